This is an optimization exercise on Yosys and OpenROAD, whose aim is a short achievable clock period and few clock cycles, not a production implementation.
Only simulation tests tie the RTL to the original design; equivalence was not proved.
Runs are listed by start time; runs that overlapped did not see each other's results, and the first one shown may already differ from the original design.
Some runs may be left out. An edit can pass the tests and still lose a function that they never use.

## run.sh

```bash
#!/bin/bash
# synth_recipe.tcl (not shown) runs the flow's synth.tcl, then flattens the netlist and writes it again
# the make line also repeats each setting of config.mk as NAME=value (left out here)
make -C /OpenROAD-flow-scripts/flow DESIGN_CONFIG=/design/flow/config.mk WORK_HOME=/design/flow/orfs CLKGATE_MAP_FILE= SYNTH_SCRIPT=/design/flow/synth_recipe.tcl finish
```

## config.mk

```make
export PLATFORM = sky130hd
export DESIGN_NAME = rlgr_decoder
export DESIGN_NICKNAME = rlgr_decoder
export VERILOG_FILES = /design/flow/design.v
export SDC_FILE = /design/flow/constraint.sdc
export NUM_CORES = 4
export LEC_CHECK = 0
export CAP_MARGIN = 20
export CORE_MARGIN = 2
export CORE_UTILIZATION = 40
export SLEW_MARGIN = 20
```

## constraint.sdc

```tcl
create_clock -name core_clock -period 9.0 [get_ports {clk}]
set_input_delay 1.8000 -clock core_clock [delete_from_list [all_inputs] [get_ports {clk}]]
set_output_delay 1.8000 -clock core_clock [all_outputs]
set_load 0.01 [all_outputs]
```

## design.v

```verilog
module rlgr_decoder (
    input  wire        clk,
    input  wire        rst,           
    input  wire        start,
    input  wire [12:0] count,         
    input  wire [16:0] len,           
    input  wire [3:0]  kr_init,
    input  wire [3:0]  kgr_init,
    output wire        busy,
    output reg         done,
    output reg         err,
    output reg  [19:0] bits_used,
    output reg  [12:0] emitted,
    output reg  [3:0]  kr_out,
    output reg  [3:0]  kgr_out,
    output wire        in_ren,
    output wire [13:0] in_addr,
    input  wire [31:0] in_rdata,
    output wire        coef_we,
    output wire [11:0] coef_addr,
    output wire [15:0] coef_wdata
);
    localparam [3:0] S_IDLE = 4'd0,
                     S_REQ  = 4'd1,    
                     S_WAIT = 4'd2,    
                     S_BIT  = 4'd3,    
                     S_NZ   = 4'd4,    
                     S_ZRUN = 4'd5,    
                     S_FILL = 4'd6,    
                     S_FIN  = 4'd7,    
                     S_ERR  = 4'd8;    
    localparam [1:0] PH_UNARY = 2'd0,
                     PH_RUN   = 2'd1,
                     PH_REM   = 2'd2,
                     PH_SIGN  = 2'd3;
    reg  [3:0]  state;
    reg  [1:0]  phase;
    reg  [12:0] n_tgt;        
    reg  [19:0] nbits;        
    reg  [3:0]  kr, kgr;
    reg  [19:0] p;            
    reg  [19:0] pos;          
    reg  [12:0] idx;          
    reg  [12:0] n_emit;       
    reg  [19:0] q;            
    reg  [14:0] acc;          
    reg  [3:0]  cnt;          
    reg         sign;
    reg  [15:0] run;          
    reg  [31:0] word;
    reg  [13:0] word_addr;
    reg         word_ok;
    wire [4:0]  bit_sel  = {p[4:3], ~p[2:0]};
    wire        cur_bit  = word[bit_sel];
    wire        have_bit = word_ok && (word_addr == p[18:5]);
    wire [14:0] acc_next = {acc[13:0], cur_bit};
    wire [35:0] mag     = ({16'd0, q - 20'd1} << kgr) + {21'd0, acc};
    wire [35:0] mag1    = mag + 36'd1;
    reg  [5:0]  log2_mag1;
    integer     b;
    always @(*) begin
        log2_mag1 = 6'd0;
        for (b = 0; b < 36; b = b + 1)
            if (mag1[b]) log2_mag1 = b[5:0];
    end
    wire [15:0] nz_value = sign ? ((mag >= 36'd32768) ? 16'h8000 : (~mag1[15:0] + 16'd1))
                                : ((mag >= 36'd32767) ? 16'h7fff : mag1[15:0]);
    wire [3:0]  kgr_next = ({2'b00, kgr} > log2_mag1) ? (kgr - log2_mag1[3:0]) : 4'd0;
    wire [3:0]  kr_next  = (kr == 4'd15) ? 4'd15 : kr + 4'd1;
    wire        last_coef = (idx + 13'd1 == n_tgt);
    assign busy       = (state != S_IDLE);
    assign in_ren     = (state == S_REQ);
    assign in_addr    = p[18:5];
    assign coef_we    = (state == S_NZ) || (state == S_ZRUN) ||
                        ((state == S_FILL) && (idx != n_tgt));
    assign coef_addr  = idx[11:0];
    assign coef_wdata = (state == S_NZ) ? nz_value : 16'd0;
    always @(posedge clk) begin
        if (rst) begin
            state     <= S_IDLE;
            phase     <= PH_UNARY;
            done      <= 1'b0;
            err       <= 1'b0;
            bits_used <= 20'd0;
            emitted   <= 13'd0;
            kr_out    <= 4'd0;
            kgr_out   <= 4'd0;
            word_ok   <= 1'b0;
        end else begin
            done <= 1'b0;
            case (state)
            S_IDLE: begin
                if (start) begin
                    n_tgt   <= count;
                    nbits   <= {len, 3'b000};
                    kr      <= kr_init;
                    kgr     <= kgr_init;
                    p       <= 20'd0;
                    pos     <= 20'd0;
                    idx     <= 13'd0;
                    n_emit  <= 13'd0;
                    q       <= 20'd0;
                    phase   <= PH_UNARY;
                    word_ok <= 1'b0;
                    if (count > 13'd4096 || len > 17'd65536)
                        state <= S_ERR;
                    else if (count == 13'd0)
                        state <= S_FIN;
                    else
                        state <= S_BIT;
                end
            end
            S_REQ: state <= S_WAIT;
            S_WAIT: begin
                word      <= in_rdata;
                word_addr <= p[18:5];
                word_ok   <= 1'b1;
                state     <= S_BIT;
            end
            S_BIT: begin
                if (p >= nbits) begin
                    n_emit <= idx;
                    state  <= S_FILL;
                end else if (!have_bit) begin
                    state <= S_REQ;
                end else begin
                    p <= p + 20'd1;
                    case (phase)
                    PH_UNARY: begin
                        if (cur_bit) begin
                            if (q == 20'd0) begin
                                if (kr == 4'd0) begin
                                    run   <= 16'd1;
                                    state <= S_ZRUN;
                                end else begin
                                    phase <= PH_RUN;
                                    cnt   <= kr;
                                    acc   <= 15'd0;
                                end
                            end else begin
                                acc <= 15'd0;
                                if (kgr == 4'd0) begin
                                    phase <= PH_SIGN;
                                end else begin
                                    phase <= PH_REM;
                                    cnt   <= kgr;
                                end
                            end
                        end else begin
                            q <= q + 20'd1;
                        end
                    end
                    PH_RUN: begin
                        acc <= acc_next;
                        cnt <= cnt - 4'd1;
                        if (cnt == 4'd1) begin
                            run   <= {1'b0, acc_next} + 16'd1;
                            state <= S_ZRUN;
                        end
                    end
                    PH_REM: begin
                        acc <= acc_next;
                        cnt <= cnt - 4'd1;
                        if (cnt == 4'd1)
                            phase <= PH_SIGN;
                    end
                    PH_SIGN: begin
                        sign  <= cur_bit;
                        state <= S_NZ;
                    end
                    endcase
                end
            end
            S_NZ: begin
                idx   <= idx + 13'd1;
                kgr   <= kgr_next;
                kr    <= kr_next;
                pos   <= p;
                q     <= 20'd0;
                phase <= PH_UNARY;
                if (last_coef) begin
                    n_emit <= n_tgt;
                    state  <= S_FIN;
                end else begin
                    state  <= S_BIT;
                end
            end
            S_ZRUN: begin
                idx <= idx + 13'd1;
                run <= run - 16'd1;
                if (run == 16'd1 || last_coef) begin
                    kr    <= kr_next;
                    pos   <= p;
                    q     <= 20'd0;
                    phase <= PH_UNARY;
                    if (last_coef) begin
                        n_emit <= n_tgt;
                        state  <= S_FIN;
                    end else begin
                        state  <= S_BIT;
                    end
                end
            end
            S_FILL: begin
                if (idx == n_tgt)
                    state <= S_FIN;
                else
                    idx <= idx + 13'd1;
            end
            S_FIN: begin
                done      <= 1'b1;
                err       <= 1'b0;
                bits_used <= pos;
                emitted   <= n_emit;
                kr_out    <= kr;
                kgr_out   <= kgr;
                state     <= S_IDLE;
            end
            S_ERR: begin
                done  <= 1'b1;
                err   <= 1'b1;
                state <= S_IDLE;
            end
            default: state <= S_IDLE;
            endcase
        end
    end
endmodule
```

==> impl_metrics.toml, run 1 <==
[status]
status = "complete, no violations"

[detailed_routing]
num_vias = 15316
viasPerCell = 5.70
initialDrtViolationCount = 1201
drtPass1Iterations = 5
route.detailed.drc = 0
ant_nets = 0
routed_wirelength_mm = 51.2
routedWlPerCell_microns = 19.1

[clock_network]
cts_buffers = 29
cts_root_buf = "clkbuf_16"
clk_path_buf_depth = 3
cts_hold_buf = 0
clkTransAtPathRegs_ns = 0.06
clkLatencyLatePin_ns = 0.57
cts_sinks = 256
htree_levels = 1
cts_tree = "done"

[finish]
layout_commonest_cell = "nand2_1"
seqCellArea_sq_mm = 0.00719
postLayoutCellArea_sq_mm = 0.0214
drive_gt1_frac = 0.108
nNetsFinal = 2201
multi_input_area_sq_mm = 0.0102
fillers = 4149
layout_common_cells = "nand2_1 (212), edfxtp_1 (206), nor2_1 (151), clkdlybuf4s50_1 (143), a21oi_1 (120)"
area_delta_synth_final_pct = 19.6

[sta]
max_freq_mhz = 116
finalCritPeriodShare = 0.957
finalMaxSlewViolations = 0
period_needed_ns = 8.62
hold_viol = 0
rsz0062_at_grt = "no"
worstMarginPinSlew_ns = 1.02
skew_ns = 0.0152
slew-limit-headroom = 0.319
final-setup-viol-count = 0

[logic_synthesis]
syn_avg_cell_area_sq_um = 9.24
synth-seq-area-share = 0.402
async_reset_ff_frac = 0
ys_ff_latch = 256
syn_nets = 2066
synth_edf_count = 206
syn-cell-area_sq_mm = 0.0179
yosysWarnings = 1
synthCells = 1937
synthFlopType = "edfxtp_1"
synth.distinct_cells = 100

[job]
cap_violations = 0

[worst_setup_path]
cpPeakStageDelay_ns = 0.63
worstPathArrival_ns = 6.82
start_kind = "register"
path_cells = "or4_4, buf_4, or4_4, a21o_1, a32oi_2, o21a_1, nand2_1, o21ai_0, ha_1, a21o_1, a22o_1, a2111o_1, a31o_2, o21a_2, nand3_2, or4_4, and2_0, o2111ai_1, or4_4, nand2b_4, buf_4, o31ai_1, a21oi_1, dlymetal6s2s_1"
cp_common_cell = "or4_4"
critPathSlowestCell = "or4_4"
cp-end-kind = "primary output"
critPathRequiredTime_ns = 7.20
crit_type = "register to primary output"
crit_fanout = 11

[placed_design]
place_area_sq_mm = 0.0201
dp_hpwl_mm = 37.8
port_buffers = 160
gp_congestion = 0.904

[global_routing]
grt_max_degree = 59
grt_pass1_vias = 14866
antenna_found_initial = 2
grt_pass1_wl_mm = 81.3
track_usage = 0.215
gr-total-overflow = 0

[floorplanning]
coreArea_sq_mm = 0.0442
dieArea_sq_mm = 0.0465
io_pins = 161
chipWidth_microns = 216
initial_utilization = 0.405
dieHeight_microns = 216
rows = 77

[min_path]
min_path_type = "register to register"
through the flow:
step	hold WS (ns)	std cells	util	setup TNS [ns]	setup slack [ns]
2_1_floorplan	0.437	1937	-	0	0.588
3_3_place_gp	0.445	2621	0.455	0	0.264
3_5_place_dp	0.449	2621	0.455	-0.00804	-0.00645
4_1_cts	0.457	2676	0.479	0	0.000336
5_1_grt	0.471	2687	0.484	0	0.0133
6_report	0.454	2688	0.484	0	0.383
timing repair:
| item | CTS | global route |
|---|---|---|
| cloned | 0 | 0 |
| setup buffers | 2 | 8 |
| gates resized for setup | 20 | 36 |
| pin swaps | 2 | 6 |
| setup endpoints to repair | 16 | 20 |
worst paths after layout:
kind,start,endpoint,slack [ns],depth (start not counted)
hold / removal,emitted[7]$_SDFFE_PP0P_,emitted[7]$_SDFFE_PP0P_,0.45,2
setup / recovery,q[6]$_SDFFCE_PN0P_,coef_wdata[1],0.38,24
hold reg to reg,emitted[7]$_SDFFE_PP0P_,emitted[7]$_SDFFE_PP0P_,0.45,2
setup reg to reg,q[6]$_SDFFCE_PN0P_,kgr[0]$_DFFE_PP_,0.60,29
final cells by class:
cell class                      count  share of cell area
Antenna cell                        2            0.000234
Clock buffer                       40              0.0377
Clock inverter                     13             0.00625
Inverter                           54             0.00947
Multi-Input combinational cell   1503               0.475
Sequential cell                   256               0.336
Tap cell                          592              0.0346
Timing Repair Buffer              228               0.101
cells in the mapped netlist (all sizes together) (11+ instances only):
cell type  instances  area share
o21a              20      0.0084
o31ai             23      0.0099
a21oi            123       0.035
nand3             86       0.024
a22o              15      0.0073
clkbuf            81       0.017
inv               53       0.011
o21ai             69       0.020
a21o              22      0.0092
and2              53       0.019
nand2b            21      0.0073
edfxtp           206        0.35
and3              35       0.012
or3               26      0.0091
o211ai            21      0.0099
dfxtp             50       0.056
nor3              45       0.013
xnor2             96       0.047
mux2i             20       0.011
nand2            212       0.044
nor2             158       0.033
buf               43       0.016
a211oi            19      0.0095
o22ai             18      0.0063
or4               24       0.011
xor2              74       0.036
a31oi             14      0.0049
mux4              11       0.014
nand4             31       0.011
nor4              37       0.016
ha                54       0.038
or2               13      0.0045
nor2b             11      0.0038
sequential cells by signal, summed over array words and instances (netlist names), 2 cells and up:
register	count
nbits	17
q	20
n_emit	13
kgr_out	4
idx	13
bits_used	20
p	20
n_tgt	13
kr_out	4
word	32
run	16
emitted	13
kgr	4
phase	2
kr	4
cnt	4
acc	15
state	4
pos	20
word_addr	14
cells by family after synthesis:
group                    after synthesis  share of synthesized area
AND/OR/NAND/NOR                      783                      0.223
buffers and inverters                178                     0.0444
flip-flops                           256                      0.402
multiplexers                          34                     0.0269
AO/OA/AOI/OAI                        460                      0.181
XOR/XNOR                             170                     0.0832
adder cells (fa/ha/maj)               56                     0.0400
worst max-delay path: cells and delay by family (launching register included):
| kind | cells | cell delay (ns) |
|---|---|---|
| and+or+nand+nor | 8 | 2.45 |
| DFF | 1 | 0.38 |
| adders and majority gates | 1 | 0.30 |
| buffers and inverters | 3 | 0.59 |
| AOI/OAI and AO/OA | 12 | 2.52 |
per-layer routing:
layer	track usage	wire [microns]
met5	0	0
met1	0.297	23500
met3	0.0307	2810
met2	0.354	23700
met4	0.0593	1210
Testbench counts, summed over its fixed seeds: cycles 1,466,652.
Power of run 1 is not shown: the default activity estimate is doubtful for this run.
==> run 2: changes to the inputs <==
==> design.v (replaced) <==
module rlgr_decoder (
    input  wire        clk,
    input  wire        rst,           
    input  wire        start,
    input  wire [12:0] count,         
    input  wire [16:0] len,           
    input  wire [3:0]  kr_init,
    input  wire [3:0]  kgr_init,
    output wire        busy,
    output reg         done,
    output reg         err,
    output reg  [19:0] bits_used,
    output reg  [12:0] emitted,
    output reg  [3:0]  kr_out,
    output reg  [3:0]  kgr_out,
    output wire        in_ren,
    output wire [13:0] in_addr,
    input  wire [31:0] in_rdata,
    output wire        coef_we,
    output wire [11:0] coef_addr,
    output wire [15:0] coef_wdata
);
    localparam B  = 128;    
    localparam FD = 16;     
    reg         busy_r;
    reg  [12:0] n_tgt;
    reg  [16:0] len_r;
    reg  [3:0]  kr0_r, kgr0_r;
    wire bad_cmd = (count[12] && (count[11:0] != 12'd0)) ||
                   (len[16] && (len[15:0] != 16'd0));
    wire go = start && !busy_r;
    assign busy = busy_r;
    reg         ren_r;
    reg  [13:0] raddr_r;
    reg  [5:0]  rtag_r;       
    reg  [14:0] faddr;        
    reg         rdv;          
    reg  [5:0]  rdtag;
    reg         wv;           
    reg  [5:0]  wbits;
    reg  [31:0] wreg;
    assign in_ren  = ren_r;
    assign in_addr = raddr_r;
    reg  [B-1:0] bbuf;
    reg  [7:0]   fill;
    reg  [3:0]   kr, kgr;
    reg          uact;         
    reg          dact;         
    reg  [4:0]   fcnt;         
    wire         more_words = ({faddr, 2'b00} < {2'b00, len_r});
    wire         eos = !more_words && !ren_r && !rdv && !wv;
    wire [B-1:0] ins  = wv ? ({wreg[7:0], wreg[15:8], wreg[23:16], wreg[31:24], {(B-32){1'b0}}} >> fill)
                           : {B{1'b0}};
    wire [B-1:0] bufi = bbuf | ins;
    wire [7:0]   filli = fill + (wv ? {2'b00, wbits} : 8'd0);
    wire [47:0]  d  = bbuf[B-1 -: 48];
    wire [31:0]  dz = d[47:16];
    reg  [4:0]   lz;
    integer      j;
    always @(*) begin
        lz = 5'd0;
        for (j = 0; j < 32; j = j + 1)
            if (dz[j]) lz = 5'd31 - j[4:0];
    end
    wire         allz = (dz == 32'd0);
    wire         isrun = !uact && d[47];
    wire [8:0]   fill9 = {1'b0, fill};
    wire         run_ok = (fill9 >= {5'd0, kr} + 9'd1);
    wire [8:0]   vlim = fill9 - {5'd0, kgr} - 9'd2;           
    wire         val_ok = !vlim[8] && (vlim >= {4'd0, lz});
    wire         sym_ok = !allz && (isrun ? run_ok : val_ok);
    wire         chk_ok = allz && (fill >= 8'd32);
    wire         den = dact && (fcnt <= FD - 3);
    wire         c_sym = den && sym_ok;
    wire         c_chk = den && chk_ok;
    wire         stuck = den && !sym_ok && !chk_ok && eos;
    wire [5:0]   sym_len = isrun ? ({2'b00, kr} + 6'd1) : ({1'b0, lz} + {2'b00, kgr} + 6'd2);
    wire [B-1:0] pre   = isrun ? (bufi << ({1'b0, kr} + 5'd1)) : (bufi << ({1'b0, kgr} + 5'd2));
    wire [B-1:0] shs   = pre << lz;
    wire [B-1:0] buf_n = c_sym ? shs : c_chk ? (bufi << 32) : bufi;
    wire [7:0]   fill_n = filli - (c_sym ? {2'b00, sym_len} : c_chk ? 8'd32 : 8'd0);
    wire [47:0]  dsh = d << lz;
    wire [15:0]  pay = dsh[46:31];
    wire [3:0]   kr_inc = (kr == 4'd15) ? 4'd15 : kr + 4'd1;
    wire [15:0]  rem1f  =   
                         ({1'b0, d[45:31]} >> (4'd15 - kgr)) + 16'd1;
    reg  [3:0]   lg;
    always @(*) begin
        lg = 4'd0;
        for (j = 0; j < 16; j = j + 1)
            if (rem1f[j]) lg = j[3:0];
    end
    wire         q_is1 = !uact && (d[47:46] == 2'b01);
    wire [3:0]   kgr_val = q_is1 ? (kgr - lg) : 4'd0;
    localparam [1:0] EV_CHK = 2'd0, EV_RUN = 2'd1, EV_VAL = 2'd2, EV_STOP = 2'd3;
    reg         ev_v;
    reg  [1:0]  ev_k;
    reg  [4:0]  ev_lz;
    reg  [15:0] ev_pay;
    reg  [3:0]  ev_kr, ev_kgr;        
    reg  [3:0]  ev_krn, ev_kgrn;      
    reg  [5:0]  ev_len;
    reg         s2act;
    reg  [14:0] qch;          
    reg  [19:0] p2;           
    reg  [12:0] rem2;         
    reg  [19:0] res_pos;
    reg  [3:0]  res_kr, res_kgr;
    reg  [12:0] res_emit;
    wire [15:0] rv   = {1'b0, ev_pay[15:1]} >> (4'd15 - ev_kr);
    wire [16:0] run  = {1'b0, rv} + 17'd1;
    wire        run_cut = (run >= {4'd0, rem2});
    wire [12:0] run_n = run_cut ? rem2 : run[12:0];
    wire [19:0] q    = {qch, ev_lz};
    wire [19:0] qm1  = q - 20'd1;
    wire [34:0] qsh  = {15'd0, qm1} << ev_kgr;
    wire [15:0] remv = {1'b0, ev_pay[15:1]} >> (4'd15 - ev_kgr);
    wire        sgn  = ev_pay[4'd15 - ev_kgr];
    wire        big  = (qsh[34:15] != 20'd0);
    wire [14:0] mag  = qsh[14:0] | remv[14:0];
    wire [15:0] val  = big ? (sgn ? 16'h8000 : 16'h7fff)
                     : sgn ? {1'b1, ~mag}
                     : (mag == 15'h7fff) ? 16'h7fff : {1'b0, mag} + 16'd1;
    reg  [15:0] fq_val [0:FD-1];
    reg  [12:0] fq_cnt [0:FD-1];
    reg  [3:0]  fq_wp, fq_rp;
    reg  [4:0]  fq_n;
    reg         push;
    reg  [15:0] push_val;
    reg  [12:0] push_cnt;
    reg         w_act;
    reg  [15:0] w_val;
    reg  [12:0] w_cnt;
    reg  [12:0] widx;
    reg  [12:0] wrem;         
    reg         we_r;
    reg  [11:0] wa_r;
    reg  [15:0] wd_r;
    assign coef_we    = we_r;
    assign coef_addr  = wa_r;
    assign coef_wdata = wd_r;
    wire        fq_ne = (fq_n != 5'd0);
    wire [15:0] h_val = fq_val[fq_rp];
    wire [12:0] h_cnt = fq_cnt[fq_rp];
    wire        wr    = busy_r && (w_act || fq_ne);
    wire [15:0] wr_v  = w_act ? w_val : h_val;
    wire [12:0] wr_c  = w_act ? w_cnt : h_cnt;
    wire        pop   = busy_r && !w_act && fq_ne;
    always @(*) begin
        push     = 1'b0;
        push_val = 16'd0;
        push_cnt = 13'd1;
        if (ev_v && s2act) begin
            case (ev_k)
            EV_RUN:  begin push = 1'b1; push_cnt = run_n; end
            EV_VAL:  begin push = 1'b1; push_val = val; end
            EV_STOP: begin push = 1'b1; push_cnt = rem2; end
            default: ;
            endcase
        end
    end
    integer k;
    always @(posedge clk) begin
        if (rst) begin
            busy_r    <= 1'b0;
            done      <= 1'b0;
            err       <= 1'b0;
            bits_used <= 20'd0;
            emitted   <= 13'd0;
            kr_out    <= 4'd0;
            kgr_out   <= 4'd0;
            ren_r     <= 1'b1;
            raddr_r   <= 14'd0;
            rdv       <= 1'b0;
            wv        <= 1'b0;
            dact      <= 1'b0;
            ev_v      <= 1'b0;
            s2act     <= 1'b0;
            w_act     <= 1'b0;
            we_r      <= 1'b0;
            fq_n      <= 5'd0;
            fq_wp     <= 4'd0;
            fq_rp     <= 4'd0;
            fcnt      <= 5'd0;
            faddr     <= 15'd0;
            len_r     <= 17'd0;
        end else begin
            done <= 1'b0;
            we_r <= 1'b0;
            if (go) begin
                n_tgt   <= count;
                len_r   <= len;
                kr0_r   <= kr_init;
                kgr0_r  <= kgr_init;
                kr      <= kr_init;
                kgr     <= kgr_init;
                bbuf    <= {B{1'b0}};
                fill    <= 8'd0;
                uact    <= 1'b0;
                ev_v    <= 1'b0;
                qch     <= 15'd0;
                p2      <= 20'd0;
                rem2    <= count;
                res_pos <= 20'd0;
                res_kr  <= kr_init;
                res_kgr <= kgr_init;
                res_emit <= 13'd0;
                w_act   <= 1'b0;
                widx    <= 13'd0;
                wrem    <= count;
                fq_n    <= 5'd0;
                fq_wp   <= 4'd0;
                fq_rp   <= 4'd0;
                fcnt    <= 5'd0;
                wv      <= 1'b0;
                rdv     <= (len != 17'd0);
                rdtag   <= (len[16:2] != 15'd0) ? 6'd32 : {1'b0, len[1:0], 3'b000};
                ren_r   <= 1'b1;
                raddr_r <= 14'd0;
                faddr   <= 15'd1;
                if (bad_cmd) begin
                    done  <= 1'b1;
                    err   <= 1'b1;
                    dact  <= 1'b0;
                    s2act <= 1'b0;
                end else if (count == 13'd0) begin
                    done      <= 1'b1;
                    err       <= 1'b0;
                    bits_used <= 20'd0;
                    emitted   <= 13'd0;
                    kr_out    <= kr_init;
                    kgr_out   <= kgr_init;
                    dact      <= 1'b0;
                    s2act     <= 1'b0;
                end else begin
                    busy_r  <= 1'b1;
                    dact    <= 1'b1;
                    s2act   <= 1'b1;
                    ren_r   <= (len > 17'd4);
                    raddr_r <= 14'd1;
                    rtag_r  <= (len >= 17'd8) ? 6'd32 : {1'b0, len[1:0], 3'b000};
                    faddr   <= (len > 17'd4) ? 15'd2 : 15'd1;
                end
            end else if (busy_r) begin
                rdv   <= ren_r;
                rdtag <= rtag_r;
                wv    <= rdv;
                wbits <= rdtag;
                wreg  <= in_rdata;
                if (more_words &&
                    ({1'b0, fill} + {3'd0, ren_r, 5'd0} + {3'd0, rdv, 5'd0} + {3'd0, wv, 5'd0}
                     <= B - 32)) begin
                    ren_r   <= 1'b1;
                    raddr_r <= faddr[13:0];
                    rtag_r  <= ({faddr, 2'b11} < {2'b00, len_r}) ? 6'd32 : {1'b0, len_r[1:0], 3'b000};
                    faddr   <= faddr + 15'd1;
                end else begin
                    ren_r   <= 1'b0;
                end
                bbuf <= buf_n;
                fill <= fill_n;
                ev_v <= c_sym || c_chk || stuck;
                ev_lz  <= lz;
                ev_pay <= pay;
                ev_kr  <= kr;
                ev_kgr <= kgr;
                ev_krn <= kr_inc;
                ev_kgrn <= isrun ? kgr : kgr_val;
                ev_len <= c_chk ? 6'd32 : sym_len;
                ev_k   <= stuck ? EV_STOP : c_chk ? EV_CHK : isrun ? EV_RUN : EV_VAL;
                if (stuck)
                    dact <= 1'b0;
                if (c_chk)
                    uact <= 1'b1;
                if (c_sym) begin
                    uact <= 1'b0;
                    kr   <= kr_inc;
                    if (!isrun) kgr <= kgr_val;
                end
                fcnt <= fcnt + {4'd0, c_sym | stuck} - {4'd0, pop};
                if (ev_v && s2act) begin
                    case (ev_k)
                    EV_CHK: begin
                        qch <= qch + 15'd1;
                        p2  <= p2 + 20'd32;
                    end
                    EV_RUN, EV_VAL: begin
                        qch     <= 15'd0;
                        p2      <= p2 + {14'd0, ev_len};
                        res_pos <= p2 + {14'd0, ev_len};
                        res_kr  <= ev_krn;
                        res_kgr <= ev_kgrn;
                        rem2    <= rem2 - push_cnt;
                        if (rem2 == push_cnt) begin
                            s2act    <= 1'b0;
                            dact     <= 1'b0;
                            res_emit <= n_tgt;
                        end
                    end
                    EV_STOP: begin
                        s2act    <= 1'b0;
                        res_emit <= n_tgt - rem2;
                    end
                    endcase
                end
                if (push) begin
                    fq_val[fq_wp] <= push_val;
                    fq_cnt[fq_wp] <= push_cnt;
                    fq_wp <= fq_wp + 4'd1;
                end
                fq_n <= fq_n + {4'd0, push} - {4'd0, pop};
                if (pop)
                    fq_rp <= fq_rp + 4'd1;
                if (wr) begin
                    we_r  <= 1'b1;
                    wa_r  <= widx[11:0];
                    wd_r  <= wr_v;
                    widx  <= widx + 13'd1;
                    wrem  <= wrem - 13'd1;
                    w_val <= wr_v;
                    w_cnt <= wr_c - 13'd1;
                    w_act <= (wr_c != 13'd1);
                    if (wrem == 13'd1) begin
                        done      <= 1'b1;
                        busy_r    <= 1'b0;
                        err       <= 1'b0;
                        bits_used <= res_pos;
                        emitted   <= res_emit;
                        kr_out    <= res_kr;
                        kgr_out   <= res_kgr;
                        ren_r     <= 1'b1;
                        raddr_r   <= 14'd0;
                    end
                end
            end else begin
                ren_r   <= 1'b1;
                raddr_r <= 14'd0;
            end
        end
    end
endmodule
==> run 2 against run 1 <==
  * Still clean
  * Global-route usage up 27 points
  * Non-clock buffer count up 424
  * Final area rose to 4.0 times the previous value
  * Routed wire length rose to 9.2 times the previous value
  * Die area rose to 4.1 times the previous value
  * Core utilization down 2.6 points
==> impl_metrics.toml, run 2 <==
[status]
status = "complete, no violations"

[clock_network]
postCtsResizedCells = 0
cts_sinks = 983
cts_hold_buf = 0
clkLatencyLatePin_ns = 0.79
cts_setup_buffers = 0
cts_tree = "done"
cts_buffers = 102
cts_root_buf = "clkbuf_16"
clk_path_buf_depth = 3
clkTransAtPathRegs_ns = 0.07
htree_levels = 3

[sta]
skew_ns = 0.0484
max_freq_mhz = 123
slew-limit-headroom = 0.0988
setup_slack_ns = 0.848
finalMaxSlewViolations = 0
rsz0062_at_grt = "no"
hold_viol = 0
final-setup-viol-count = 0
period_needed_ns = 8.15
finalCritPeriodShare = 0.906
worstMarginPinSlew_ns = 1.34
timing.setup.tns_ns = 0

[logic_synthesis]
syn_avg_cell_area_sq_um = 9.34
synth_common_cells = "edfxtp_1 (863), nor2_1 (793), nand2_1 (771)"
yosys.area.top_type_share = 0.349
synth.most_common_cell = "edfxtp_1"
synth_comb_area_leader = "compound AO/OA/AOI/OAI gates"
synth_compound_area_frac = 0.242
synth_edf_count = 863
synthFlopType = "edfxtp_1"
synth-seq-area-share = 0.381
synthCells = 7951
synth.top_cells.by_area = "edfxtp_1 (35%), mux4_2 (6.1%), mux2i_1 (5.0%), nor2_1 (4.0%), nand2_1 (3.9%)"
synthMuxAreaShare = 0.130
synthXorXnorAreaFrac = 0.0164
synth_top_cell_by_area = "edfxtp_1"
synth_fa_ha_area_frac = 0.0277
ys_ff_latch = 983
async_reset_ff_frac = 0
synth_simple_gate_area_frac = 0.161
synth.distinct_cells = 112
yosysWarnings = 1
syn_nets = 8180
syn-cell-area_sq_mm = 0.0742

[worst_setup_path]
crit_fanout = 23
worstPathArrival_ns = 8.62
cp_num_buf_inv = 5
path_cells = "buf_4, mux2i_1, nand2_1, a32oi_1, and3_1, a221o_1, nor2_1, o32ai_1, buf_4, a2111oi_0, buf_4, nand2_1, nand3_1, o211ai_1, o21ai_0, buf_4, a221oi_1, buf_4, o21ai_0"
cp-end-kind = "register"
startpoint = "fill[0]$_SDFFCE_PP0P_"
critPathRequiredTime_ns = 9.47
critPathSlowestCell = "mux2i_1"
cp_common_cell = "buf_4"
worstReg2RegStart = "fill[0]$_SDFFCE_PP0P_"
cp_top_family = "compound AO/OA/AOI/OAI gates"
crit_type = "register to register"
start_kind = "register"
cpPeakStageDelay_ns = 0.90

[finish]
layout_common_cells = "edfxtp_1 (863), nand2_1 (761), nor2_1 (754), a21oi_1 (489), buf_4 (472)"
largest_register_ffs = 256
regMostFlops = "fq_val"
nNetsFinal = 8308
drive_gt1_frac = 0.148
layout_commonest_cell = "edfxtp_1"
fillers = 17560
area_delta_synth_final_pct = 14.1
reg.largest.list = "fq_val (256), fq_cnt (208), bbuf (128)"

[detailed_routing]
routed_wirelength_mm = 471
routedWlPerCell_microns = 44.1
initialDrtViolationCount = 13595
ant_nets = 0
num_vias = 78968
drtPass1Iterations = 11
viasPerCell = 7.39
route.detailed.drc = 0

[global_routing]
gr-total-overflow = 0
antenna_found_initial = 34
track_usage = 0.481
grt_max_degree = 101
grt_pass1_wl_mm = 634
grt_pass1_vias = 73738

[placed_design]
pre_cts_slack_ns = 1.11
gp_congestion = 1.13
dp_hpwl_mm = 358
port_buffers = 160

[floorplanning]
chipWidth_microns = 435
coreArea_sq_mm = 0.185
rows = 158
io_pins = 161
initial_utilization = 0.402
dieHeight_microns = 435
dieArea_sq_mm = 0.189

[min_path]
min_path_type = "register to register"
hold_start = "rdtag[4]$_DFFE_PP_"

[job]
cap_violations = 0
run 2: cell types whose count changed after synthesis, sizes merged, moves of 128 or more:
| cell | change |
|---|---|
| o21ai | +398 |
| o211ai | +128 |
| edfxtp | +657 |
| mux2i | +348 |
| clkbuf | +400 |
| a211oi | +165 |
| nand3 | +188 |
| nor3 | +167 |
| a21oi | +379 |
| nor2 | +635 |
| mux4 | +190 |
| nand2 | +559 |
run 2: logic make-up (layout without fill, tap and decap cells):
group	count (synthesis)	count (layout)
and+or+nand+nor	2600	2600
AOI/OAI and AO/OA	2584	2584
DFF	983	983
buffers and inverters	792	1008
muxes	697	697
adders and majority gates	156	156
xor gates and xnor gates	139	139
other	0	38
run 2: metal layers:
metal	up-vias	track usage	part of all wire
li1	31388	-	-
met1	38826	0.561	0.35
met2	6610	0.713	0.42
met3	2128	0.157	0.12
met4	16	0.412	0.11
met5	-	0.00731	0.00058
run 2: worst reg2reg max path, cell delays in order, from the launching register on:
cell	delay, ns
edfxtp_1	0.52
buf_4	0.39
mux2i_1	0.91
nand2_1	0.60
a32oi_1	0.85
and3_1	0.35
a221o_1	0.62
nor2_1	0.43
o32ai_1	0.63
buf_4	0.22
a2111oi_0	0.16
buf_4	0.20
nand2_1	0.09
nand3_1	0.11
o211ai_1	0.18
o21ai_0	0.13
buf_4	0.22
a221oi_1	0.91
buf_4	0.25
o21ai_0	0.11
run 2: final timing paths:
kind         slack [ns]                      to  depth (start not counted)
max                0.85  bbuf[85]$_SDFFCE_PP0P_                         19
max reg2reg        0.85  bbuf[85]$_SDFFCE_PP0P_                         19
min                0.42      wbits[4]$_DFFE_PP_                          0
min reg2reg        0.42      wbits[4]$_DFFE_PP_                          0
run 2: stage by stage:
step	util	instances	hold WS, ns	instance area (sq um)
finish	0.458	10685	0.421	84700
global route	0.458	10655	0.444	84600
CTS	0.457	10640	0.423	84400
detailed placement	0.438	10448	0.409	81000
global placement	0.438	10445	0.405	80900
floorplan	-	7951	0.400	74200
run 2: layout make-up:
cell class	count	area (sq um)	area share
Sequential cell	983	28300	0.334
Multi-Input combinational cell	6176	43600	0.514
Tap cell	2480	3100	0.0366
Inverter	164	636	0.00750
Antenna cell	38	95.1	0.00112
Timing Repair Buffer	652	5480	0.0647
Clock inverter	71	865	0.0102
Clock buffer	121	2620	0.0310
Testbench counts for the RTL of run 2, summed over its fixed seeds: cycles 197,992.
Power of run 2 is not shown: the default activity estimate is doubtful for this run.
==> run 3: changes to the inputs <==
--- a/config.mk
+++ b/config.mk
@@ -8,4 +8,5 @@
 export CAP_MARGIN = 20
 export CORE_MARGIN = 2
 export CORE_UTILIZATION = 40
+export SETUP_SLACK_MARGIN = 5
 export SLEW_MARGIN = 20
==> run 3 against run 2 <==
  * Register-to-register slack improved by 1.3 ns
  * Global-route usage increased by 1.9 points
  * Via count grew 9.1%
  * Fmax increased by 19%
  * Highest routed layer unchanged
  * Count of clock-buffer cells in the layout is 10 higher
  * Setup slack improved by 1.3 ns
  * Still clean on timing, DRC and antenna
  * Area after synthesis did not move
  * Critical endpoint is now res_emit[3]$_SDFFCE_PP0P_
  * Flip-flop and latch count stayed put
  * Core utilization increased by 11 points
  * Routed wire length up 6.0%
==> impl_metrics.toml, run 3 <==
[worst_setup_path]
cpPeakStageDelay_ns = 0.54
critPathRequiredTime_ns = 9.52
crit_fanout = 7
crit_type = "register to register"
cp-end-kind = "register"
worstPathArrival_ns = 7.34
start_kind = "register"
cp_common_cell = "o21a_1"
critPathSlowestCell = "edfxtp_1"

[logic_synthesis]
yosys.area.top_type_share = 0.349
synth.most_common_cell = "edfxtp_1"
yosysWarnings = 1
syn_nets = 8180
synth-seq-area-share = 0.381
synth_edf_count = 863
synth_common_cells = "edfxtp_1 (863), nor2_1 (793), nand2_1 (771)"
syn_avg_cell_area_sq_um = 9.34
synth.top_cells.by_area = "edfxtp_1 (35%), mux4_2 (6.1%), mux2i_1 (5.0%), nor2_1 (4.0%), nand2_1 (3.9%)"
synthCells = 7951
synth.distinct_cells = 112
synth_top_cell_by_area = "edfxtp_1"
synthFlopType = "edfxtp_1"
async_reset_ff_frac = 0
syn-cell-area_sq_mm = 0.0742
ys_ff_latch = 983

[finish]
drive_gt1_frac = 0.371
seqCellArea_sq_mm = 0.0283
fillers = 15986
nNetsFinal = 9137
largest_register_ffs = 256
reg.largest.list = "fq_val (256), fq_cnt (208), bbuf (128)"
multi_input_area_sq_mm = 0.0540
regMostFlops = "fq_val"
instances_no_fill = 11518
area_delta_synth_final_pct = 40.2
layout_commonest_cell = "buf_4"
layout_common_cells = "buf_4 (915), edfxtp_1 (863), nand2_1 (687), nor2_1 (677), a21oi_1 (353)"

[clock_network]
clk_path_buf_depth = 3
cts_hold_buf = 0
clkTransAtPathRegs_ns = 0.07
cts_buffers = 109
cts_tree = "done"
cts_root_buf = "clkbuf_16"
cts_sinks = 983
clkLatencyLatePin_ns = 0.84
htree_levels = 3

[detailed_routing]
met2WireLength_mm = 199
drtPass1Iterations = 19
wl_met3_mm = 70.3
ant_nets = 0
route.detailed.drc = 0
top_layer_used = "met5"
viasPerCell = 7.48
num_vias = 86181
initialDrtViolationCount = 15101
routedWlPerCell_microns = 43.3
routed_wirelength_mm = 499
wl_met1_mm = 172

[global_routing]
grt_pass1_vias = 79127
grt_pass1_wl_mm = 663
gr-total-overflow = 0
antenna_found_initial = 42
grt_max_degree = 132
track_usage = 0.500

[sta]
timing.setup.tns_ns = 0
period_needed_ns = 6.82
skew_ns = 0.0726
finalMaxSlewViolations = 0
holdWs_ns = 0.428
hold_viol = 0
final-setup-viol-count = 0
finalCritPeriodShare = 0.758
max_freq_mhz = 147
rsz0062_at_grt = "yes"
slew-limit-headroom = 0.0577
worstMarginPinSlew_ns = 1.41

[floorplanning]
initial_utilization = 0.402
chipWidth_microns = 435
dieHeight_microns = 435
io_pins = 161
dieArea_sq_mm = 0.189
coreArea_sq_mm = 0.185
rows = 158

[min_path]
min_path_type = "register to register"

[placed_design]
gp_congestion = 1.13
dp_hpwl_mm = 346
dpl.cell_count = 10367
port_buffers = 160

[status]
status = "complete, no violations"

[job]
cap_violations = 0
==> run 3: cell families after synthesis <==
family | count (synthesis) | share of synthesized area
AOI/OAI and AO/OA | 2584 | 0.242
xor gates and xnor gates | 139 | 0.0164
adders and majority gates | 156 | 0.0277
buffers and inverters | 792 | 0.0412
DFF | 983 | 0.381
muxes | 697 | 0.130
and+or+nand+nor | 2600 | 0.161
==> run 3: path summary, 6_finish.rpt <==
path	from	end	slack, ns	depth (start not counted)
worst max-delay path	ev_kr[0]$_DFFE_PP_	res_emit[3]$_SDFFCE_PP0P_	2.18	31
worst min-delay path	rdtag[3]$_DFFE_PP_	wbits[3]$_DFFE_PP_	0.43	0
worst max register to register	ev_kr[0]$_DFFE_PP_	res_emit[3]$_SDFFCE_PP0P_	2.18	31
worst min register to register	rdtag[3]$_DFFE_PP_	wbits[3]$_DFFE_PP_	0.43	0
==> run 3: cell type report <==
cell class / count / area share
Antenna cell: 36 / 0.000865
Clock buffer: 131 / 0.0276
Clock inverter: 74 / 0.00794
Inverter: 164 / 0.00709
Multi-Input combinational cell: 6202 / 0.519
Sequential cell: 983 / 0.272
Tap cell: 2480 / 0.0298
Timing Repair Buffer: 1445 / 0.136
Timing Repair inverter: 3 / 0.000276
==> run 3: through the flow <==
stage / area (sq um) / setup WS, ns / utilization
2_1_floorplan: 76300 / 2.23 / -
3_3_place_gp: 81800 / 0.918 / 0.442
3_5_place_dp: 81800 / 1.12 / 0.443
4_1_cts: 99100 / 2.25 / 0.536
5_1_grt: 104000 / 1.95 / 0.563
6_report: 104000 / 2.18 / 0.563
==> run 3: what timing repair did <==
action,in CTS,in global routing
setup endpoints to repair,880,798
setup buffers,641,213
gates resized for setup,1576,583
pin swaps,400,337
cloned,37,16
==> run 3: worst max-delay path, delay by kind of cell (launching register included) <==
family	cells	cell delay (ns)
multiplexers	2	0.68
AND/OR/NAND/NOR	8	1.62
buffers and inverters	5	0.64
adder cells (fa/ha/maj)	3	0.63
flip-flops	1	0.54
AO/OA/AOI/OAI	13	2.40
==> run 3: per-layer routing <==
metal	global-route usage	vias up
met4	0.424	24
met3	0.200	2714
met1	0.596	42254
met5	0.00529	-
li1	-	33136
met2	0.701	8053
Power of run 3 is not shown: the default activity estimate is doubtful for this run.
==> run 4: changes to the inputs <==
==> design.v (replaced) <==
module rlgr_decoder (
    input  wire        clk,
    input  wire        rst,           
    input  wire        start,
    input  wire [12:0] count,         
    input  wire [16:0] len,           
    input  wire [3:0]  kr_init,
    input  wire [3:0]  kgr_init,
    output wire        busy,
    output reg         done,
    output reg         err,
    output reg  [19:0] bits_used,
    output reg  [12:0] emitted,
    output reg  [3:0]  kr_out,
    output reg  [3:0]  kgr_out,
    output wire        in_ren,
    output wire [13:0] in_addr,
    input  wire [31:0] in_rdata,
    output wire        coef_we,
    output wire [11:0] coef_addr,
    output wire [15:0] coef_wdata
);
    localparam FD = 16;     
    function [20:0] add20;
        input [19:0] a;
        input [19:0] b;
        input        cin;
        reg   [19:0] g, p, gg, pp, gn, pn;
        integer      i, s;
        begin
            g = a & b;
            p = a ^ b;
            gg = g;
            pp = p;
            gg[0] = g[0] | (p[0] & cin);
            for (s = 1; s < 20; s = s * 2) begin
                gn = gg;
                pn = pp;
                for (i = s; i < 20; i = i + 1) begin
                    gn[i] = gg[i] | (pp[i] & gg[i-s]);
                    pn[i] = pp[i] & pp[i-s];
                end
                gg = gn;
                pp = pn;
            end
            add20[0] = p[0] ^ cin;
            for (i = 1; i < 20; i = i + 1)
                add20[i] = p[i] ^ gg[i-1];
            add20[20] = gg[19];
        end
    endfunction
    function [19:0] inc20;
        input [19:0] x;
        integer i;
        begin
            inc20[0] = ~x[0];
            for (i = 1; i < 20; i = i + 1)
                inc20[i] = x[i] ^ (&(x | ~((20'd1 << i) - 20'd1)));
        end
    endfunction
    function [19:0] dec20;
        input [19:0] x;
        integer i;
        begin
            dec20[0] = ~x[0];
            for (i = 1; i < 20; i = i + 1)
                dec20[i] = x[i] ^ ~(|(x & ((20'd1 << i) - 20'd1)));
        end
    endfunction
    function ge16;
        input [15:0] a;
        input [15:0] b;
        reg   [15:0] gt, eq, gn, en;
        integer      i, s;
        begin
            gt = a & ~b;
            eq = ~(a ^ b);
            for (s = 1; s < 16; s = s * 2) begin
                gn = gt;
                en = eq;
                for (i = 0; i + s < 16; i = i + 2 * s) begin
                    gn[i] = gt[i+s] | (eq[i+s] & gt[i]);
                    en[i] = eq[i+s] & eq[i];
                end
                gt = gn;
                eq = en;
            end
            ge16 = gt[0] | eq[0];
        end
    endfunction
    function [2:0] lzc4;
        input [3:0] x;
        begin
            lzc4[2] = (x == 4'd0);
            lzc4[1] = (x[3:2] == 2'd0);
            lzc4[0] = x[3] ? 1'b0 : x[2] ? 1'b1 : x[1] ? 1'b0 : 1'b1;
        end
    endfunction
    function [3:0] lzc8;
        input [7:0] x;
        reg   [2:0] h, l;
        begin
            h = lzc4(x[7:4]);
            l = lzc4(x[3:0]);
            lzc8 = h[2] ? {l[2], 1'b1, l[1:0]} : {1'b0, 1'b0, h[1:0]};
        end
    endfunction
    function [4:0] lzc16;
        input [15:0] x;
        reg   [3:0] h, l;
        begin
            h = lzc8(x[15:8]);
            l = lzc8(x[7:0]);
            lzc16 = h[3] ? {l[3], 1'b1, l[2:0]} : {1'b0, 1'b0, h[2:0]};
        end
    endfunction
    reg         busy_r;
    reg         go_r;         
    reg  [12:0] n_tgt;
    reg  [16:0] len_r;
    reg  [3:0]  kr0_r, kgr0_r;
    reg         bad_r, n0_r;
    assign busy = busy_r;
    reg         ren_r;
    reg  [13:0] raddr_r;
    reg         iss_v;        
    reg  [5:0]  iss_t;        
    reg         rdv;          
    reg  [5:0]  rdt;
    reg         wv;           
    reg  [5:0]  wt;
    reg  [31:0] wreg;         
    reg  [14:0] faddr;        
    reg  [14:0] nwm1;
    assign in_ren  = ren_r;
    assign in_addr = raddr_r;
    reg  [31:0] wq_d [0:3];
    reg  [5:0]  wq_t [0:3];
    reg  [2:0]  wq_n;
    wire        wq_ne   = (wq_n != 3'd0);
    reg         more_w;       
    wire [2:0]  inflt   = wq_n + {2'd0, iss_v} + {2'd0, rdv} + {2'd0, wv};
    wire        issue   = busy_r && more_w && !inflt[2];
    wire        eos     = !more_w && !iss_v && !rdv && !wv && !wq_ne;
    reg  [79:0] bbuf;         
    reg  [6:0]  fill;         
    reg  [3:0]  kr, kgr;
    reg         kz;           
    reg         uact;         
    reg         dact;
    reg         sB, sC;       
    reg  [4:0]  f_in, f_out;  
    reg  [5:0]  s_len;
    reg  [3:0]  s_lz;
    reg  [15:0] s_pay;
    reg         s_run;
    reg  [3:0]  s_krn;
    reg  [14:0] s_r;          
    reg         s_q1;
    wire        f16 = fill[6] | fill[5] | fill[4];
    wire        f32 = fill[6] | fill[5];
    wire        f64 = fill[6];
    wire [4:0]  f_dif = f_in - f_out;
    wire        den = dact && (f_dif < 5'd15);    
    wire [4:0]  f_in1 = f_in + 5'd1;
    wire [4:0]  f_out1 = f_out + 5'd1;
    wire        sA     = !sB && !sC;
    wire        ins_ok = wq_ne && !fill[6] && !(fill[5] && fill[4]) && sA;    
    wire [79:0] keep   = ~({80{1'b1}} >> fill[5:0]);
    wire [79:0] ins    = {wq_d[0], 48'd0} >> fill[5:0];
    wire [79:0] bufi   = ins_ok ? ((bbuf & keep) | ins) : bbuf;
    wire [6:0]  tg     = ins_ok ? {1'b0, wq_t[0]} : 7'd0;
    wire [6:0]  filli  = ins_ok ? fw : fill;
    wire [15:0] top16 = bbuf[79:64];
    wire [4:0]  lzr   = lzc16(top16);
    wire        z16   = lzr[4];
    wire [3:0]  lz    = lzr[3:0];
    wire        z32   = z16 && (bbuf[63:48] == 16'd0);
    wire        z64   = z32 && (bbuf[47:16] == 32'd0);
    wire        isrun = !uact && bbuf[79];
    wire        c64   = z64 && f64;
    wire        c32   = z32 && f32 && !c64;
    wire        chunk = dact && sA && z16 && f16;
    wire [6:0]  clen  = c64 ? 7'd64 : c32 ? 7'd32 : 7'd16;
    wire        fast  = den && sA && kz && f32 && !z16;
    wire [79:0] insf  = {32'd0, wq_d[0], 16'd0} >> fill[3:0];      
    wire [79:0] keepf = ~({80{1'b1}} >> {2'b10, fill[3:0]});
    wire [79:0] bfi   = ins_ok ? ((bbuf & keepf) | insf) : bbuf;
    wire [79:0] fsh_r = {bfi[78:0], 1'b0} << kr;
    wire [79:0] fsh_v = {bfi[77:0], 2'd0} << lz;
    wire [47:0] dsh   = bbuf[79:32] << lz;
    wire [15:0] pay   = dsh[46:31];
    wire [79:0] fsh   = isrun ? fsh_r : fsh_v;
    wire [5:0]  flen  = isrun ? {2'd0, kr} + 6'd1 : {2'd0, lz} + 6'd2;
    wire [6:0]  fw    = add20({13'd0, fill}, {14'd0, wq_t[0]}, 1'b0);
    wire [6:0]  fa_v0 = add20({13'd0, fill}, 20'hffffe, 1'b0);              
    wire [6:0]  fa_v1 = add20({13'd0, fill}, {14'd0, wq_t[0]} + 20'hffffe, 1'b0);
    wire [6:0]  fa_r0 = add20({13'd0, fill}, ~{16'd0, kr}, 1'b0);           
    wire [6:0]  fa_r1 = add20({13'd0, fw}, ~{16'd0, kr}, 1'b0);
    wire [6:0]  ff_v0 = add20({13'd0, fa_v0}, ~{16'd0, lz}, 1'b1);
    wire [6:0]  ff_v1 = add20({13'd0, fa_v1}, ~{16'd0, lz}, 1'b1);
    wire [6:0]  ff_n  = isrun ? (ins_ok ? fa_r1 : fa_r0) : (ins_ok ? ff_v1 : ff_v0);
    wire        slowA = dact && sA && !z16 && !(kz && f32);
    wire        stopA = den && sA && z16 && !f16 && eos;
    wire [20:0] s_cmp = add20({13'd0, fill}, ~{14'd0, s_len}, 1'b1);
    wire [7:0]  th_r  = add20({13'd0, fill}, ~{16'd0, kr}, 1'b0);           
    wire [7:0]  th_v  = add20({13'd0, fill}, ~{16'd0, kgr}, 1'b0);          
    wire        ok_a  = isrun ? !th_r[7] : (!th_v[7] && (th_v[6:4] != 3'd0 || th_v[3:0] > lz));
    reg         s_ok;
    reg  [79:0] s_pre;        
    wire        slowC = sC && den;
    reg         s_eos;        
    wire        stopB = sB && !s_ok && s_eos && den;
    wire        stop  = stopA || stopB;
    wire [3:0]  kr_inc = (kr == 4'd15) ? 4'd15 : kr + 4'd1;
    wire        q_is1  = !uact && (bbuf[79:78] == 2'b01);
    wire [14:0] s_rp   = s_r | (15'h7fff >> kgr);
    wire [4:0]  s_rl   = lzc16({s_rp, 1'b1});
    wire        s_ra   = ((s_rp >> 1) & ~s_rp) == 15'd0;
    wire [3:0]  s_kgv  = s_ra ? s_rl[3:0] : s_rl[3:0] + 4'd1;
    wire [3:0]  s_kgrb = s_run ? kgr : s_q1 ? s_kgv : 4'd0;
    reg  [3:0]  s_kgrn;
    reg  [79:0] buf_n;
    reg  [6:0]  fill_n;
    always @(*) begin
        if (fast) begin
            buf_n  = fsh;
            fill_n = ff_n;
        end else if (chunk) begin
            buf_n  = bufi << clen;
            fill_n = add20({13'd0, filli}, ~{13'd0, clen}, 1'b1);
        end else if (slowC) begin
            buf_n  = s_pre << s_lz;
            fill_n = s_cmp[6:0];
        end else begin
            buf_n  = bufi;
            fill_n = filli;
        end
    end
    localparam [1:0] EV_CHK = 2'd0, EV_RUN = 2'd1, EV_VAL = 2'd2, EV_STOP = 2'd3;
    reg         ev_v;
    reg  [1:0]  ev_k;
    reg  [3:0]  ev_lz;
    reg  [15:0] ev_pay;
    reg  [3:0]  ev_kr, ev_kgr;        
    reg  [3:0]  ev_krn, ev_kgrn;      
    reg  [6:0]  ev_len;               
    reg  [15:0] qacc;         
    reg  [15:0] qaccm1;
    reg  [13:0] p_hi;         
    reg  [6:0]  p_lo;
    reg         a_v;
    reg  [1:0]  a_k;
    reg  [14:0] a_rv;         
    reg  [14:0] a_mag;
    reg         a_big, a_sgn;
    reg  [13:0] a_phi;
    reg  [6:0]  a_plo;
    reg  [3:0]  a_krn, a_kgrn;
    wire [19:0] qm1   = (ev_lz != 4'd0) ? {qacc, ev_lz - 4'd1} : {qaccm1, 4'hf};
    wire [34:0] qsh   = {15'd0, qm1} << ev_kgr;
    wire [15:0] remv  = {1'b0, ev_pay[15:1]} >> (4'd15 - ev_kgr);
    wire [15:0] rvv   = {1'b0, ev_pay[15:1]} >> (4'd15 - ev_kr);
    wire [6:0]  plo_n = add20({14'd0, p_lo[5:0]}, {13'd0, ev_len}, 1'b0);
    wire [13:0] phi_n = p_lo[6] ? inc20({6'd0, p_hi}) : p_hi;
    wire [2:0]  cgrp  = ev_len[6] ? 3'd4 : ev_len[5] ? 3'd2 : 3'd1;
    reg         s2act;
    reg  [12:0] rm1;          
    reg  [19:0] res_pos;
    reg  [3:0]  res_kr, res_kgr;
    reg  [12:0] res_emit;
    wire        r_fin = ge16({1'b0, a_rv}, {3'd0, rm1});
    wire [12:0] rm1_r = add20({7'd0, rm1}, {5'd0, ~a_rv}, 1'b0);   
    wire [12:0] rm1_v = dec20({7'd0, rm1});
    wire        rm1_z = (rm1 == 13'd0);
    wire [15:0] vinc  = inc20({5'd0, a_mag});
    wire [15:0] val   = a_big ? (a_sgn ? 16'h8000 : 16'h7fff)
                      : a_sgn ? {1'b1, ~a_mag}
                      : (a_mag == 15'h7fff) ? 16'h7fff : vinc;
    reg         stop_seen;
    wire [12:0] emit_stop = add20({7'd0, n_tgt}, {7'd0, ~rm1}, 1'b0);  
    reg         push;
    reg  [15:0] push_val;
    reg  [12:0] push_cm1;     
    reg         push_z;       
    always @(*) begin
        push     = 1'b0;
        push_val = 16'd0;
        push_cm1 = 13'd0;
        push_z   = 1'b1;
        if (a_v && s2act) begin
            case (a_k)
            EV_RUN: begin
                push     = 1'b1;
                push_cm1 = r_fin ? rm1 : a_rv[12:0];
                push_z   = r_fin ? rm1_z : (a_rv == 15'd0);
            end
            EV_VAL: begin
                push     = 1'b1;
                push_val = val;
            end
            EV_STOP: begin
                push     = 1'b1;
                push_cm1 = rm1;
                push_z   = rm1_z;
            end
            default: ;
            endcase
        end
    end
    reg         pr_v;
    reg  [15:0] pr_val;
    reg  [12:0] pr_cm1;
    reg         pr_z;
    reg  [15:0] fq_val [0:FD-1];
    reg  [12:0] fq_cm1 [0:FD-1];
    reg         fq_z   [0:FD-1];
    reg  [3:0]  fq_wp, fq_rp;
    reg  [4:0]  fq_n;         
    reg         hv;           
    reg  [15:0] h_val;
    reg  [12:0] h_cm1;
    reg         h_z;
    reg         w_act;
    reg  [15:0] w_val;
    reg  [12:0] w_cm1;        
    reg         w_last;       
    reg  [12:0] widx;
    reg  [12:0] wrem;         
    reg         wrem1;        
    reg         we_r;
    reg  [11:0] wa_r;
    reg  [15:0] wd_r;
    assign coef_we    = we_r;
    assign coef_addr  = wa_r;
    assign coef_wdata = wd_r;
    wire        fq_ne = (fq_n != 5'd0);
    wire        wr    = busy_r && !go_r && (w_act || hv);
    wire        pop   = busy_r && !go_r && !w_act && hv;
    wire        hload = !hv || pop;
    wire [12:0] w_dec = dec20({7'd0, w_act ? w_cm1 : h_cm1});
    integer k;
    always @(posedge clk) begin
        if (!busy_r) begin
            n_tgt  <= count;
            len_r  <= len;
            kr0_r  <= kr_init;
            kgr0_r <= kgr_init;
            bad_r  <= (count[12] && (count[11:0] != 12'd0)) ||
                      (len[16] && (len[15:0] != 16'd0));
            n0_r   <= (count == 13'd0);
        end
        wreg <= {in_rdata[7:0], in_rdata[15:8], in_rdata[23:16], in_rdata[31:24]};
        wt   <= rdt;
        rdt  <= iss_t;
        if (!busy_r) begin
            rdv   <= start;
            rdt   <= (len[16:2] != 15'd0) ? 6'd32 : {1'b0, len[1:0], 3'b000};
            iss_v <= start && (len > 17'd4);
            iss_t <= (len[16:3] != 14'd0) ? 6'd32 : {1'b0, len[1:0], 3'b000};
            wv    <= 1'b0;
        end else begin
            rdv   <= iss_v;
            wv    <= rdv;
            iss_v <= issue;
            iss_t <= (faddr == nwm1 && len_r[1:0] != 2'd0) ? {1'b0, len_r[1:0], 3'b000} : 6'd32;
        end
        bbuf <= buf_n;
        fill <= fill_n;
        if (fast || chunk || slowC)
            uact <= chunk;
        if (slowA)
            sB <= 1'b1;
        else if (sB && (s_ok || stopB || !s_eos))
            sB <= 1'b0;
        if (sB && s_ok)
            sC <= 1'b1;
        else if (slowC)
            sC <= 1'b0;
        if (sB)
            s_kgrn <= s_kgrb;
        if (sB)
            s_pre <= s_run ? bbuf << ({1'b0, kr} + 5'd1) : bbuf << ({1'b0, kgr} + 5'd2);
        if (slowA) begin
            s_len  <= isrun ? {2'd0, kr} + 6'd1 : {2'd0, lz} + {2'd0, kgr} + 6'd2;
            s_lz   <= lz;
            s_ok   <= ok_a;
            s_eos  <= eos;
            s_pay  <= pay;
            s_run  <= isrun;
            s_krn  <= kr_inc;
            s_r    <= bbuf[77:63];
            s_q1   <= q_is1;
        end
        if (fast)
            kr <= kr_inc;
        if (slowC) begin
            kr <= s_krn;
            kgr <= s_kgrn;
            kz <= (s_kgrn == 4'd0);
        end
        if (stop)
            dact <= 1'b0;
        if (fast | slowC | stop)
            f_in <= f_in1;
        if (pop)
            f_out <= f_out1;
        ev_v    <= fast || chunk || slowC || stop;
        ev_k    <= stop ? EV_STOP : chunk ? EV_CHK : (sC ? s_run : isrun) ? EV_RUN : EV_VAL;
        ev_lz   <= sC ? s_lz : lz;
        ev_pay  <= sC ? s_pay : pay;
        ev_kr   <= kr;
        ev_kgr  <= kgr;
        ev_krn  <= sC ? s_krn : kr_inc;
        ev_kgrn <= sC ? s_kgrn : kgr;
        ev_len  <= chunk ? clen : {1'b0, sC ? s_len : flen};
        a_v    <= ev_v;
        a_k    <= ev_k;
        a_rv   <= rvv[14:0];
        a_big  <= (qsh[34:15] != 20'd0);
        a_mag  <= qsh[14:0] | remv[14:0];
        a_sgn  <= ev_pay[4'd15 - ev_kgr];
        a_krn  <= ev_krn;
        a_kgrn <= ev_kgrn;
        a_phi  <= phi_n;
        a_plo  <= plo_n;
        if (ev_v && ev_k != EV_STOP) begin
            p_lo <= plo_n;
            p_hi <= phi_n;
        end
        if (ev_v && ev_k == EV_CHK) begin
            qacc   <= add20({4'd0, qacc}, {17'd0, cgrp}, 1'b0);
            qaccm1 <= add20({4'd0, qaccm1}, {17'd0, cgrp}, 1'b0);
        end else if (ev_v && ev_k == EV_VAL) begin
            qacc   <= 16'd0;
            qaccm1 <= 16'hffff;
        end
        stop_seen <= 1'b0;
        if (a_v && s2act) begin
            case (a_k)
            EV_RUN, EV_VAL: begin
                res_pos <= {a_plo[6] ? inc20({6'd0, a_phi}) : a_phi, a_plo[5:0]};
                res_kr  <= a_krn;
                res_kgr <= a_kgrn;
                rm1     <= (a_k == EV_RUN) ? rm1_r : rm1_v;
                if ((a_k == EV_RUN) ? r_fin : rm1_z) begin
                    s2act    <= 1'b0;
                    res_emit <= n_tgt;
                end
            end
            EV_STOP: begin
                s2act    <= 1'b0;
                stop_seen <= 1'b1;
            end
            default: ;
            endcase
        end
        if (stop_seen)
            res_emit <= emit_stop;
        pr_v   <= push;
        pr_val <= push_val;
        pr_cm1 <= push_cm1;
        pr_z   <= push_z;
        if (hload) begin
            if (fq_ne) begin
                h_val <= fq_val[fq_rp];
                h_cm1 <= fq_cm1[fq_rp];
                h_z   <= fq_z[fq_rp];
                hv    <= 1'b1;
                fq_rp <= fq_rp + 4'd1;
            end else begin
                h_val <= pr_val;
                h_cm1 <= pr_cm1;
                h_z   <= pr_z;
                hv    <= pr_v;
            end
        end
        if (pr_v && !(hload && !fq_ne)) begin
            fq_val[fq_wp] <= pr_val;
            fq_cm1[fq_wp] <= pr_cm1;
            fq_z[fq_wp]   <= pr_z;
            fq_wp <= fq_wp + 4'd1;
        end
        case ({pr_v && !(hload && !fq_ne), hload && fq_ne})
        2'b10:   fq_n <= fq_n + 5'd1;
        2'b01:   fq_n <= fq_n - 5'd1;
        default: ;
        endcase
        we_r <= wr;
        if (wr) begin
            wa_r  <= widx[11:0];
            wd_r  <= w_act ? w_val : h_val;
            widx  <= inc20({7'd0, widx});
            wrem  <= dec20({7'd0, wrem});
            wrem1 <= (wrem == 13'd2);
            if (w_act) begin
                w_act  <= !w_last;
                w_cm1  <= w_dec;
                w_last <= (w_cm1 == 13'd1);
            end else begin
                w_act  <= !h_z;
                w_val  <= h_val;
                w_cm1  <= w_dec;
                w_last <= (h_cm1 == 13'd1);
            end
        end
        if (busy_r && !go_r) begin
            for (k = 0; k < 4; k = k + 1) begin
                if (ins_ok) begin
                    if (k == 3 || wq_n == k + 1) begin
                        wq_d[k] <= wreg;
                        wq_t[k] <= wt;
                    end else begin
                        wq_d[k] <= wq_d[k+1 > 3 ? 3 : k+1];
                        wq_t[k] <= wq_t[k+1 > 3 ? 3 : k+1];
                    end
                end else if (wq_n == k) begin
                    wq_d[k] <= wreg;
                    wq_t[k] <= wt;
                end
            end
            wq_n <= wq_n + {2'd0, wv} - {2'd0, ins_ok};
        end
        ren_r <= 1'b1;
        if (busy_r) begin
            raddr_r <= faddr[13:0];
            if (issue) begin
                faddr  <= inc20({5'd0, faddr});
                more_w <= (faddr != nwm1);
            end
        end else begin
            raddr_r <= {13'd0, start};
        end
        done <= 1'b0;
        if (!busy_r) begin
            busy_r <= start;
            go_r   <= start;
        end else begin
            go_r <= 1'b0;
        end
        if (go_r) begin
            more_w  <= (len_r > 17'd8);
            nwm1    <= (len_r[1:0] != 2'd0) ? len_r[16:2] : dec20({5'd0, len_r[16:2]});
            faddr   <= 15'd2;
            iss_v   <= 1'b0;
            wq_n    <= 3'd0;
            fill    <= 7'd0;
            kr      <= kr0_r;
            kgr     <= kgr0_r;
            kz      <= (kgr0_r == 4'd0);
            uact    <= 1'b0;
            sB      <= 1'b0;
            sC      <= 1'b0;
            f_in    <= 5'd0;
            f_out   <= 5'd0;
            ev_v    <= 1'b0;
            a_v     <= 1'b0;
            qacc    <= 16'd0;
            qaccm1  <= 16'hffff;
            p_hi    <= 14'd0;
            p_lo    <= 7'd0;
            rm1     <= dec20({7'd0, n_tgt});
            res_pos <= 20'd0;
            res_kr  <= kr0_r;
            res_kgr <= kgr0_r;
            fq_n    <= 5'd0;
            fq_wp   <= 4'd0;
            fq_rp   <= 4'd0;
            hv      <= 1'b0;
            pr_v    <= 1'b0;
            w_act   <= 1'b0;
            widx    <= 13'd0;
            wrem    <= n_tgt;
            wrem1   <= (n_tgt == 13'd1);
            if (bad_r) begin
                done   <= 1'b1;
                err    <= 1'b1;
                busy_r <= 1'b0;
                dact   <= 1'b0;
                s2act  <= 1'b0;
                raddr_r <= 14'd0;
            end else if (n0_r) begin
                done      <= 1'b1;
                err       <= 1'b0;
                bits_used <= 20'd0;
                emitted   <= 13'd0;
                kr_out    <= kr0_r;
                kgr_out   <= kgr0_r;
                busy_r    <= 1'b0;
                dact      <= 1'b0;
                s2act     <= 1'b0;
                raddr_r   <= 14'd0;
            end else begin
                dact  <= 1'b1;
                s2act <= 1'b1;
            end
        end else if (wr && wrem1) begin
            done      <= 1'b1;
            err       <= 1'b0;
            bits_used <= res_pos;
            emitted   <= res_emit;
            kr_out    <= res_kr;
            kgr_out   <= res_kgr;
            busy_r    <= 1'b0;
            raddr_r   <= 14'd0;
        end
        if (rst) begin
            busy_r    <= 1'b0;
            go_r      <= 1'b0;
            done      <= 1'b0;
            err       <= 1'b0;
            bits_used <= 20'd0;
            emitted   <= 13'd0;
            kr_out    <= 4'd0;
            kgr_out   <= 4'd0;
            we_r      <= 1'b0;
            raddr_r   <= 14'd0;
        end
    end
endmodule
==> flow/run.sh (new file) <==
#!/bin/bash
# The standard layout, with timing repair asked to keep a larger setup margin
# (the clock period and constraints are unchanged). Each tool logs under orfs/logs;
# make's own output goes to standard.log.
set -euo pipefail
bash standard.sh SETUP_SLACK_MARGIN=7 finish > standard.log 2>&1
==> standard.sh (new file) <==
#!/bin/bash
# synth_recipe.tcl (not shown) runs the flow's synth.tcl, then flattens the netlist and writes it again
# the make line also repeats each setting of config.mk as NAME=value (left out here)
make -C /OpenROAD-flow-scripts/flow DESIGN_CONFIG=/design/flow/config.mk WORK_HOME=/design/flow/orfs CLKGATE_MAP_FILE= SYNTH_SCRIPT=/design/flow/synth_recipe.tcl "${@:-finish}"
--- a/config.mk
+++ b/config.mk
@@ -8,5 +8,4 @@
 export CAP_MARGIN = 20
 export CORE_MARGIN = 2
 export CORE_UTILIZATION = 40
-export SETUP_SLACK_MARGIN = 5
 export SLEW_MARGIN = 20
removed: run.sh
==> run 4 against run 3 <==
  * Still clean
  * Routed wire length down 21%
  * Final area up 14%
  * Area after synthesis up 9.8%
  * Setup slack better by 3.2 ns
  * Critical path depth down 21
  * Fmax up 87%
  * Via count down 13%
  * Hold slack worse by 0.10 ns
  * Highest routed layer unchanged
==> impl_metrics.toml, run 4 <==
[global_routing]
track_usage = 0.356
grt_max_degree = 91
grt_pass1_vias = 70745
antenna_found_initial = 29
grt_pass1_wl_mm = 533
gr-total-overflow = 0

[min_path]
min_path_type = "register to register"

[floorplanning]
coreArea_sq_mm = 0.202
dieArea_sq_mm = 0.207
chipWidth_microns = 455
io_pins = 161
dieHeight_microns = 455
initial_utilization = 0.403
rows = 165

[worst_setup_path]
crit_type = "register to register"
cp-end-kind = "register"
critPathSlowestCell = "mux4_2"
cp_common_cell = "mux4_2"
critPathRequiredTime_ns = 9.69
path_cells = "buf_6, buf_16, mux4_2, mux4_2, mux2_4, mux4_2, mux2_4, and3_4, a221oi_4, nand4_1"
worstPathArrival_ns = 4.33
start_kind = "register"
crit_fanout = 6
cpPeakStageDelay_ns = 0.59

[finish]
area_delta_synth_final_pct = 45.0
fillers = 15879
layout_common_cells = "edfxtp_1 (952), nand2_1 (626), buf_4 (609), nor2_1 (560), dfxtp_1 (327)"
regMostFlops = "fq_val"
reg.largest.list = "fq_val (256), fq_cm1 (208), wq_d (128)"
nNetsFinal = 8831
largest_register_ffs = 256
drive_gt1_frac = 0.433
layout_commonest_cell = "edfxtp_1"

[sta]
max_freq_mhz = 274
hold_viol = 0
period_needed_ns = 3.64
timing.setup.tns_ns = 0
finalMaxSlewViolations = 0
finalCritPeriodShare = 0.405
final-setup-viol-count = 0
skew_ns = 0.0886
setup_slack_ns = 5.36
worstMarginPinSlew_ns = 1.27
slew-limit-headroom = 0.153
rsz0062_at_grt = "yes"

[logic_synthesis]
synthCells = 7442
yosys.area.top_type_share = 0.351
syn-cell-area_sq_mm = 0.0815
synth_top_cell_by_area = "edfxtp_1"
synth.most_common_cell = "edfxtp_1"
synth.distinct_cells = 101
synth_edf_count = 952
async_reset_ff_frac = 0
synth-seq-area-share = 0.466
ys_ff_latch = 1420
syn_nets = 7714
synth_common_cells = "edfxtp_1 (952), nand2_1 (714), nor2_1 (691)"
synthFlopType = "edfxtp_1"
syn_avg_cell_area_sq_um = 11.0
synth.top_cells.by_area = "edfxtp_1 (35%), dfxtp_1 (11%), mux4_2 (8.1%), mux2i_1 (8.0%), mux2_2 (4.0%)"
yosysWarnings = 3

[detailed_routing]
viasPerCell = 6.57
num_vias = 74721
routed_wirelength_mm = 393
ant_nets = 0
drtPass1Iterations = 11
routedWlPerCell_microns = 34.6
route.detailed.drc = 0
initialDrtViolationCount = 10375

[job]
cap_violations = 0

[placed_design]
port_buffers = 159
gp_congestion = 1.02
dp_hpwl_mm = 210
pre_cts_slack_ns = 3.64

[clock_network]
clk_path_buf_depth = 3
cts_tree = "done"
cts_root_buf = "clkbuf_16"
cts_sinks = 1420
htree_levels = 4
clkLatencyLatePin_ns = 0.88
clkTransAtPathRegs_ns = 0.06
cts_buffers = 155

[status]
status = "complete, no violations"
[run 4: cell families (layout without fill, tap and decap cells)]
group,count (synthesis),count (layout),share of synthesized area
and+or+nand+nor,2013,2038,0.110
muxes,1247,1248,0.205
xor gates and xnor gates,214,214,0.0232
adders and majority gates,199,199,0.0322
DFF,1420,1420,0.466
AOI/OAI and AO/OA,1602,1610,0.128
other,1,18,0.0000460
buffers and inverters,746,1962,0.0356
[run 4: repair_timing]
action / 4_1_cts / 5_1_grt
setup buffers: 672 / 297
cloned: 204 / 28
gates resized for setup: 2135 / 870
hold buffers: 0 / 0
setup endpoints to repair: 1524 / 1440
pin swaps: 314 / 343
[run 4: final cells by class]
| class | instances | area [sq um] | area share |
|---|---|---|---|
| Antenna cell | 17 | 42.5 | 0.000360 |
| Clock buffer | 222 | 4420 | 0.0374 |
| Clock inverter | 68 | 791 | 0.00669 |
| Inverter | 198 | 916 | 0.00775 |
| Multi-Input combinational cell | 5310 | 51200 | 0.433 |
| Sequential cell | 1420 | 38200 | 0.323 |
| Tap cell | 2672 | 3340 | 0.0283 |
| Timing Repair Buffer | 1460 | 19100 | 0.162 |
| Timing Repair inverter | 14 | 194 | 0.00164 |
[run 4: worst paths after layout]
path / start / end / slack (ns) / cells after the start
worst max-delay path: fill[1]$_SDFF_PP0_ / bbuf[46]$_DFF_P_ / 5.36 / 10
worst min-delay path: ev_kgrn[2]$_DFF_P_ / a_kgrn[2]$_DFF_P_ / 0.33 / 0
worst min register to register: ev_kgrn[2]$_DFF_P_ / a_kgrn[2]$_DFF_P_ / 0.33 / 0
worst max register to register: fill[1]$_SDFF_PP0_ / bbuf[46]$_DFF_P_ / 5.36 / 10
[run 4: per-layer routing]
layer,wire (microns),global-route usage,vias to the layer above,part of all wire
met5,271,0.00299,-,0.00069
met2,174000,0.548,5628,0.44
met1,136000,0.419,36680,0.35
met4,37400,0.255,20,0.095
li1,-,-,30572,-
met3,45600,0.116,1821,0.12
[run 4: worst max-delay path, delay by kind of cell (launching register included)]
family / cells / cell delay, ns
buf+inv: 2 / 0.29
compound gates: 1 / 0.22
mux: 5 / 2.27
simple gates: 2 / 0.30
flops: 1 / 0.43
[run 4: stage by stage]
stage,std cells,utilization,hold WS [ns],area [sq um]
3_5_place_dp,9873,0.434,0.313,87800
2_1_floorplan,7442,-,0.310,85400
4_1_cts,11039,0.548,0.328,111000
3_3_place_gp,9872,0.434,0.315,87800
6_report,11381,0.584,0.326,118000
5_1_grt,11369,0.584,0.332,118000
Testbench counts for the RTL of run 4, summed over its fixed seeds: cycles 198,029.
Power of run 4 is not shown: the default activity estimate is doubtful for this run.

-- static timing again, ports no longer ideal --
How much do the figures lean on ideal ports? The routed layouts below were timed once more, with nothing changed but the port constraints.
Step 1 (the two cells are an assumption about what drives the block):
set clk [get_ports {clk}]
set_driving_cell -lib_cell sky130_fd_sc_hd__clkbuf_16 $clk
set_driving_cell -lib_cell sky130_fd_sc_hd__buf_2 [delete_from_list [all_inputs] $clk]
Step 2, shift: input delay + t, output delay - t, t = (earliest + latest rising clock arrival at the registers) / 2. This alone moves slack from input paths to output paths.
Slacks: ideal ports / drivers / drivers and shift; pairs: ideal ports / drivers.
run | t (ns) | slack for setup (ns) | hold WS [ns] | slew at the worst register clock pin (ns) | pins driven straight from the clock port
run 1 | 0.617 | 0.383 / 0.333 / 0.602 | 0.454 / 0.454 / 0.454 | 0.06 / 0.06 | 1
run 2 | 0.851 | 0.848 / 0.848 / 0.848 | 0.421 / 0.421 / 0.421 | 0.07 / 0.07 | 1
run 3 | 0.885 | 2.175 / 2.175 / 2.175 | 0.428 / 0.428 / 0.428 | 0.08 / 0.08 | 1
run 4 | 0.925 | 5.357 / 5.357 / 5.357 | 0.326 / 0.326 / 0.326 | 0.07 / 0.07 | 1
After both steps setup and hold are still met in every run listed.
